Context: an optimization exercise on an open-source flow, tuned for small area. The choices shown serve that exercise and are no tape-out recipe.
The RTL was checked by simulation tests, not by an equivalence proof against the original design.
Order is by start time. A run may have started before the one above it ended, and the first run may already hold edits.
Not every run is shown, and edits may drop behaviour that the tests do not exercise.

==> flow/design.v <==
module iris_core (
    input  wire        clk,
    input  wire        rst,         
    input  wire        cmd_valid,
    output wire        cmd_ready,
    input  wire [39:0] cmd,
    output reg         rsp_valid,
    output wire [39:0] rsp
);
    localparam [7:0] TERM = 8'h01;
    localparam [7:0] OP_RB_CREATE   = 8'h01;
    localparam [7:0] OP_RB_PUSH     = 8'h02;
    localparam [7:0] OP_RB_POP      = 8'h03;
    localparam [7:0] OP_SNAP_BIND   = 8'h10;
    localparam [7:0] OP_SNAP_UNBIND = 8'h11;
    localparam [7:0] OP_SNAP_WR     = 8'h12;
    localparam [7:0] OP_HDR_BIND    = 8'h14;
    localparam [7:0] OP_HDR_UNBIND  = 8'h15;
    localparam [7:0] OP_HDR_WR      = 8'h16;
    localparam [7:0] OP_OUT_RD      = 8'h18;
    localparam [7:0] OP_LPS_RD      = 8'h19;
    localparam [7:0] OP_PM_LPS      = 8'h20;
    localparam [7:0] OP_PM_MATCH    = 8'h21;
    localparam [7:0] OP_ROT         = 8'h22;
    localparam [7:0] OP_VALIDATE    = 8'h23;
    localparam [7:0] OP_SYNC        = 8'h24;
    localparam [7:0] OP_REG_RD      = 8'h30;
    localparam [7:0] ST_OK               = 8'h00;
    localparam [7:0] ST_FULL             = 8'h01;
    localparam [7:0] ST_EMPTY            = 8'h02;
    localparam [7:0] ST_ALLOC_FAIL       = 8'h03;
    localparam [7:0] ST_VALID            = 8'h10;
    localparam [7:0] ST_HEADER_NOT_FOUND = 8'h11;
    localparam [7:0] ST_PAYLOAD_INVALID  = 8'h12;
    localparam [7:0] ST_NULL_OR_EMPTY    = 8'h13;
    localparam [7:0] ST_EMPTY_HEADER     = 8'h14;
    localparam [7:0] ST_NO_BUFFER        = 8'h20;
    localparam [7:0] ST_BAD_ARG          = 8'h21;
    localparam [7:0] ST_ILLEGAL_CMD      = 8'h22;
    localparam [7:0] ST_NOT_READY        = 8'h23;
    localparam [2:0] FS_START     = 3'd0;
    localparam [2:0] FS_REJECTED  = 3'd1;
    localparam [2:0] FS_NOT_FOUND = 3'd2;
    localparam [2:0] FS_VALID     = 3'd5;
    localparam [2:0] FS_INVALID   = 3'd6;
    localparam [2:0] S_IDLE = 3'd0;
    localparam [2:0] S_MOD  = 3'd1;    
    localparam [2:0] S_LPS  = 3'd2;    
    localparam [2:0] S_SCAN = 3'd3;    
    localparam [2:0] S_ROT  = 3'd4;    
    localparam [2:0] S_VAL  = 3'd5;    
    reg  [3:0]   ph;
    reg  [127:0] stg;
    reg  [127:0] snp;
    reg  [63:0]  hdr;
    reg  [127:0] outb;
    reg  [23:0]  lps;
    reg  [7:0]   vv;
    wire [7:0] stg_t = stg[7:0];
    wire [7:0] snp_t = snp[7:0];
    wire [7:0] hdr_t = hdr[7:0];
    wire [7:0] out_t = outb[7:0];
    wire [2:0] lps_t = lps[2:0];
    wire       v_t   = vv[0];
    reg        rb_valid;
    reg [4:0]  capacity;
    reg [3:0]  head;
    reg [3:0]  tail;
    reg        snap_present;
    reg [4:0]  data_len;
    reg        hdr_present;
    reg [3:0]  hdr_len;
    reg [2:0]  fs_state;
    reg [3:0]  lps_len;
    reg        hp_valid;
    reg [3:0]  header_pos;
    reg [4:0]  out_len;
    reg [4:0]  rsp_st;
    reg [7:0]  rsp_d;
    assign rsp = {2'b00, rsp_st[4:3], 1'b0, rsp_st[2:0], 24'd0, rsp_d};
    reg [2:0]  state;
    reg        sub;        
    reg        ksync;      
    reg        klps;       
    reg [7:0]  c;
    reg        prev;       
    reg [2:0]  lpsval;
    reg [3:0]  k;          
    reg [4:0]  v;          
    reg [3:0]  rem;        
    reg        ok;
    wire [3:0] m = hdr_len;
    wire [4:0] n = data_len;
    wire [7:0]  op    = cmd[39:32];
    wire [31:0] arg   = cmd[31:0];
    wire [23:0] idx   = cmd[31:8];
    wire [7:0]  abyte = cmd[7:0];
    wire fmt_n_ok = (arg == 32'd0);
    wire fmt_b_ok = (arg[31:8] == 24'd0);
    wire fmt_i_ok = (arg[7:0] == 8'd0);
    reg legal;
    always @(*) begin
        case (op)
            OP_RB_CREATE, OP_SNAP_BIND, OP_SNAP_WR, OP_HDR_BIND, OP_HDR_WR, OP_ROT:
                legal = 1'b1;
            OP_RB_PUSH, OP_REG_RD:
                legal = fmt_b_ok;
            OP_OUT_RD, OP_LPS_RD:
                legal = fmt_i_ok;
            OP_RB_POP, OP_SNAP_UNBIND, OP_HDR_UNBIND, OP_PM_LPS, OP_PM_MATCH,
            OP_VALIDATE, OP_SYNC:
                legal = fmt_n_ok;
            default:
                legal = 1'b0;
        endcase
    end
    wire [3:0] head_next = ({1'b0, head} + 5'd1 == capacity) ? 4'd0 : head + 4'd1;
    wire       rb_empty  = rb_valid && (head == tail);
    wire       rb_full   = rb_valid && (head_next == tail);
    wire       snap_ok   = snap_present && (n != 5'd0);
    wire       is_push = (op == OP_RB_PUSH);
    wire       is_pop  = (op == OP_RB_POP);
    wire       p16     = is_push || is_pop || op == OP_SNAP_WR || op == OP_OUT_RD;
    wire       p8      = (op == OP_HDR_WR) || (op == OP_LPS_RD);
    wire [3:0] tgt     = is_push ? head : is_pop ? tail : idx[3:0];
    wire       at_tgt  = (ph[2:0] == tgt[2:0]) && (p8 || ph[3] == tgt[3]);
    wire       rot_mod = (op == OP_ROT) && snap_ok;
    assign cmd_ready = (state == S_IDLE) ? (!(p16 || p8) || at_tgt) && !rot_mod
                                         : (state == S_MOD) && (v == 5'd31);
    wire accept = cmd_valid && cmd_ready;
    reg        reg_ok;
    reg [4:0]  reg_val;
    always @(*) begin
        reg_ok  = 1'b1;
        reg_val = 5'd0;
        case (abyte)
            8'h00: reg_val = {2'd0, rb_full, rb_empty, rb_valid};
            8'h01: reg_val = capacity;
            8'h02: reg_val = {1'b0, head};
            8'h03: reg_val = {1'b0, tail};
            8'h04: reg_val = {4'd0, snap_present};
            8'h05: reg_val = data_len;
            8'h06: reg_val = {4'd0, hdr_present};
            8'h07: reg_val = {1'b0, hdr_len};
            8'h08: reg_val = {1'b0, lps_len};
            8'h09: reg_val = {4'd0, hp_valid};
            8'h0A: reg_val = {1'b0, header_pos};
            8'h0B: reg_val = out_len;
            8'h0C: reg_val = {2'd0, fs_state};
            8'h10: reg_val = 5'd16;
            8'h11: reg_val = 5'd16;
            8'h12: reg_val = 5'd8;
            8'h13: reg_val = 5'd1;
            default: reg_ok = 1'b0;
        endcase
    end
    wire [2:0] t      = ph[2:0];
    wire       eq     = (hdr_t == c);
    wire       lmode  = (state == S_LPS);
    wire       first  = lmode ? (k == 4'd0) : (v == 5'd0);
    wire       vnew   = eq && (((t == 3'd0) && !(lmode && first)) || (prev && !first));
    wire       sweep  = (state == S_LPS || state == S_SCAN) && sub;
    wire [3:0] m1     = m - 4'd1;
    wire [4:0] spos   = v - {1'b0, m1};           
    wire       s_last = (spos == n - 5'd1);
    wire [4:0] k_inc  = {1'b0, k} + 5'd1;
    wire [4:0] rem_i  = {1'b0, rem} + 5'd1;
    wire       mbit   = arg[~v];
    wire [4:0] rsh    = {rem, mbit};
    wire [3:0] rstep  = (rsh >= n) ? (rsh - n) : rsh[3:0];
    wire [1:0] cmin   = (m >= 4'd3) ? 2'd3 : m[1:0];
    wire       vbad   = ((ph < {2'b00, cmin}) && (out_t != hdr_t)) ||
                        ({1'b0, ph} == out_len - 5'd1 && out_t != TERM);
    wire       ok_nx  = ok && !vbad;
    wire do_cmd  = accept && (state == S_IDLE) && legal;
    wire stg_we  = do_cmd && is_push && rb_valid && (head_next != tail);
    wire snp_we  = do_cmd && (op == OP_SNAP_WR) && (idx < 24'd16);
    wire hdr_we  = do_cmd && (op == OP_HDR_WR) && (idx < 24'd8);
    wire lps_we  = (state == S_LPS) && sub && (t == k[2:0]);
    wire out_we  = (state == S_ROT) && sub && (ph == k);
    always @(posedge clk) begin
        stg  <= {stg_we ? abyte : stg_t, stg[127:8]};
        snp  <= {snp_we ? abyte : snp_t, snp[127:8]};
        hdr  <= {hdr_we ? abyte : hdr_t, hdr[63:8]};
        outb <= {out_we ? c : out_t, outb[127:8]};
        lps  <= {lps_we ? lpsval : lps_t, lps[23:3]};
        vv   <= {sweep ? vnew : v_t, vv[7:1]};
        prev <= v_t;
    end
    task respond(input [7:0] st, input [7:0] rd);
        begin
            rsp_valid <= 1'b1;
            rsp_st    <= {st[5], st[4], st[2], st[1], st[0]};
            rsp_d     <= rd;
        end
    endtask
    always @(posedge clk) begin
        if (rst) begin
            ph           <= 4'd0;
            rb_valid     <= 1'b0;
            capacity     <= 5'd0;
            head         <= 4'd0;
            tail         <= 4'd0;
            snap_present <= 1'b0;
            data_len     <= 5'd0;
            hdr_present  <= 1'b0;
            hdr_len      <= 4'd0;
            fs_state     <= FS_START;
            lps_len      <= 4'd0;
            hp_valid     <= 1'b0;
            header_pos   <= 4'd0;
            out_len      <= 5'd0;
            state        <= S_IDLE;
            rsp_valid    <= 1'b0;
            rsp_st       <= 5'd0;
            rsp_d        <= 8'd0;
        end else begin
            ph        <= ph + 4'd1;
            rsp_valid <= 1'b0;
            case (state)
            S_IDLE: if (cmd_valid && rot_mod && legal) begin
                rem   <= 4'd0;
                v     <= 5'd0;
                state <= S_MOD;
            end else if (accept) begin
                if (!legal) begin
                    respond(ST_ILLEGAL_CMD, 8'd0);
                end else begin
                    case (op)
                    OP_RB_CREATE: begin
                        head <= 4'd0;
                        tail <= 4'd0;
                        if (arg == 32'd0 || arg > 32'd16) begin
                            rb_valid <= 1'b0;
                            capacity <= 5'd0;
                            respond(ST_ALLOC_FAIL, 8'd0);
                        end else begin
                            rb_valid <= 1'b1;
                            capacity <= arg[4:0];
                            respond(ST_OK, 8'd0);
                        end
                    end
                    OP_RB_PUSH: begin
                        if (!rb_valid)
                            respond(ST_NO_BUFFER, 8'd0);
                        else if (head_next == tail)
                            respond(ST_FULL, 8'd0);
                        else begin
                            head <= head_next;
                            respond(ST_OK, 8'd0);
                        end
                    end
                    OP_RB_POP: begin
                        if (!rb_valid)
                            respond(ST_NO_BUFFER, 8'd0);
                        else if (head == tail)
                            respond(ST_EMPTY, 8'd0);
                        else begin
                            tail <= ({1'b0, tail} + 5'd1 == capacity) ? 4'd0 : tail + 4'd1;
                            respond(ST_OK, stg_t);
                        end
                    end
                    OP_SNAP_BIND: begin
                        if (arg > 32'd16)
                            respond(ST_BAD_ARG, 8'd0);
                        else begin
                            snap_present <= 1'b1;
                            data_len     <= arg[4:0];
                            respond(ST_OK, 8'd0);
                        end
                    end
                    OP_SNAP_UNBIND: begin
                        snap_present <= 1'b0;
                        data_len     <= 5'd0;
                        respond(ST_OK, 8'd0);
                    end
                    OP_SNAP_WR: begin
                        if (idx >= 24'd16)
                            respond(ST_BAD_ARG, 8'd0);
                        else
                            respond(ST_OK, 8'd0);
                    end
                    OP_HDR_BIND: begin
                        if (arg > 32'd8)
                            respond(ST_BAD_ARG, 8'd0);
                        else begin
                            hdr_present <= 1'b1;
                            hdr_len     <= arg[3:0];
                            respond(ST_OK, 8'd0);
                        end
                    end
                    OP_HDR_UNBIND: begin
                        hdr_present <= 1'b0;
                        hdr_len     <= 4'd0;
                        respond(ST_OK, 8'd0);
                    end
                    OP_HDR_WR: begin
                        if (idx >= 24'd8)
                            respond(ST_BAD_ARG, 8'd0);
                        else
                            respond(ST_OK, 8'd0);
                    end
                    OP_OUT_RD: begin
                        if (idx >= {19'd0, out_len})
                            respond(ST_BAD_ARG, 8'd0);
                        else
                            respond(ST_OK, out_t);
                    end
                    OP_LPS_RD: begin
                        if (idx >= {20'd0, lps_len})
                            respond(ST_BAD_ARG, 8'd0);
                        else
                            respond(ST_OK, {5'd0, lps_t});
                    end
                    OP_REG_RD: begin
                        if (!reg_ok)
                            respond(ST_BAD_ARG, 8'd0);
                        else
                            respond(ST_OK, {3'd0, reg_val});
                    end
                    OP_PM_LPS: begin
                        lps_len <= 4'd0;
                        if (!hdr_present)
                            respond(ST_NULL_OR_EMPTY, 8'd0);
                        else if (m == 4'd0)
                            respond(ST_EMPTY_HEADER, 8'd0);
                        else begin
                            klps  <= 1'b1;
                            ksync <= 1'b0;
                            k     <= 4'd0;
                            sub   <= 1'b0;
                            state <= S_LPS;
                        end
                    end
                    OP_PM_MATCH, OP_SYNC: begin
                        lps_len    <= 4'd0;
                        hp_valid   <= 1'b0;
                        header_pos <= 4'd0;
                        if (op == OP_SYNC) begin
                            out_len  <= 5'd0;
                            fs_state <= FS_START;
                        end
                        if (!snap_ok || !hdr_present) begin
                            if (op == OP_SYNC)
                                fs_state <= FS_REJECTED;
                            respond(ST_NULL_OR_EMPTY, 8'd0);
                        end else if (m == 4'd0) begin
                            if (op == OP_SYNC)
                                fs_state <= FS_REJECTED;
                            respond(ST_EMPTY_HEADER, 8'd0);
                        end else begin
                            klps  <= 1'b0;
                            ksync <= (op == OP_SYNC);
                            k     <= 4'd0;
                            sub   <= 1'b0;
                            state <= S_LPS;
                        end
                    end
                    OP_ROT: begin
                        out_len <= 5'd0;
                        respond(ST_NULL_OR_EMPTY, 8'd0);
                    end
                    OP_VALIDATE: begin
                        if (!hdr_present)
                            respond(ST_NULL_OR_EMPTY, 8'd0);
                        else if (m == 4'd0)
                            respond(ST_EMPTY_HEADER, 8'd0);
                        else if (out_len == 5'd0)
                            respond(ST_NOT_READY, 8'd0);
                        else begin
                            ksync <= 1'b0;
                            sub   <= 1'b0;
                            state <= S_VAL;
                        end
                    end
                    default: respond(ST_ILLEGAL_CMD, 8'd0);
                    endcase
                end
            end
            S_MOD: begin
                rem <= rstep;
                v   <= v + 5'd1;
                if (!cmd_valid) begin
                    state <= S_IDLE;
                end else if (v == 5'd31) begin
                    out_len <= 5'd0;
                    ksync   <= 1'b0;
                    k       <= 4'd0;
                    sub     <= 1'b0;
                    state   <= S_ROT;
                end
            end
            S_LPS: begin
                if (!sub) begin
                    if (t == k[2:0]) begin
                        c      <= hdr_t;
                        lpsval <= 3'd0;
                        sub    <= 1'b1;
                    end
                end else begin
                    if (vnew)
                        lpsval <= t + 3'd1;
                    if (t == k[2:0]) begin
                        sub <= 1'b0;
                        k   <= k_inc[3:0];
                        if (k_inc[3:0] == m) begin
                            lps_len <= m;
                            if (klps) begin
                                state <= S_IDLE;
                                respond(ST_OK, 8'd0);
                            end else if ({1'b0, m} > n) begin
                                if (ksync)
                                    fs_state <= FS_NOT_FOUND;
                                state <= S_IDLE;
                                respond(ST_HEADER_NOT_FOUND, 8'd0);
                            end else begin
                                k     <= 4'd0;
                                v     <= 5'd0;
                                state <= S_SCAN;
                            end
                        end
                    end
                end
            end
            S_SCAN: begin
                if (!sub) begin
                    if (ph == k) begin
                        c   <= snp_t;
                        sub <= 1'b1;
                    end
                end else begin
                    if (t == m1[2:0] && vnew) begin
                        hp_valid   <= 1'b1;
                        header_pos <= spos[3:0];
                        if (ksync) begin
                            rem   <= spos[3:0];
                            k     <= 4'd0;
                            sub   <= 1'b0;
                            state <= S_ROT;
                        end else begin
                            state <= S_IDLE;
                            respond(ST_OK, {4'd0, spos[3:0]});
                        end
                    end else if (t == k[2:0]) begin
                        if (s_last) begin
                            if (ksync)
                                fs_state <= FS_NOT_FOUND;
                            state <= S_IDLE;
                            respond(ST_HEADER_NOT_FOUND, 8'd0);
                        end else begin
                            v   <= v + 5'd1;
                            k   <= (k_inc == n) ? 4'd0 : k_inc[3:0];
                            sub <= 1'b0;
                        end
                    end
                end
            end
            S_ROT: begin
                if (!sub) begin
                    if (ph == rem) begin
                        c   <= snp_t;
                        sub <= 1'b1;
                    end
                end else if (ph == k) begin
                    k   <= k_inc[3:0];
                    rem <= (rem_i == n) ? 4'd0 : rem_i[3:0];
                    sub <= 1'b0;
                    if (k_inc == n) begin
                        out_len <= n;
                        if (ksync) begin
                            state <= S_VAL;
                        end else begin
                            state <= S_IDLE;
                            respond(ST_OK, 8'd0);
                        end
                    end
                end
            end
            S_VAL: begin
                if (!sub) begin
                    if (ph == 4'd15) begin
                        ok  <= (out_len >= {3'd0, cmin});
                        sub <= 1'b1;
                    end
                end else begin
                    ok <= ok_nx;
                    if (ph == 4'd15) begin
                        state <= S_IDLE;
                        if (ksync) begin
                            fs_state <= ok_nx ? FS_VALID : FS_INVALID;
                            respond(ok_nx ? ST_VALID : ST_PAYLOAD_INVALID, {4'd0, header_pos});
                        end else begin
                            respond(ok_nx ? ST_VALID : ST_PAYLOAD_INVALID, 8'd0);
                        end
                    end
                end
            end
            default: state <= S_IDLE;
            endcase
        end
    end
endmodule
==> flow/run.sh <==
#!/bin/bash
# synth_recipe.tcl (not shown) runs the flow's synth.tcl, then flattens the netlist and writes it again
# the make line also repeats each setting of config.mk as NAME=value (left out here)
make -C /OpenROAD-flow-scripts/flow DESIGN_CONFIG=/design/flow/config.mk WORK_HOME=/design/flow/orfs CLKGATE_MAP_FILE= SYNTH_SCRIPT=/design/flow/synth_recipe.tcl finish
==> flow/config.mk <==
export PLATFORM = sky130hd
export DESIGN_NAME = iris_core
export DESIGN_NICKNAME = iris_core
export VERILOG_FILES = /design/flow/design.v
export SDC_FILE = /design/flow/constraint.sdc
export NUM_CORES = 4
export LEC_CHECK = 0
export CAP_MARGIN = 20
export CORE_MARGIN = 2
export CORE_UTILIZATION = 40
export PLACE_DENSITY = 0.6
export SLEW_MARGIN = 20
==> flow/constraint.sdc <==
create_clock -name core_clock -period 10.0 [get_ports {clk}]
set_input_delay 2.0000 -clock core_clock [delete_from_list [all_inputs] [get_ports {clk}]]
set_output_delay 2.0000 -clock core_clock [all_outputs]
set_load 0.01 [all_outputs]
==> run summary, run 1 <==
run status=complete, no violations; EDFF count, synth=28; ratio of cells with drive above 1 in the final layout=11.9%; GR Overflow Total=0; setup skew after layout=0.0193 ns; Crit. End Element=output pin; Yosys top cell by area=dfxtp_1; Placer Congestion=0.944; Initial Utilization=40.3%; register area=11700 um2; sequential element share of the synthesized area=61.4%; Port Buffers=57; TritonCTS clock tree=built; synth cell count leaders=dfxtp_1, nor2_1, nand2_1; Worst setup SP type=primary input; die width=223 um; antenna violations before repair=0; fill count=4343; total track usage=19.9%; vias in the first global route=12.3k; Worst-Skew Late Latency=0.59 ns; drt via density=5.35; io pins=85; worst-margin pin slew=1.21 ns; Root Buffer=clkbuf_16; cells after synthesis=1658; Final setup viols=0; Synth-to-Final Area Change=15.5%; count leader, synth=dfxtp_1; Yosys reg bits=572; Die Ht=223 um; hold buffer count at cts=0; PostCTS Resize Cnt=0; maximum clock path buffer count=3; fin crit period=7.37 ns; RSZ-0062 raised after global routing=no; # DRC=0; Crit Path Max Fanout=26; Worst Hold Class=flip-flop to flip-flop; WP data required=8.00 ns; period utilization=73.7%; final wirelength=49.4 mm; clock slew at reported path FFs=0.07 ns; distinct cell type count after synthesis=99; DR iter-0 viols=1232; First-pass DRT Iterations=6; WL per Instance=20.9 um; DR vias=12.7k; first-pass GRT wire length=75.3 mm; Max Slew Vio Count=0; Total Nets Final=1794; Synth top area share=57.0%; setup TNS=0 ns; CP Data Arrival Time=5.37 ns; Mapped Area=19100 um2; largest net degree at the start of global routing=56; area occupied by multi-input gates=6730 um2; Post-DRT Antenna Nets=0; Clock Sinks=572; DPL Wire Length=35.3 mm; path type of the worst setup path=primary input to output pin; cts bufs inserted=53; Synth Warn #=1; ant diodes=0; max cap viols=0; area of the core=47400 um2; asr flop ratio synth=0%; syn avg cell area=11.5 um2; Row Count=80; Setup Buffers After CTS=0; Slew headroom=18.2%; Synth area leaders=dfxtp_1, edfxtp_1, ha_1, mux2_2, xnor2_1; ys flop type=dfxtp_1; Fmax=136 MHz; H-tree depth=2; die area=49500 um2; Final Hold Viols=0
## critical path, cell delays in order
cell	delay, ns
clkdlybuf4s50_1	1.00
nor3b_2	0.54
a22oi_1	0.17
nor3b_1	0.30
nand4_1	0.23
o21ba_2	0.25
nand2b_1	0.17
o21ai_0	0.12
clkdlybuf4s50_1	0.59
## flip-flops by register name, indices dropped and copies added, names as in the netlist, 8 cells and up, named ones only
| name | flops |
|---|---|
| snp | 128 |
| rsp_d | 8 |
| hdr | 64 |
| lps | 24 |
| stg | 128 |
| outb | 128 |
| vv | 8 |
| c | 8 |
## kinds of logic (layout without fill, tap and decap cells)
| family | after synthesis | after routing | synth area share [%] |
|---|---|---|---|
| mux | 75 | 75 | 5.17 |
| compound gates | 280 | 280 | 10.4 |
| flops | 572 | 572 | 61.4 |
| xor+xnor | 83 | 83 | 3.95 |
| buf+inv | 166 | 234 | 3.95 |
| fa+ha+maj | 42 | 42 | 2.83 |
| simple gates | 439 | 439 | 12.3 |
| other cells | 1 | 27 | 0.0196 |
## layout make-up
class	count	share of cell area (%)
repair buffers	81	3.38
inverters	55	0.935
clock buffers	72	6.83
multi-input cells	946	30.5
flip-flops and latches	572	53.1
clock inverters	26	1.75
well taps	615	3.49
## metrics by stage
step	hold WS, ns	area (um2)	instances	setup WS (ns)	util, %
after floorplan	0.310	19200	1684	4.28	-
after detailed placement	0.312	20200	2269	2.64	42.5
after CTS	0.320	22100	2367	2.64	46.5
final	0.318	22100	2367	2.63	46.5
after global routing	0.327	22100	2367	2.45	46.5
after global placement	0.310	20200	2268	2.62	42.5
## metal layers
metal	global-route usage [%]	up-vias	wire length, um
li1	-	5900	-
met2	30.5	435	21700
met3	3.44	113	2930
met1	27.7	6222	22800
met5	0	-	0
met4	8.57	0	2000
## cells in the final DEF (no fill, tap or decap), types with 17 or more instances in the layout
cell type | Yosys | routed
buf_4 | 27 | 24
o21ai_0 | 60 | 60
nor2b_1 | 19 | 19
edfxtp_1 | 28 | 28
mux2i_1 | 17 | 17
ha_1 | 40 | 40
xor2_1 | 37 | 37
nand3_1 | 55 | 55
nor4_1 | 23 | 22
conb_1 | 1 | 27
a21oi_1 | 55 | 55
mux2_2 | 38 | 38
nand2_1 | 93 | 93
xnor2_1 | 44 | 44
dfxtp_1 | 544 | 544
inv_1 | 55 | 55
clkdlybuf4s50_1 | 0 | 56
clkbuf_16 | 0 | 54
nor2_1 | 94 | 94
nor3_1 | 33 | 33
## final timing paths
path,from,to,slack (ns),depth (start not counted)
max,cmd[33],cmd_ready,2.63,9
min,hdr[12],hdr[4],0.32,0
max reg2reg,hdr_len[0],rsp_d[4],5.07,14
min reg2reg,hdr[12],hdr[4],0.32,0
Power of run 1 is not shown: the default activity estimate is doubtful for this run.
==> run 2, diff against run 1 <==
==> flow/design.v (replaced) <==
module iris_core (
    input  wire        clk,
    input  wire        rst,         
    input  wire        cmd_valid,
    output wire        cmd_ready,
    input  wire [39:0] cmd,
    output reg         rsp_valid,
    output wire [39:0] rsp
);
    localparam [7:0] TERM = 8'h01;
    localparam [7:0] OP_RB_CREATE   = 8'h01;
    localparam [7:0] OP_RB_PUSH     = 8'h02;
    localparam [7:0] OP_RB_POP      = 8'h03;
    localparam [7:0] OP_SNAP_BIND   = 8'h10;
    localparam [7:0] OP_SNAP_UNBIND = 8'h11;
    localparam [7:0] OP_SNAP_WR     = 8'h12;
    localparam [7:0] OP_HDR_BIND    = 8'h14;
    localparam [7:0] OP_HDR_UNBIND  = 8'h15;
    localparam [7:0] OP_HDR_WR      = 8'h16;
    localparam [7:0] OP_OUT_RD      = 8'h18;
    localparam [7:0] OP_LPS_RD      = 8'h19;
    localparam [7:0] OP_PM_LPS      = 8'h20;
    localparam [7:0] OP_PM_MATCH    = 8'h21;
    localparam [7:0] OP_ROT         = 8'h22;
    localparam [7:0] OP_VALIDATE    = 8'h23;
    localparam [7:0] OP_SYNC        = 8'h24;
    localparam [7:0] OP_REG_RD      = 8'h30;
    localparam [7:0] ST_OK               = 8'h00;
    localparam [7:0] ST_FULL             = 8'h01;
    localparam [7:0] ST_EMPTY            = 8'h02;
    localparam [7:0] ST_ALLOC_FAIL       = 8'h03;
    localparam [7:0] ST_VALID            = 8'h10;
    localparam [7:0] ST_HEADER_NOT_FOUND = 8'h11;
    localparam [7:0] ST_PAYLOAD_INVALID  = 8'h12;
    localparam [7:0] ST_NULL_OR_EMPTY    = 8'h13;
    localparam [7:0] ST_EMPTY_HEADER     = 8'h14;
    localparam [7:0] ST_NO_BUFFER        = 8'h20;
    localparam [7:0] ST_BAD_ARG          = 8'h21;
    localparam [7:0] ST_ILLEGAL_CMD      = 8'h22;
    localparam [7:0] ST_NOT_READY        = 8'h23;
    localparam [2:0] FS_START     = 3'd0;
    localparam [2:0] FS_REJECTED  = 3'd1;
    localparam [2:0] FS_NOT_FOUND = 3'd2;
    localparam [2:0] FS_VALID     = 3'd5;
    localparam [2:0] FS_INVALID   = 3'd6;
    localparam [2:0] S_IDLE = 3'd0;
    localparam [2:0] S_MOD  = 3'd1;    
    localparam [2:0] S_LPS  = 3'd2;    
    localparam [2:0] S_SCAN = 3'd3;    
    localparam [2:0] S_ROT  = 3'd4;    
    localparam [2:0] S_VAL  = 3'd5;    
    reg  [3:0]   ph;
    reg  [127:0] stg;
    reg  [127:0] snp;
    reg  [63:0]  hdr;
    reg  [127:0] outb;
    reg  [23:0]  lps;
    reg  [7:0]   vv;
    wire [7:0] stg_t = stg[7:0];
    wire [7:0] snp_t = snp[7:0];
    wire [7:0] hdr_t = hdr[7:0];
    wire [7:0] out_t = outb[7:0];
    wire [2:0] lps_t = lps[2:0];
    wire       v_t   = vv[0];
    reg        rb_valid;
    reg [4:0]  capacity;
    reg [3:0]  head;
    reg [3:0]  tail;
    reg        snap_present;
    reg [4:0]  data_len;
    reg        hdr_present;
    reg [3:0]  hdr_len;
    reg [2:0]  fs_state;
    reg [3:0]  lps_len;
    reg        hp_valid;
    reg [3:0]  header_pos;
    reg [4:0]  out_len;
    reg [4:0]  rsp_st;
    reg [7:0]  rsp_d;
    assign rsp = {2'b00, rsp_st[4:3], 1'b0, rsp_st[2:0], 24'd0, rsp_d};
    reg [2:0]  state;
    reg        sub;        
    reg        ksync;      
    reg        klps;       
    reg [7:0]  c;
    reg        prev;       
    reg [2:0]  lpsval;
    reg [3:0]  k;          
    reg [4:0]  v;          
    reg [3:0]  rem;        
    reg        ok;
    wire [3:0] m = hdr_len;
    wire [4:0] n = data_len;
    wire [7:0]  op    = cmd[39:32];
    wire [31:0] arg   = cmd[31:0];
    wire [23:0] idx   = cmd[31:8];
    wire [7:0]  abyte = cmd[7:0];
    wire fmt_b_ok = (arg[31:8] == 24'd0);
    wire fmt_i_ok = (arg[7:0] == 8'd0);
    wire fmt_n_ok = fmt_b_ok && fmt_i_ok;
    wire o_create = (op == OP_RB_CREATE);
    wire o_push   = (op == OP_RB_PUSH);
    wire o_pop    = (op == OP_RB_POP);
    wire o_sbind  = (op == OP_SNAP_BIND);
    wire o_sunb   = (op == OP_SNAP_UNBIND);
    wire o_swr    = (op == OP_SNAP_WR);
    wire o_hbind  = (op == OP_HDR_BIND);
    wire o_hunb   = (op == OP_HDR_UNBIND);
    wire o_hwr    = (op == OP_HDR_WR);
    wire o_ord    = (op == OP_OUT_RD);
    wire o_lrd    = (op == OP_LPS_RD);
    wire o_lps    = (op == OP_PM_LPS);
    wire o_match  = (op == OP_PM_MATCH);
    wire o_rot    = (op == OP_ROT);
    wire o_val    = (op == OP_VALIDATE);
    wire o_sync   = (op == OP_SYNC);
    wire o_reg    = (op == OP_REG_RD);
    wire legal = o_create || o_sbind || o_swr || o_hbind || o_hwr || o_rot ||
                 ((o_push || o_reg) && fmt_b_ok) ||
                 ((o_ord || o_lrd) && fmt_i_ok) ||
                 ((o_pop || o_sunb || o_hunb || o_lps || o_match || o_val || o_sync) && fmt_n_ok);
    wire arg_hi5  = (arg[31:5] != 27'd0);
    wire arg_gt16 = arg_hi5 || (arg[4] && arg[3:0] != 4'd0);
    wire arg_gt8  = arg_hi5 || arg[4] || (arg[3] && arg[2:0] != 3'd0);
    wire idx_hi5  = (idx[23:5] != 19'd0);
    wire idx_ge16 = idx_hi5 || idx[4];
    wire idx_ge8  = idx_ge16 || idx[3];
    wire       p16     = o_push || o_pop || o_swr || o_ord;
    wire       p8      = o_hwr || o_lrd;
    wire [3:0] tgt     = o_pop ? tail : (o_swr || o_ord || p8) ? idx[3:0] : head;
    wire [3:0] tgt_inc = tgt + 4'd1;
    wire [3:0] ptr_nx  = ({1'b0, tgt_inc} == capacity) ? 4'd0 : tgt_inc;
    wire       rb_empty  = rb_valid && (head == tail);
    wire       rb_full   = rb_valid && (ptr_nx == tail);
    wire       snap_ok   = snap_present && (n != 5'd0);
    wire       m_zero    = (m == 4'd0);
    wire       at_tgt  = (ph[2:0] == tgt[2:0]) && (p8 || ph[3] == tgt[3]);
    wire       rot_mod = o_rot && snap_ok;
    wire idle = (state == S_IDLE);
    assign cmd_ready = idle ? (!(p16 || p8) || at_tgt) && !rot_mod
                            : (state == S_MOD) && (v == 5'd31);
    wire accept = cmd_valid && cmd_ready;
    wire do_cmd = accept && idle && legal;
    reg        reg_ok;
    reg [4:0]  reg_val;
    always @(*) begin
        reg_ok  = 1'b1;
        reg_val = 5'd0;
        case (abyte)
            8'h00: reg_val = {2'd0, rb_full, rb_empty, rb_valid};
            8'h01: reg_val = capacity;
            8'h02: reg_val = {1'b0, head};
            8'h03: reg_val = {1'b0, tail};
            8'h04: reg_val = {4'd0, snap_present};
            8'h05: reg_val = data_len;
            8'h06: reg_val = {4'd0, hdr_present};
            8'h07: reg_val = {1'b0, hdr_len};
            8'h08: reg_val = {1'b0, lps_len};
            8'h09: reg_val = {4'd0, hp_valid};
            8'h0A: reg_val = {1'b0, header_pos};
            8'h0B: reg_val = out_len;
            8'h0C: reg_val = {2'd0, fs_state};
            8'h10: reg_val = 5'd16;
            8'h11: reg_val = 5'd16;
            8'h12: reg_val = 5'd8;
            8'h13: reg_val = 5'd1;
            default: reg_ok = 1'b0;
        endcase
    end
    wire ord_bad = idx_hi5 || (idx[4:0] >= out_len);
    wire lrd_bad = idx_ge16 || (idx[3:0] >= lps_len);
    wire pm_null = !hdr_present || (!o_lps && !snap_ok);
    reg [7:0] ist;
    reg [7:0] idat;
    reg       ilong;
    always @(*) begin
        ist   = ST_OK;
        idat  = 8'd0;
        ilong = 1'b0;
        if (!legal)
            ist = ST_ILLEGAL_CMD;
        else if (o_create) begin
            if (arg == 32'd0 || arg_gt16) ist = ST_ALLOC_FAIL;
        end else if (o_push) begin
            if (!rb_valid) ist = ST_NO_BUFFER;
            else if (rb_full) ist = ST_FULL;
        end else if (o_pop) begin
            if (!rb_valid) ist = ST_NO_BUFFER;
            else if (rb_empty) ist = ST_EMPTY;
            else idat = stg_t;
        end else if (o_sbind) begin
            if (arg_gt16) ist = ST_BAD_ARG;
        end else if (o_swr) begin
            if (idx_ge16) ist = ST_BAD_ARG;
        end else if (o_hbind) begin
            if (arg_gt8) ist = ST_BAD_ARG;
        end else if (o_hwr) begin
            if (idx_ge8) ist = ST_BAD_ARG;
        end else if (o_ord) begin
            if (ord_bad) ist = ST_BAD_ARG;
            else idat = out_t;
        end else if (o_lrd) begin
            if (lrd_bad) ist = ST_BAD_ARG;
            else idat = {5'd0, lps_t};
        end else if (o_reg) begin
            if (!reg_ok) ist = ST_BAD_ARG;
            else idat = {3'd0, reg_val};
        end else if (o_lps || o_match || o_sync) begin
            if (pm_null) ist = ST_NULL_OR_EMPTY;
            else if (m_zero) ist = ST_EMPTY_HEADER;
            else ilong = 1'b1;
        end else if (o_rot) begin
            ist = ST_NULL_OR_EMPTY;
        end else if (o_val) begin
            if (!hdr_present) ist = ST_NULL_OR_EMPTY;
            else if (m_zero) ist = ST_EMPTY_HEADER;
            else if (out_len == 5'd0) ist = ST_NOT_READY;
            else ilong = 1'b1;
        end
    end
    wire [2:0] t      = ph[2:0];
    wire [4:0] ph_inc = {1'b0, ph} + 5'd1;
    wire       eq     = (hdr_t == c);
    wire       lmode  = (state == S_LPS);
    wire       first  = lmode ? (k == 4'd0) : (v == 5'd0);
    wire       vnew   = eq && (((t == 3'd0) && !(lmode && first)) || (prev && !first));
    wire       sweep  = (state == S_LPS || state == S_SCAN) && sub;
    wire [3:0] m1     = m - 4'd1;
    wire [4:0] spos   = v - {1'b0, m1};
    wire       s_last = (spos == n - 5'd1);
    wire [4:0] k_inc  = {1'b0, k} + 5'd1;
    wire [4:0] rem_i  = {1'b0, rem} + 5'd1;
    wire       at_k   = (t == k[2:0]) && (lmode || sub || ph[3] == k[3]);
    wire       mbit   = arg[~v];
    wire [4:0] rsh    = {rem, mbit};
    wire [3:0] rstep  = (rsh >= n) ? (rsh - n) : rsh[3:0];
    wire [1:0] cmin   = (m >= 4'd3) ? 2'd3 : m[1:0];
    wire       vbad   = ((ph < {2'b00, cmin}) && (out_t != hdr_t)) ||
                        (ph_inc == out_len && out_t != TERM);
    wire       ok_nx  = ok && !vbad;
    wire lps_end  = lmode && sub && at_k && (k_inc[3:0] == m);
    wire found    = (state == S_SCAN) && sub && (t == m1[2:0]) && vnew;
    wire scan_end = (state == S_SCAN) && sub && at_k && s_last;
    wire rot_step = (state == S_ROT) && sub && (ph == k);
    wire rot_end  = rot_step && (k_inc == n);
    wire val_end  = (state == S_VAL) && sub && (ph == 4'd15);
    reg       fin;
    reg [7:0] fst;
    always @(*) begin
        fin = 1'b0;
        fst = ST_OK;
        if (lps_end) begin
            if (klps) fin = 1'b1;
            else if ({1'b0, m} > n) begin fin = 1'b1; fst = ST_HEADER_NOT_FOUND; end
        end
        if (found && !ksync) fin = 1'b1;
        if (scan_end && !found) begin fin = 1'b1; fst = ST_HEADER_NOT_FOUND; end
        if (rot_end && !ksync) fin = 1'b1;
        if (val_end) begin fin = 1'b1; fst = ok_nx ? ST_VALID : ST_PAYLOAD_INVALID; end
    end
    wire [3:0] fdat = found ? spos[3:0] : (ksync && val_end) ? header_pos : 4'd0;
    wire stg_we  = do_cmd && o_push && rb_valid && !rb_full;
    wire snp_we  = do_cmd && o_swr && !idx_ge16;
    wire hdr_we  = do_cmd && o_hwr && !idx_ge8;
    wire lps_we  = lmode && sub && at_k;
    wire out_we  = rot_step;
    always @(posedge clk) begin
        stg  <= {stg_we ? abyte : stg_t, stg[127:8]};
        snp  <= {snp_we ? abyte : snp_t, snp[127:8]};
        hdr  <= {hdr_we ? abyte : hdr_t, hdr[63:8]};
        outb <= {out_we ? c : out_t, outb[127:8]};
        lps  <= {lps_we ? lpsval : lps_t, lps[23:3]};
        vv   <= {sweep ? vnew : v_t, vv[7:1]};
        prev <= v_t;
    end
    wire       rsp_go = (accept && idle && !ilong) || fin;
    wire [7:0] rst_nx = (idle) ? ist : fst;
    always @(posedge clk) begin
        if (rst)
            rsp_valid <= 1'b0;
        else
            rsp_valid <= rsp_go;
        rsp_st <= {rst_nx[5], rst_nx[4], rst_nx[2], rst_nx[1], rst_nx[0]};
        rsp_d  <= idle ? idat : {4'd0, fdat};
    end
    always @(posedge clk) begin
        if (rst) begin
            rb_valid     <= 1'b0;
            capacity     <= 5'd0;
            head         <= 4'd0;
            tail         <= 4'd0;
            snap_present <= 1'b0;
            data_len     <= 5'd0;
            hdr_present  <= 1'b0;
            hdr_len      <= 4'd0;
            fs_state     <= FS_START;
            lps_len      <= 4'd0;
            hp_valid     <= 1'b0;
            header_pos   <= 4'd0;
            out_len      <= 5'd0;
        end else begin
            if (do_cmd) begin
                if (o_create) begin
                    head <= 4'd0;
                    tail <= 4'd0;
                    rb_valid <= (ist == ST_OK);
                    capacity <= (ist == ST_OK) ? arg[4:0] : 5'd0;
                end
                if (o_push && ist == ST_OK)
                    head <= ptr_nx;
                if (o_pop && ist == ST_OK)
                    tail <= ptr_nx;
                if (o_sbind && !arg_gt16) begin
                    snap_present <= 1'b1;
                    data_len     <= arg[4:0];
                end
                if (o_sunb) begin
                    snap_present <= 1'b0;
                    data_len     <= 5'd0;
                end
                if (o_hbind && !arg_gt8) begin
                    hdr_present <= 1'b1;
                    hdr_len     <= arg[3:0];
                end
                if (o_hunb) begin
                    hdr_present <= 1'b0;
                    hdr_len     <= 4'd0;
                end
                if (o_lps || o_match || o_sync)
                    lps_len <= 4'd0;
                if (o_match || o_sync) begin
                    hp_valid   <= 1'b0;
                    header_pos <= 4'd0;
                end
                if (o_sync) begin
                    out_len  <= 5'd0;
                    fs_state <= ilong ? FS_START : FS_REJECTED;
                end
                if (o_rot)
                    out_len <= 5'd0;
            end
            if (state == S_MOD && accept)
                out_len <= 5'd0;
            if (lps_end)
                lps_len <= m;
            if (found) begin
                hp_valid   <= 1'b1;
                header_pos <= spos[3:0];
            end
            if (rot_end)
                out_len <= n;
            if (ksync) begin
                if ((lps_end && {1'b0, m} > n) || (scan_end && !found))
                    fs_state <= FS_NOT_FOUND;
                if (val_end)
                    fs_state <= ok_nx ? FS_VALID : FS_INVALID;
            end
        end
    end
    always @(posedge clk) begin
        if (rst) begin
            ph    <= 4'd0;
            state <= S_IDLE;
        end else begin
            ph <= ph_inc[3:0];
            case (state)
            S_IDLE: begin
                sub <= 1'b0;
                k   <= 4'd0;
                if (cmd_valid && rot_mod) begin
                    rem   <= 4'd0;
                    v     <= 5'd0;
                    state <= S_MOD;
                end else if (do_cmd && ilong) begin
                    klps  <= o_lps;
                    ksync <= o_sync;
                    state <= o_val ? S_VAL : S_LPS;
                end
            end
            S_MOD: begin
                rem   <= rstep;
                v     <= v + 5'd1;
                ksync <= 1'b0;
                if (!cmd_valid)
                    state <= S_IDLE;
                else if (v == 5'd31)
                    state <= S_ROT;
            end
            S_LPS: begin
                if (!sub) begin
                    if (at_k) begin
                        c      <= hdr_t;
                        lpsval <= 3'd0;
                        sub    <= 1'b1;
                    end
                end else begin
                    if (vnew)
                        lpsval <= t + 3'd1;
                    if (at_k) begin
                        sub <= 1'b0;
                        k   <= k_inc[3:0];
                        if (lps_end) begin
                            k <= 4'd0;
                            v <= 5'd0;
                            if (fin) state <= S_IDLE;
                            else     state <= S_SCAN;
                        end
                    end
                end
            end
            S_SCAN: begin
                if (!sub) begin
                    if (at_k) begin
                        c   <= snp_t;
                        sub <= 1'b1;
                    end
                end else if (found) begin
                    rem   <= spos[3:0];
                    k     <= 4'd0;
                    sub   <= 1'b0;
                    state <= ksync ? S_ROT : S_IDLE;
                end else if (at_k) begin
                    if (s_last)
                        state <= S_IDLE;
                    v   <= v + 5'd1;
                    k   <= (k_inc == n) ? 4'd0 : k_inc[3:0];
                    sub <= 1'b0;
                end
            end
            S_ROT: begin
                if (!sub) begin
                    if (ph == rem) begin
                        c   <= snp_t;
                        sub <= 1'b1;
                    end
                end else if (rot_step) begin
                    k   <= k_inc[3:0];
                    rem <= (rem_i == n) ? 4'd0 : rem_i[3:0];
                    sub <= 1'b0;
                    if (rot_end)
                        state <= ksync ? S_VAL : S_IDLE;
                end
            end
            S_VAL: begin
                if (!sub) begin
                    if (ph == 4'd15) begin
                        ok  <= (out_len >= {3'd0, cmin});
                        sub <= 1'b1;
                    end
                end else begin
                    ok <= ok_nx;
                    if (val_end)
                        state <= S_IDLE;
                end
            end
            default: state <= S_IDLE;
            endcase
        end
    end
endmodule
==> flow/flow/run.sh (new file) <==
#!/bin/bash
# Own layout flow: the standard ORFS flow, with an area-oriented ABC
# script in synthesis and CTS arguments from flow/cts_args (if present).
# Each tool's full output goes to a log file in the work folder.
set -euo pipefail
W=$(pwd)
export AREA_ABC_SCRIPT=$W/flow/area.abc
export FLOW_SYNTH_TCL=$W/synth_recipe.tcl
# flow settings from the standard flow's config.mk, also on make's command line (as standard.sh does)
knobs=()
while read -r k v; do
  knobs+=("$k=$v")
done < <(sed -n 's/^export \(CAP_MARGIN\|CORE_MARGIN\|CORE_UTILIZATION\|PLACE_DENSITY\|SLEW_MARGIN\|CTS_CLUSTER_SIZE\|CTS_CLUSTER_DIAMETER\|CTS_BUF_LIST\|DIE_AREA\|CORE_AREA\|GPL_TIMING_DRIVEN\|GPL_ROUTABILITY_DRIVEN\) = \(.*\)$/\1 \2/p' config.mk)
if [[ -f flow/cts_args ]]; then
  export CTS_ARGS="$(cat flow/cts_args)"
fi
make -C "$FLOW_HOME" DESIGN_CONFIG="$W/config.mk" WORK_HOME="$W/orfs" CLKGATE_MAP_FILE= \
  SYNTH_SCRIPT="$W/flow/synth.tcl" "${knobs[@]}" finish > "$W/make_flow.log" 2>&1
R="$W/orfs/results/${FLOW_PLATFORM:-sky130hd}/iris_core/base"
: # left out here: write the final layout as DEF
==> flow/flow/area.abc (new file) <==
strash
dch -f
amap
strash
dch -f
amap
topo
==> flow/flow/cts_args (new file) <==
-sink_clustering_enable -repair_clock_nets -dont_use_dummy_load -sink_clustering_size 26 -sink_clustering_max_diameter 120
==> flow/flow/synth.tcl (new file) <==
# Standard synthesis (synth_recipe.tcl, sourced below) with one change: the
# combinational mapping runs an area-oriented ABC script (flow/area.abc)
# instead of ORFS's delay-oriented one. Registers are mapped before ABC
# runs and ABC never sees them, so they are the standard synthesis's.
proc abc {args} {
  set i [lsearch $args -script]
  if {$i >= 0} {
    set args [lreplace $args [expr {$i + 1}] [expr {$i + 1}] $::env(AREA_ABC_SCRIPT)]
  }
  puts "area flow: abc $args"
  yosys abc {*}$args
}
source $::env(FLOW_SYNTH_TCL)
==> flow/standard.sh (new file) <==
#!/bin/bash
# synth_recipe.tcl (not shown) runs the flow's synth.tcl, then flattens the netlist and writes it again
# the make line also repeats each setting of config.mk as NAME=value (left out here)
make -C /OpenROAD-flow-scripts/flow DESIGN_CONFIG=/design/flow/config.mk WORK_HOME=/design/flow/orfs CLKGATE_MAP_FILE= SYNTH_SCRIPT=/design/flow/synth_recipe.tcl "${@:-finish}"
removed: flow/run.sh
==> run summary, run 2 <==
cell mode on critical path=nor2_1; vias in the first global route=10.9k; Max Slew Vio Count=0; count leader, synth=dfxtp_1; die area=44600 um2; Port Buffers=57; Clock Sinks=572; Yosys reg bits=572; Crit. End Element=flip-flop; Compound-Gate Fraction of Synth Area=13.3%; WP data required=10.45 ns; worst hold margin=0.308 ns; Worst setup SP type=primary input; Post-Layout Cell Count=2179; CP Buf/Inv Count=4; Yosys top cell by area=dfxtp_1; clock slew at reported path FFs=0.10 ns; path type of the worst setup path=primary input to flip-flop; slowest CP cell=nor4_4; Initial Utilization=40.7%; final wirelength=45.1 mm; cells after synthesis=1547; most frequent cells in the layout=dfxtp_1, nor2_1, clkinv_1, o22ai_1, clkdlybuf4s50_1; worst-margin pin slew=1.15 ns; commonest non-fill, non-tap cell in the layout=dfxtp_1; run status=complete, no violations; WL per Instance=20.7 um; Row Count=75; setup skew after layout=0.0455 ns; First-pass DRT Iterations=5; sequential element share of the synthesized area=68.3%; DPL Wire Length=33.7 mm; simple-gate portion of the synthesized area=10.2%; main combinational cell family by area after synthesis=compound AO/OA/AOI/OAI gates; Final setup viols=0; period utilization=91.5%; PostCTS Resize Cnt=0; max cap viols=0; distinct cell type count after synthesis=47; Slew headroom=21.3%; area of the core=42100 um2; maximum clock path buffer count=3; drt via density=5.39; RSZ-0062 raised after global routing=no; Synth area leaders=dfxtp_1, edfxtp_1, nor2_1, clkinv_1, o22ai_1; Root Buffer=clkbuf_16; total track usage=20.1%; Post-DRT Antenna Nets=0; syn avg cell area=11.1 um2; largest net degree at the start of global routing=59; Die Ht=211 um; adder-cell share of the synthesized area=3.00%; Synth top area share=63.4%; area share of xor/xnor cells in the synthesized design=0.102%; synth cell count leaders=dfxtp_1, nor2_1, clkinv_1; EDFF count, synth=28; H-tree depth=1; asr flop ratio synth=0%; Largest stage delay, worst path=0.62 ns; fin crit period=9.15 ns; GR Overflow Total=0; antenna violations before repair=0; Worst Hold Class=flip-flop to flip-flop; fill count=3930; Synth-to-Final Area Change=11.1%; ant diodes=0; CP Data Arrival Time=9.60 ns; Worst-Skew Late Latency=0.60 ns; io pins=85; Placer Congestion=0.943; setup TNS=0 ns; DR vias=11.7k; Setup Buffers After CTS=0; reg2reg setup slack=4.06 ns; placed cells=2153; Final Hold Viols=0; first-pass GRT wire length=66.9 mm; Mapped Area=17200 um2; # DRC=0; Crit Path Max Fanout=13; Fmax=109 MHz; largest registers=outb x128, snp x128, stg x128; cts bufs inserted=26; TritonCTS clock tree=built; Synth Warn #=1; DR iter-0 viols=1051; ys flop type=dfxtp_1; cell family with most CP delay=simple AND/OR/NAND/NOR gates; hold buffer count at cts=0; mux cell area share after synthesis=0%; ratio of cells with drive above 1 in the final layout=2.62%; die width=211 um; Total Nets Final=1725
## run 2: cell families after synthesis
group / after synthesis
flops: 572
fa+ha+maj: 40
xor+xnor: 2
buf+inv: 203
simple gates: 389
compound gates: 340
other cells: 1
## run 2: path summary, 6_finish.rpt
path,end,startpoint,cells after the start
worst min-delay path,snp[42],snp[50],0
worst min register to register,snp[42],snp[50],0
worst max register to register,state[2],ph[2],14
worst max-delay path,head[0],cmd[39],25
## run 2: cell type report
class | count | area (um2) | area share (%)
flip-flops and latches | 572 | 11700 | 61.5
repair buffers | 68 | 648 | 3.40
inverters | 176 | 661 | 3.46
multi-input cells | 798 | 4710 | 24.7
well taps | 539 | 674 | 3.54
clock buffers | 26 | 651 | 3.41
## run 2: per-layer routing
metal / GRT usage [%] / part of all wire (%) / up-vias
met3: 3.98 / 7.6 / 103
met2: 30.3 / 42 / 493
li1: - / - / 5539
met5: 0 / 0 / -
met1: 28.9 / 47 / 5611
met4: 6.65 / 3.7 / 0
## run 2: metrics by stage
step / setup slack, ns / util [%] / cell area [um2]
floorplan: 1.70 / - / 17300
CTS: 1.16 / 45.3 / 19100
detailed placement: 0.556 / 43.7 / 18400
global placement: 0.228 / 43.7 / 18400
finish: 0.851 / 45.3 / 19100
global route: 0.453 / 45.3 / 19100
Power of run 2 is not shown: the default activity estimate is doubtful for this run.
==> run 3, diff against run 2 <==
--- a/flow/design.v
+++ b/flow/design.v
@@ -84,10 +84,10 @@
     reg        klps;       
     reg [7:0]  c;
     reg        prev;       
-    reg [2:0]  lpsval;
     reg [3:0]  k;          
     reg [4:0]  v;          
     reg [3:0]  rem;        
+    wire [2:0] lpsval = rem[2:0];
     reg        ok;
     wire [3:0] m = hdr_len;
     wire [4:0] n = data_len;
@@ -141,32 +141,30 @@
                             : (state == S_MOD) && (v == 5'd31);
     wire accept = cmd_valid && cmd_ready;
     wire do_cmd = accept && idle && legal;
-    reg        reg_ok;
-    reg [4:0]  reg_val;
+    wire [3:0] rno    = abyte[3:0];
+    wire       reg_ok = (abyte[7:5] == 3'd0) &&
+                        (abyte[4] ? (rno[3:2] == 2'd0) : (rno <= 4'd12));
+    reg  [4:0] lo_v;
     always @(*) begin
-        reg_ok  = 1'b1;
-        reg_val = 5'd0;
-        case (abyte)
-            8'h00: reg_val = {2'd0, rb_full, rb_empty, rb_valid};
-            8'h01: reg_val = capacity;
-            8'h02: reg_val = {1'b0, head};
-            8'h03: reg_val = {1'b0, tail};
-            8'h04: reg_val = {4'd0, snap_present};
-            8'h05: reg_val = data_len;
-            8'h06: reg_val = {4'd0, hdr_present};
-            8'h07: reg_val = {1'b0, hdr_len};
-            8'h08: reg_val = {1'b0, lps_len};
-            8'h09: reg_val = {4'd0, hp_valid};
-            8'h0A: reg_val = {1'b0, header_pos};
-            8'h0B: reg_val = out_len;
-            8'h0C: reg_val = {2'd0, fs_state};
-            8'h10: reg_val = 5'd16;
-            8'h11: reg_val = 5'd16;
-            8'h12: reg_val = 5'd8;
-            8'h13: reg_val = 5'd1;
-            default: reg_ok = 1'b0;
+        case (rno)
+            4'h0: lo_v = {2'd0, rb_full, rb_empty, rb_valid};
+            4'h1: lo_v = capacity;
+            4'h2: lo_v = {1'b0, head};
+            4'h3: lo_v = {1'b0, tail};
+            4'h4: lo_v = {4'd0, snap_present};
+            4'h5: lo_v = data_len;
+            4'h6: lo_v = {4'd0, hdr_present};
+            4'h7: lo_v = {1'b0, hdr_len};
+            4'h8: lo_v = {1'b0, lps_len};
+            4'h9: lo_v = {4'd0, hp_valid};
+            4'hA: lo_v = {1'b0, header_pos};
+            4'hB: lo_v = out_len;
+            4'hC: lo_v = {2'd0, fs_state};
+            default: lo_v = 5'bx;
         endcase
     end
+    wire [4:0] hi_v    = {~rno[1], rno[1] & ~rno[0], 2'b00, rno[1] & rno[0]};
+    wire [4:0] reg_val = abyte[4] ? hi_v : lo_v;
     wire ord_bad = idx_hi5 || (idx[4:0] >= out_len);
     wire lrd_bad = idx_ge16 || (idx[3:0] >= lps_len);
     wire pm_null = !hdr_present || (!o_lps && !snap_ok);
@@ -390,12 +388,12 @@
                 if (!sub) begin
                     if (at_k) begin
                         c      <= hdr_t;
-                        lpsval <= 3'd0;
+                        rem    <= 4'd0;
                         sub    <= 1'b1;
                     end
                 end else begin
                     if (vnew)
-                        lpsval <= t + 3'd1;
+                        rem    <= {1'b0, t + 3'd1};
                     if (at_k) begin
                         sub <= 1'b0;
                         k   <= k_inc[3:0];
--- a/flow/flow/run.sh
+++ b/flow/flow/run.sh
@@ -11,6 +11,8 @@
 while read -r k v; do
   knobs+=("$k=$v")
 done < <(sed -n 's/^export \(CAP_MARGIN\|CORE_MARGIN\|CORE_UTILIZATION\|PLACE_DENSITY\|SLEW_MARGIN\|CTS_CLUSTER_SIZE\|CTS_CLUSTER_DIAMETER\|CTS_BUF_LIST\|DIE_AREA\|CORE_AREA\|GPL_TIMING_DRIVEN\|GPL_ROUTABILITY_DRIVEN\) = \(.*\)$/\1 \2/p' config.mk)
+# every port keeps its buffer; the smallest buffer cell is enough here
+export BUFFER_PORTS_ARGS="-buffer_cell sky130_fd_sc_hd__buf_1"
 if [[ -f flow/cts_args ]]; then
   export CTS_ARGS="$(cat flow/cts_args)"
 fi
==> flow/flow/area.abc (replaced) <==
strash
&get -n
&deepsyn -T 20
&put
dch -f
amap
topo
==> flow/flow/cts_args (replaced) <==
-sink_clustering_enable -repair_clock_nets -dont_use_dummy_load -sink_clustering_size 24 -sink_clustering_max_diameter 120
==> run summary, run 3 <==
mux cell area share after synthesis=0%; largest registers=outb x128, snp x128, stg x128; synth cell count leaders=dfxtp_1, clkinv_1, nor2_1; area share of xor/xnor cells in the synthesized design=0%; Register-to-Register Path Depth=11; reg2reg setup slack=4.80 ns; PostCTS Resize Cnt=0; Crit Path Max Fanout=5; first-pass GRT wire length=63.1 mm; DPL Wire Length=31.4 mm; ys flop type=dfxtp_1; most frequent cells in the layout=dfxtp_1, clkinv_1, nor2_1, o22ai_1, a21oi_1; Crit. Startpoint=cmd[39]; maximum clock path buffer count=3; vias in the first global route=10.4k; Synth-to-Final Area Change=9.14%; cts bufs inserted=27; RSZ-0062 raised after global routing=no; cells after synthesis=1470; adder-cell share of the synthesized area=3.01%; FF-to-FF End=state[0]; WL per Instance=20.0 um; simple-gate portion of the synthesized area=9.54%; max cap viols=0; First-pass DRT Iterations=5; Fmax=125 MHz; largest net degree at the start of global routing=25; Final setup viols=0; syn avg cell area=11.4 um2; Reg2Reg Launch Point=state[0]; ant diodes=0; antenna violations before repair=0; Slew headroom=26.5%; io pins=85; hold buffer count at cts=0; asr flop ratio synth=0%; setup skew after layout=0.0565 ns; Row Count=74; drt via density=5.19; Placer Congestion=0.962; Clock Sinks=569; total track usage=19.2%; Die Ht=208 um; # DRC=0; Synth top area share=65.2%; count leader, synth=dfxtp_1; GR Overflow Total=0; wl on met1=19.4 mm; path type of the worst setup path=primary input to output pin; period utilization=79.7%; metal3 WL=2.70 mm; CP Data Arrival Time=5.97 ns; TritonCTS clock tree=built; highest metal used=met4; Final Hold Viols=0; Port Buffers=57; commonest non-fill, non-tap cell in the layout=dfxtp_1; Compound-Gate Fraction of Synth Area=12.7%; die width=208 um; Worst Hold Class=flip-flop to flip-flop; Setup Buffers After CTS=0; distinct cell type count after synthesis=49; Post-DRT Antenna Nets=0; Yosys reg bits=569; Synth area leaders=dfxtp_1, edfxtp_1, clkinv_1, nor2_1, o22ai_1; WP data required=8.00 ns; Max Slew Vio Count=0; main combinational cell family by area after synthesis=compound AO/OA/AOI/OAI gates; Total Nets Final=1647; DR iter-0 viols=970; Worst setup SP type=primary input; ratio of cells with drive above 1 in the final layout=2.37%; EDFF count, synth=25; Mapped Area=16700 um2; sequential element share of the synthesized area=69.7%; fin crit period=7.97 ns; H-tree depth=1; clock slew at reported path FFs=0.09 ns; Root Buffer=clkbuf_16; run status=complete, no violations; final wirelength=42.0 mm; Yosys top cell by area=dfxtp_1; worst-margin pin slew=1.09 ns; Initial Utilization=40.7%; detailed route wirelength on metal2=18.3 mm; area of the core=41000 um2; Critical Path End=cmd_ready; setup TNS=0 ns; Crit. End Element=output pin; die area=43400 um2; Synth Warn #=1; DR vias=10.9k; Worst-Skew Late Latency=0.59 ns
## run 3: cell count changes in the layout (fill, tap and decap cells not counted), moves of 15 or more
cell	previous run	this run
buf_1	0	57
clkdlybuf4s50_1	56	0
o22ai_1	102	87
a21oi_1	54	70
a22oi_1	23	7
nor2_1	214	165
## run 3: cell families (layout without fill, tap and decap cells)
| kind of cell | Yosys count | in the layout |
|---|---|---|
| compound gates | 317 | 317 |
| fa+ha+maj | 39 | 39 |
| buf+inv | 194 | 261 |
| flops | 569 | 569 |
| other cells | 1 | 27 |
| simple gates | 350 | 350 |
## run 3: critical path, stage by stage
cell	delay, ns
buf_1	0.07
or2_0	0.23
or3_1	0.39
or3_1	0.43
nor2_1	0.17
clkinv_1	0.12
nor2_1	0.27
nor2_1	0.13
a222oi_1	0.65
clkinv_1	0.28
o22ai_1	0.16
a2111oi_0	0.09
a21oi_1	0.27
nor2_1	0.09
a21oi_1	0.26
clkinv_1	0.18
buf_1	0.16
## run 3: routing by layer
layer  up-vias  track usage, %
met5         -               0
met4         0            7.19
met3        88            3.17
met2       388            29.7
met1      5176            27.0
li1       5230               -
## run 3: worst min path at each step
stage	startpoint	endpoint	slack (ns)	cells after the start
after global placement	stg[54]	stg[46]	0.31	0
final	hdr[46]	hdr[38]	0.30	0
after CTS	snp[85]	snp[77]	0.29	0
after global routing	hdr[46]	hdr[38]	0.29	0
after detailed placement	hdr[45]	hdr[37]	0.31	0
after floorplan	hdr[8]	hdr[0]	0.31	0
## run 3: area by class of cell
| class | count | area (um2) |
|---|---|---|
| tap | 532 | 666 |
| sequential | 569 | 11600 |
| fill | 3881 | 22800 |
| clock buffer | 27 | 676 |
| multi-input combinational | 733 | 4320 |
| timing repair buffer | 67 | 289 |
| inverter | 167 | 627 |
## run 3: metrics by stage
stage | setup slack, ns | util (%) | hold slack [ns] | instance area [um2] | cells
floorplan | 2.65 | - | 0.310 | 16800 | 1496
CTS | 1.98 | 44.4 | 0.291 | 18200 | 2095
global route | 1.61 | 44.4 | 0.294 | 18200 | 2095
detailed placement | 2.00 | 42.8 | 0.312 | 17500 | 2068
global placement | 2.06 | 42.8 | 0.310 | 17500 | 2068
finish | 2.03 | 44.4 | 0.296 | 18200 | 2095
Power of run 3 is not shown: the default activity estimate is doubtful for this run.
==> run 4, diff against run 3 <==
--- a/flow/design.v
+++ b/flow/design.v
@@ -168,54 +168,32 @@
     wire ord_bad = idx_hi5 || (idx[4:0] >= out_len);
     wire lrd_bad = idx_ge16 || (idx[3:0] >= lps_len);
     wire pm_null = !hdr_present || (!o_lps && !snap_ok);
-    reg [7:0] ist;
-    reg [7:0] idat;
-    reg       ilong;
-    always @(*) begin
-        ist   = ST_OK;
-        idat  = 8'd0;
-        ilong = 1'b0;
-        if (!legal)
-            ist = ST_ILLEGAL_CMD;
-        else if (o_create) begin
-            if (arg == 32'd0 || arg_gt16) ist = ST_ALLOC_FAIL;
-        end else if (o_push) begin
-            if (!rb_valid) ist = ST_NO_BUFFER;
-            else if (rb_full) ist = ST_FULL;
-        end else if (o_pop) begin
-            if (!rb_valid) ist = ST_NO_BUFFER;
-            else if (rb_empty) ist = ST_EMPTY;
-            else idat = stg_t;
-        end else if (o_sbind) begin
-            if (arg_gt16) ist = ST_BAD_ARG;
-        end else if (o_swr) begin
-            if (idx_ge16) ist = ST_BAD_ARG;
-        end else if (o_hbind) begin
-            if (arg_gt8) ist = ST_BAD_ARG;
-        end else if (o_hwr) begin
-            if (idx_ge8) ist = ST_BAD_ARG;
-        end else if (o_ord) begin
-            if (ord_bad) ist = ST_BAD_ARG;
-            else idat = out_t;
-        end else if (o_lrd) begin
-            if (lrd_bad) ist = ST_BAD_ARG;
-            else idat = {5'd0, lps_t};
-        end else if (o_reg) begin
-            if (!reg_ok) ist = ST_BAD_ARG;
-            else idat = {3'd0, reg_val};
-        end else if (o_lps || o_match || o_sync) begin
-            if (pm_null) ist = ST_NULL_OR_EMPTY;
-            else if (m_zero) ist = ST_EMPTY_HEADER;
-            else ilong = 1'b1;
-        end else if (o_rot) begin
-            ist = ST_NULL_OR_EMPTY;
-        end else if (o_val) begin
-            if (!hdr_present) ist = ST_NULL_OR_EMPTY;
-            else if (m_zero) ist = ST_EMPTY_HEADER;
-            else if (out_len == 5'd0) ist = ST_NOT_READY;
-            else ilong = 1'b1;
-        end
-    end
+    wire pm_cmd  = o_lps || o_match || o_sync;
+    wire create_ok = (arg != 32'd0) && !arg_gt16;
+    wire push_ok = rb_valid && !rb_full;
+    wire pop_ok  = rb_valid && !rb_empty;
+    wire e_nobuf = (o_push || o_pop) && !rb_valid;
+    wire e_full  = o_push && rb_full;
+    wire e_empty = o_pop && rb_empty;
+    wire e_alloc = o_create && !create_ok;
+    wire e_bad   = (o_sbind && arg_gt16) || (o_swr && idx_ge16) ||
+                   (o_hbind && arg_gt8) || (o_hwr && idx_ge8) ||
+                   (o_ord && ord_bad) || (o_lrd && lrd_bad) || (o_reg && !reg_ok);
+    wire hdr_in  = (pm_cmd && !pm_null) || (o_val && hdr_present);
+    wire e_null  = (pm_cmd && pm_null) || o_rot || (o_val && !hdr_present);
+    wire e_ehdr  = hdr_in && m_zero;
+    wire e_nrdy  = o_val && hdr_present && !m_zero && (out_len == 5'd0);
+    wire ilong   = legal && hdr_in && !m_zero && !(o_val && out_len == 5'd0);
+    wire [4:0] ist5 = legal ? {e_nobuf || e_bad || e_nrdy,
+                               e_null || e_ehdr,
+                               e_ehdr,
+                               e_empty || e_alloc || e_null || e_nrdy,
+                               e_full || e_alloc || e_bad || e_null || e_nrdy}
+                            : 5'b10010;
+    wire [7:0] idat = ({8{legal && o_pop && pop_ok}} & stg_t) |
+                      ({8{legal && o_ord && !ord_bad}} & out_t) |
+                      ({8{legal && o_lrd && !lrd_bad}} & {5'd0, lps_t}) |
+                      ({8{legal && o_reg && reg_ok}} & {3'd0, reg_val});
     wire [2:0] t      = ph[2:0];
     wire [4:0] ph_inc = {1'b0, ph} + 5'd1;
     wire       eq     = (hdr_t == c);
@@ -257,7 +235,7 @@
         if (val_end) begin fin = 1'b1; fst = ok_nx ? ST_VALID : ST_PAYLOAD_INVALID; end
     end
     wire [3:0] fdat = found ? spos[3:0] : (ksync && val_end) ? header_pos : 4'd0;
-    wire stg_we  = do_cmd && o_push && rb_valid && !rb_full;
+    wire stg_we  = do_cmd && o_push && push_ok;
     wire snp_we  = do_cmd && o_swr && !idx_ge16;
     wire hdr_we  = do_cmd && o_hwr && !idx_ge8;
     wire lps_we  = lmode && sub && at_k;
@@ -272,13 +250,12 @@
         prev <= v_t;
     end
     wire       rsp_go = (accept && idle && !ilong) || fin;
-    wire [7:0] rst_nx = (idle) ? ist : fst;
     always @(posedge clk) begin
         if (rst)
             rsp_valid <= 1'b0;
         else
             rsp_valid <= rsp_go;
-        rsp_st <= {rst_nx[5], rst_nx[4], rst_nx[2], rst_nx[1], rst_nx[0]};
+        rsp_st <= idle ? ist5 : {fst[5], fst[4], fst[2], fst[1], fst[0]};
         rsp_d  <= idle ? idat : {4'd0, fdat};
     end
     always @(posedge clk) begin
@@ -301,12 +278,12 @@
                 if (o_create) begin
                     head <= 4'd0;
                     tail <= 4'd0;
-                    rb_valid <= (ist == ST_OK);
-                    capacity <= (ist == ST_OK) ? arg[4:0] : 5'd0;
+                    rb_valid <= create_ok;
+                    capacity <= create_ok ? arg[4:0] : 5'd0;
                 end
-                if (o_push && ist == ST_OK)
+                if (o_push && push_ok)
                     head <= ptr_nx;
-                if (o_pop && ist == ST_OK)
+                if (o_pop && pop_ok)
                     tail <= ptr_nx;
                 if (o_sbind && !arg_gt16) begin
                     snap_present <= 1'b1;
--- a/flow/flow/run.sh
+++ b/flow/flow/run.sh
@@ -11,6 +11,7 @@
 while read -r k v; do
   knobs+=("$k=$v")
 done < <(sed -n 's/^export \(CAP_MARGIN\|CORE_MARGIN\|CORE_UTILIZATION\|PLACE_DENSITY\|SLEW_MARGIN\|CTS_CLUSTER_SIZE\|CTS_CLUSTER_DIAMETER\|CTS_BUF_LIST\|DIE_AREA\|CORE_AREA\|GPL_TIMING_DRIVEN\|GPL_ROUTABILITY_DRIVEN\) = \(.*\)$/\1 \2/p' config.mk)
+export SKIP_REPAIR_TIE_FANOUT=1
 # every port keeps its buffer; the smallest buffer cell is enough here
 export BUFFER_PORTS_ARGS="-buffer_cell sky130_fd_sc_hd__buf_1"
 if [[ -f flow/cts_args ]]; then
==> run summary, run 4 <==
Clock Sinks=569; Slew headroom=33.3%; reg2reg setup slack=4.69 ns; Root Buffer=clkbuf_16; Synth top area share=65.3%; Reg2Reg Launch Point=ph[1]; Total Nets Final=1619; First-pass DRT Iterations=6; Mapped Area=16700 um2; Final setup viols=0; Setup Buffers After CTS=0; cts bufs inserted=27; antenna violations before repair=0; cells after synthesis=1468; io pins=85; syn avg cell area=11.4 um2; fin crit period=7.88 ns; Yosys top cell by area=dfxtp_1; worst hold margin=0.310 ns; Die Ht=208 um; hold buffer count at cts=0; Worst Hold Class=flip-flop to flip-flop; asr flop ratio synth=0%; Synth area leaders=dfxtp_1, o22ai_1, edfxtp_1, clkinv_1, nor2_1; worst-margin pin slew=0.991 ns; die width=208 um; DR iter-0 viols=940; count leader, synth=dfxtp_1; most frequent cells in the layout=dfxtp_1, clkinv_1, nor2_1, o22ai_1, buf_1; Crit. Startpoint=cmd[39]; WP data required=8.00 ns; Yosys reg bits=569; EDFF count, synth=25; Worst-Skew Late Latency=0.58 ns; FF-to-FF End=v[4]; # DRC=0; Crit. End Element=output pin; largest registers=outb x128, snp x128, stg x128; largest net degree at the start of global routing=28; Initial Utilization=40.7%; H-tree depth=1; die area=43300 um2; vias in the first global route=10.4k; pre-CTS WS=2.06 ns; Fmax=127 MHz; RSZ-0062 raised after global routing=no; Critical Path End=cmd_ready; commonest non-fill, non-tap cell in the layout=dfxtp_1; area of the core=41000 um2; PostCTS Resize Cnt=0; sequential element share of the synthesized area=69.8%; Synth-to-Final Area Change=8.64%; CP Data Arrival Time=5.88 ns; GR Overflow Total=0; post-route setup slack=2.12 ns; Register-to-Register Path Depth=9; TritonCTS clock tree=built; Synth Warn #=1; Max Slew Vio Count=0; Post-DRT Antenna Nets=0; Worst setup SP type=primary input; Row Count=74; ys flop type=dfxtp_1; total track usage=19.4%; final wirelength=42.8 mm; ratio of cells with drive above 1 in the final layout=2.54%; DPL Wire Length=32.4 mm; Crit Path Max Fanout=6; max cap viols=0; run status=complete, no violations; Placer Congestion=0.982; setup TNS=0 ns; period utilization=78.8%; WL per Instance=20.7 um; DR vias=11.0k; synth cell count leaders=dfxtp_1, clkinv_1, nor2_1; maximum clock path buffer count=3; Port Buffers=57; first-pass GRT wire length=63.6 mm; setup skew after layout=0.0400 ns; Final Hold Viols=0; clock slew at reported path FFs=0.10 ns; drt via density=5.33; path type of the worst setup path=primary input to output pin; ant diodes=0; distinct cell type count after synthesis=46
run 4: cell count changes in the layout (fill, tap and decap cells not counted), moves of 12 or more:
cell      previous run  this run
nor3_1              42        54
o22ai_1             87       137
or3_1               22         8
conb_1              27         1
nor2_1             165       140
a21oi_1             70        31
clkinv_1           167       190
run 4: how the worst min path moves through the flow:
| stage | start | to | slack [ns] | cells past startpoint |
|---|---|---|---|---|
| final | snp[92] | snp[84] | 0.31 | 0 |
| after global routing | stg[78] | stg[70] | 0.31 | 0 |
| after global placement | hdr[31] | hdr[23] | 0.31 | 0 |
| after CTS | stg[78] | stg[70] | 0.31 | 0 |
| after detailed placement | outb[9] | outb[1] | 0.31 | 0 |
| after floorplan | hdr[8] | hdr[0] | 0.31 | 0 |
run 4: cell type report:
type | count | area (um2)
fillers | 3841 | 22900
flip-flops and latches | 569 | 11600
multi-input cells | 682 | 4130
inverters | 190 | 713
clock buffers | 27 | 676
well taps | 532 | 666
repair buffers | 67 | 289
run 4: metrics by stage:
step | area (um2) | util, % | cells
floorplan | 16700 | - | 1468
global placement | 17400 | 42.5 | 2040
detailed placement | 17400 | 42.5 | 2040
CTS | 18100 | 44.2 | 2067
global route | 18100 | 44.2 | 2067
finish | 18100 | 44.2 | 2067
run 4: metal layers:
metal	vias up	global-route usage, %	share of wire, %
met2	405	28.0	41
li1	5225	-	-
met5	-	0	0
met3	94	3.05	6.7
met4	0	7.29	3.9
met1	5286	29.2	48
run 4: worst max-delay path, stage by stage:
cell and delay (ns):
buf_1 0.13, nor2_1 0.23, nand2b_1 0.12, nor3_1 0.25
clkinv_1 0.13, nor2_1 0.21, clkinv_1 0.15, nor2_1 0.36
nor2_1 0.14, a222oi_1 0.79, clkinv_1 0.22, o22ai_1 0.20
or4_1 0.15, o21a_1 0.15, nor2_1 0.06, a21oi_1 0.32
clkinv_1 0.11, buf_1 0.16
run 4: logic make-up (layout without fill, tap and decap cells):
logic type               after synthesis  in the layout  share of synthesized area, %
AND/OR/NAND/NOR                      331            331                          9.12
buffers and inverters                217            284                          5.49
adder cells (fa/ha/maj)               39             39                          3.02
other                                  1              1                        0.0225
AO/OA/AOI/OAI                        311            311                          12.5
flip-flops                           569            569                          69.8
Power of run 4 is not shown: the default activity estimate is doubtful for this run.
==> run 5, diff against run 4 <==
==> flow/flow/cts_args (replaced) <==
-sink_clustering_enable -repair_clock_nets -dont_use_dummy_load -sink_clustering_size 28 -sink_clustering_max_diameter 100
--- a/flow/config.mk
+++ b/flow/config.mk
@@ -7,6 +7,6 @@
 export LEC_CHECK = 0
 export CAP_MARGIN = 20
 export CORE_MARGIN = 2
-export CORE_UTILIZATION = 40
-export PLACE_DENSITY = 0.6
+export CORE_UTILIZATION = 60
+export PLACE_DENSITY = 0.75
 export SLEW_MARGIN = 20
==> run summary, run 5 <==
Largest stage delay, worst path=0.76 ns; maximum clock path buffer count=3; fill count=2112; antenna violations before repair=1; Crit Path Max Fanout=7; global-route met2 utilization=42.3%; cts bufs inserted=24; ant diodes=0; EDFF count, synth=25; area of the core=27600 um2; clock slew at reported path FFs=0.10 ns; Final setup viols=0; fin crit period=7.68 ns; period utilization=76.8%; CP Data Arrival Time=5.68 ns; die width=171 um; asr flop ratio synth=0%; GR peak layer=met2; path type of the worst setup path=primary input to output pin; Max Slew Vio Count=0; largest registers=outb x128, snp x128, stg x128; hold buffer count at cts=0; RSZ-0062 raised after global routing=no; Post-DRT Antenna Nets=0; Initial Utilization=60.5%; Register-to-Register Path Depth=18; GR Overflow Total=0; ordered cell list for the critical path=buf_1 -> clkinv_1 -> nand2_1 -> nor3_1 -> clkinv_1 -> nor2_1 -> clkinv_1 -> nor2_1 -> nor2_1 -> a222oi_1 -> o22ai_1 -> or4_1 -> o21a_1 -> nor2_1 -> a21oi_1 -> clkinv_1 -> buf_1; die area=29100 um2; ratio of cells with drive above 1 in the final layout=2.29%; first-pass GRT wire length=62.3 mm; drt via density=5.88; count leader, synth=dfxtp_1; DR iter-0 viols=1317; Worst-Skew Late Latency=0.58 ns; First-pass DRT Iterations=7; run status=complete, no violations; Final Hold Viols=0; total track usage=28.5%; distinct cell type count after synthesis=46; Synth top area share=65.3%; routing usage on met1=41.9%; commonest non-fill, non-tap cell in the layout=dfxtp_1; Row Count=61; critical path depth in cells=17; synth cell count leaders=dfxtp_1, clkinv_1, nor2_1; Worst setup SP type=primary input; M3 GR Usage=5.18%; pre-CTS WS=2.07 ns; Hold Path Cell Cnt=0; Yosys reg bits=569; H-tree depth=1; max cap viols=0; register area=11600 um2; final core utilization=64.7%; cell family with most CP delay=simple AND/OR/NAND/NOR gates; PostCTS Resize Cnt=0; WL per Instance=21.6 um; DPL Wire Length=30.4 mm; ys flop type=dfxtp_1; Mapped Area=16700 um2; worst hold margin=0.282 ns; DR vias=11.2k; sequential element share of the synthesized area=69.8%; largest net degree at the start of global routing=29; Synth-to-Final Area Change=6.98%; Yosys top cell by area=dfxtp_1; Setup Buffers After CTS=0; setup skew after layout=0.0746 ns; Worst Hold Class=flip-flop to flip-flop; Placer Congestion=0.992; post-route setup slack=2.32 ns; area occupied by multi-input gates=4130 um2; worst-margin pin slew=0.926 ns; WP data required=8.00 ns; TritonCTS clock tree=built; Clock Sinks=569; Total Nets Final=1615; Synth Warn #=1; most frequent cells in the layout=dfxtp_1, clkinv_1, nor2_1, o22ai_1, buf_1; io pins=85; Port Buffers=57; final wirelength=41.2 mm; Root Buffer=clkbuf_16; vias in the first global route=10.7k; Die Ht=171 um; Fmax=130 MHz; setup TNS=0 ns; syn avg cell area=11.4 um2; Slew headroom=37.6%; Synth area leaders=dfxtp_1, o22ai_1, edfxtp_1, clkinv_1, nor2_1; CP Buf/Inv Count=6; # DRC=0; Crit. End Element=output pin; cells after synthesis=1468; slowest CP cell=a222oi_1
run 5: cell type report:
| cell class | instances | share of cell area [%] |
|---|---|---|
| sequential | 569 | 65.3 |
| inverter | 190 | 4.00 |
| tap | 378 | 2.65 |
| multi-input combinational | 682 | 23.2 |
| timing repair buffer | 66 | 1.58 |
| clock buffer | 24 | 3.37 |
run 5: kinds of logic (layout without fill, tap and decap cells):
kind of cell / after synthesis / in the layout / synth area share [%]
other cells: 1 / 1 / 0.0225
buf+inv: 217 / 280 / 5.49
compound gates: 311 / 311 / 12.5
fa+ha+maj: 39 / 39 / 3.02
simple gates: 331 / 331 / 9.12
flops: 569 / 569 / 69.8
run 5: per-layer routing:
metal  routed length, um  vias to the layer above
li1                    -                     5216
met1               18700                     5278
met2               17100                      622
met3                3890                      115
met4                1510                        0
met5                   0                        -
run 5: worst paths after layout:
path,from,slack (ns),endpoint
max reg2reg,tail[0],4.94,head[3]
min reg2reg,outb[73],0.28,outb[65]
min,outb[73],0.28,outb[65]
max,cmd[34],2.32,cmd_ready
run 5: metrics by stage:
stage               instance area, um2  instances
finish                           17800       1909
global route                     17800       1909
CTS                              17800       1909
detailed placement               17200       1885
global placement                 17200       1885
floorplan                        16700       1468
Power of run 5 is not shown: the default activity estimate is doubtful for this run.
==> run 6, diff against run 5 <==
--- a/flow/design.v
+++ b/flow/design.v
@@ -46,6 +46,7 @@
     localparam [2:0] S_IDLE = 3'd0;
     localparam [2:0] S_MOD  = 3'd1;    
     localparam [2:0] S_LPS  = 3'd2;    
+    localparam [2:0] S_LPSO = 3'd6;    
     localparam [2:0] S_SCAN = 3'd3;    
     localparam [2:0] S_ROT  = 3'd4;    
     localparam [2:0] S_VAL  = 3'd5;    
@@ -81,14 +82,11 @@
     reg [2:0]  state;
     reg        sub;        
     reg        ksync;      
-    reg        klps;       
-    reg [7:0]  c;
+    reg [7:0]  c;          
     reg        prev;       
     reg [3:0]  k;          
     reg [4:0]  v;          
-    reg [3:0]  rem;        
-    wire [2:0] lpsval = rem[2:0];
-    reg        ok;
+    wire [2:0] lpsval = v[2:0];
     wire [3:0] m = hdr_len;
     wire [4:0] n = data_len;
     wire [7:0]  op    = cmd[39:32];
@@ -197,28 +195,31 @@
     wire [2:0] t      = ph[2:0];
     wire [4:0] ph_inc = {1'b0, ph} + 5'd1;
     wire       eq     = (hdr_t == c);
-    wire       lmode  = (state == S_LPS);
+    wire       lmode  = (state[1:0] == 2'b10);    
+    wire       klps   = state[2];
     wire       first  = lmode ? (k == 4'd0) : (v == 5'd0);
     wire       vnew   = eq && (((t == 3'd0) && !(lmode && first)) || (prev && !first));
-    wire       sweep  = (state == S_LPS || state == S_SCAN) && sub;
+    wire       sweep  = (lmode || state == S_SCAN) && sub;
     wire [3:0] m1     = m - 4'd1;
     wire [4:0] spos   = v - {1'b0, m1};
     wire       s_last = (spos == n - 5'd1);
     wire [4:0] k_inc  = {1'b0, k} + 5'd1;
-    wire [4:0] rem_i  = {1'b0, rem} + 5'd1;
+    wire [4:0] v_inc  = v + 5'd1;
+    wire [3:0] k_wrap = (k_inc == n) ? 4'd0 : k_inc[3:0];
     wire       at_k   = (t == k[2:0]) && (lmode || sub || ph[3] == k[3]);
     wire       mbit   = arg[~v];
-    wire [4:0] rsh    = {rem, mbit};
+    wire [4:0] rsh    = {k, mbit};
     wire [3:0] rstep  = (rsh >= n) ? (rsh - n) : rsh[3:0];
     wire [1:0] cmin   = (m >= 4'd3) ? 2'd3 : m[1:0];
     wire       vbad   = ((ph < {2'b00, cmin}) && (out_t != hdr_t)) ||
                         (ph_inc == out_len && out_t != TERM);
+    wire       ok     = c[0];    
     wire       ok_nx  = ok && !vbad;
-    wire lps_end  = lmode && sub && at_k && (k_inc[3:0] == m);
+    wire lps_end  = lmode && sub && at_k && (t == m1[2:0]);    
     wire found    = (state == S_SCAN) && sub && (t == m1[2:0]) && vnew;
     wire scan_end = (state == S_SCAN) && sub && at_k && s_last;
-    wire rot_step = (state == S_ROT) && sub && (ph == k);
-    wire rot_end  = rot_step && (k_inc == n);
+    wire rot_step = (state == S_ROT) && sub && (ph == v[3:0]);
+    wire rot_end  = rot_step && (v_inc == n);
     wire val_end  = (state == S_VAL) && sub && (ph == 4'd15);
     reg       fin;
     reg [7:0] fst;
@@ -343,34 +344,32 @@
                 sub <= 1'b0;
                 k   <= 4'd0;
                 if (cmd_valid && rot_mod) begin
-                    rem   <= 4'd0;
                     v     <= 5'd0;
                     state <= S_MOD;
                 end else if (do_cmd && ilong) begin
-                    klps  <= o_lps;
                     ksync <= o_sync;
-                    state <= o_val ? S_VAL : S_LPS;
+                    state <= o_val ? S_VAL : o_lps ? S_LPSO : S_LPS;
                 end
             end
             S_MOD: begin
-                rem   <= rstep;
-                v     <= v + 5'd1;
+                k     <= rstep;
+                v     <= v_inc;
                 ksync <= 1'b0;
                 if (!cmd_valid)
                     state <= S_IDLE;
                 else if (v == 5'd31)
                     state <= S_ROT;
             end
-            S_LPS: begin
+            S_LPS, S_LPSO: begin
                 if (!sub) begin
                     if (at_k) begin
                         c      <= hdr_t;
-                        rem    <= 4'd0;
+                        v      <= 5'd0;
                         sub    <= 1'b1;
                     end
                 end else begin
                     if (vnew)
-                        rem    <= {1'b0, t + 3'd1};
+                        v      <= {2'b00, t + 3'd1};
                     if (at_k) begin
                         sub <= 1'b0;
                         k   <= k_inc[3:0];
@@ -390,27 +389,27 @@
                         sub <= 1'b1;
                     end
                 end else if (found) begin
-                    rem   <= spos[3:0];
-                    k     <= 4'd0;
+                    k     <= spos[3:0];
+                    v     <= 5'd0;
                     sub   <= 1'b0;
                     state <= ksync ? S_ROT : S_IDLE;
                 end else if (at_k) begin
                     if (s_last)
                         state <= S_IDLE;
-                    v   <= v + 5'd1;
-                    k   <= (k_inc == n) ? 4'd0 : k_inc[3:0];
+                    v   <= v_inc;
+                    k   <= k_wrap;
                     sub <= 1'b0;
                 end
             end
             S_ROT: begin
                 if (!sub) begin
-                    if (ph == rem) begin
+                    if (at_k) begin
                         c   <= snp_t;
                         sub <= 1'b1;
                     end
                 end else if (rot_step) begin
-                    k   <= k_inc[3:0];
-                    rem <= (rem_i == n) ? 4'd0 : rem_i[3:0];
+                    v   <= v_inc;
+                    k   <= k_wrap;
                     sub <= 1'b0;
                     if (rot_end)
                         state <= ksync ? S_VAL : S_IDLE;
@@ -419,11 +418,11 @@
             S_VAL: begin
                 if (!sub) begin
                     if (ph == 4'd15) begin
-                        ok  <= (out_len >= {3'd0, cmin});
+                        c[0] <= (out_len >= {3'd0, cmin});
                         sub <= 1'b1;
                     end
                 end else begin
-                    ok <= ok_nx;
+                    c[0] <= ok_nx;
                     if (val_end)
                         state <= S_IDLE;
                 end
==> flow/flow/cts_args (replaced) <==
-sink_clustering_enable -repair_clock_nets -dont_use_dummy_load -sink_clustering_size 30 -sink_clustering_max_diameter 90
--- a/flow/config.mk
+++ b/flow/config.mk
@@ -7,6 +7,6 @@
 export LEC_CHECK = 0
 export CAP_MARGIN = 20
 export CORE_MARGIN = 2
-export CORE_UTILIZATION = 60
-export PLACE_DENSITY = 0.75
+export CORE_UTILIZATION = 65
+export PLACE_DENSITY = 0.8
 export SLEW_MARGIN = 20
==> run summary, run 6 <==
run status=complete, no violations; RSZ-0062 raised after global routing=no; drt via density=6.32; EDFF count, synth=19; Final Cell Area=17500 um2; DR vias=11.6k; period utilization=76.4%; Die Ht=163 um; Worst setup SP type=primary input; Final Hold Viols=0; Synth Warn #=1; largest registers=outb x128, snp x128, stg x128; asr flop ratio synth=0%; Max Slew Vio Count=0; Total Nets Final=1591; WL per Instance=25.5 um; Placed Area=16900 um2; hold endpoint=hdr[42]; Row Count=58; fin crit period=7.64 ns; Post-DRT Antenna Nets=0; ant diodes=0; setup TNS=0 ns; Placer Congestion=1.04; cts bufs inserted=23; DR iter-0 viols=1672; ratio of cells with drive above 1 in the final layout=2.06%; clock slew at reported path FFs=0.11 ns; Register-to-Register Path Depth=15; syn avg cell area=11.3 um2; Hold Startpoint=hdr[50]; final wirelength=46.9 mm; CP Data Arrival Time=5.64 ns; Synth area leaders=dfxtp_1, o22ai_1, clkinv_1, edfxtp_1, nor2_1; maximum clock path buffer count=3; setup skew after layout=0.102 ns; WP data required=8.00 ns; Yosys reg bits=563; Synth top area share=66.2%; DPL Wire Length=32.8 mm; commonest non-fill, non-tap cell in the layout=dfxtp_1; worst hold margin=0.272 ns; # DRC=0; antenna violations before repair=2; worst-margin pin slew=1.08 ns; Yosys top cell by area=dfxtp_1; Port Buffers=57; Crit Path Max Fanout=6; First-pass DRT Iterations=6; Hold Path Cell Cnt=0; largest net degree at the start of global routing=31; sequential element share of the synthesized area=69.7%; Final setup viols=0; io pins=85; Root Buffer=clkbuf_16; first-pass GRT wire length=69.4 mm; max cap viols=0; hold buffer count at cts=0; fill count=1718; most frequent cells in the layout=dfxtp_1, clkinv_1, nor2_1, o22ai_1, buf_1; Clock Sinks=563; area occupied by multi-input gates=4090 um2; die width=163 um; FF-to-FF End=head[3]; vias in the first global route=11.3k; die area=26600 um2; synth cell count leaders=dfxtp_1, clkinv_1, nor2_1; Setup Buffers After CTS=0; PostCTS Resize Cnt=0; H-tree depth=1; cells after synthesis=1449; Slew headroom=26.3%; Reg2Reg Launch Point=data_len[1]; Crit. End Element=output pin; Mapped Area=16400 um2; reg2reg setup slack=4.85 ns; distinct cell type count after synthesis=50; Fmax=131 MHz; area of the core=25000 um2; Worst-Skew Late Latency=0.58 ns; GR Overflow Total=0; Synth-to-Final Area Change=6.41%; Initial Utilization=65.7%; path type of the worst setup path=primary input to output pin; ys flop type=dfxtp_1; Worst Hold Class=flip-flop to flip-flop; count leader, synth=dfxtp_1; total track usage=35.5%; TritonCTS clock tree=built; register area=11500 um2
-- run 6: changes by cell type in the layout (fill, tap and decap cells not counted), sizes merged, moves of 5 or more --
cell,previous run,this run
o21ai,32,50
nor3,54,42
o22ai,137,121
nor2,140,128
nand4,10,5
and3,2,8
edfxtp,25,19
o221ai,20,12
a211oi,8,15
-- run 6: cell type report --
| cell class | count | area share (%) |
|---|---|---|
| Clock buffer | 23 | 3.29 |
| Inverter | 188 | 4.03 |
| Multi-Input combinational cell | 671 | 23.4 |
| Sequential cell | 563 | 65.5 |
| Tap cell | 330 | 2.36 |
| Timing Repair Buffer | 62 | 1.44 |
-- run 6: cell families (layout without fill, tap and decap cells) --
| logic type | count (synthesis) | count (layout) | synth area share (%) |
|---|---|---|---|
| simple gates | 309 | 309 | 8.60 |
| buf+inv | 215 | 273 | 5.53 |
| fa+ha+maj | 39 | 39 | 3.06 |
| compound gates | 322 | 322 | 13.1 |
| other cells | 1 | 1 | 0.0228 |
| flops | 563 | 563 | 69.7 |
-- run 6: worst max-delay path, stage by stage --
cell and delay [ns]:
buf_1 0.06, or2_0 0.23, or3_1 0.38, or3_1 0.41
nor2_1 0.33, nor2_1 0.15, a222oi_1 0.63, clkinv_1 0.26
o22ai_1 0.16, nor4_1 0.10, a21oi_1 0.21, nor2_1 0.10
a21oi_1 0.35, clkinv_1 0.12, buf_1 0.14
-- run 6: how the worst max path moves through the flow --
stage	from	end	slack (ns)	depth (start not counted)
after floorplan	cmd[39]	head[0]	3.13	20
after global routing	cmd[39]	cmd_ready	2.06	15
final	cmd[39]	cmd_ready	2.36	15
after CTS	cmd[39]	cmd_ready	2.47	15
after detailed placement	cmd[39]	head[3]	2.39	20
after global placement	cmd[39]	head[2]	2.13	20
-- run 6: layer usage --
layer	wire, um	track usage [%]	part of all wire, %
met5	13	0	0.028
met2	21000	56.9	45
met4	2380	14.4	5.1
met1	18600	47.4	40
met3	4870	7.64	10
-- run 6: stage by stage --
stage | cells | setup WS (ns) | util, %
3_5_place_dp | 1814 | 2.39 | 67.5
5_1_grt | 1837 | 2.06 | 69.9
6_report | 1837 | 2.36 | 69.9
4_1_cts | 1837 | 2.47 | 69.8
3_3_place_gp | 1814 | 2.13 | 67.5
2_1_floorplan | 1449 | 3.13 | -
Power of run 6 is not shown: the default activity estimate is doubtful for this run.
==> run 7, diff against run 6 <==
--- a/flow/flow/run.sh
+++ b/flow/flow/run.sh
@@ -1,6 +1,8 @@
 #!/bin/bash
 # Own layout flow: the standard ORFS flow, with an area-oriented ABC
-# script in synthesis and CTS arguments from flow/cts_args (if present).
+# script in synthesis (flow/area.abc, adders left to ABC), port buffers of
+# the smallest buffer cell, one tie cell for the constant outputs, and CTS
+# arguments from flow/cts_args (no dummy loads, larger sink clusters).
 # Each tool's full output goes to a log file in the work folder.
 set -euo pipefail
 W=$(pwd)
@@ -17,7 +19,9 @@
 if [[ -f flow/cts_args ]]; then
   export CTS_ARGS="$(cat flow/cts_args)"
 fi
+# ADDER_MAP_FILE empty: adders are left to ABC instead of being mapped to
+# half/full adder cells first (smaller here)
 make -C "$FLOW_HOME" DESIGN_CONFIG="$W/config.mk" WORK_HOME="$W/orfs" CLKGATE_MAP_FILE= \
-  SYNTH_SCRIPT="$W/flow/synth.tcl" "${knobs[@]}" finish > "$W/make_flow.log" 2>&1
+  ADDER_MAP_FILE= SYNTH_SCRIPT="$W/flow/synth.tcl" "${knobs[@]}" finish > "$W/make_flow.log" 2>&1
 R="$W/orfs/results/${FLOW_PLATFORM:-sky130hd}/iris_core/base"
 : # left out here: write the final layout as DEF
==> flow/flow/area.abc (replaced) <==
strash
&get -n
&deepsyn -T 20
&put
dch -f
amap
strash
&get -n
&deepsyn -T 20
&put
dch -f
amap
topo
==> run summary, run 7 <==
Total Nets Final=1538; fill count=1753; Clock Sinks=563; Max Slew Vio Count=0; period utilization=75.1%; Setup Buffers After CTS=0; setup TNS=0 ns; largest registers=outb x128, snp x128, stg x128; main combinational cell family by area after synthesis=compound AO/OA/AOI/OAI gates; Final Hold Viols=0; ordered cell list for the critical path=buf_1 -> clkinv_1 -> nor3_1 -> nor2_1 -> a222oi_1 -> a21oi_1 -> a221o_1 -> nor3_1 -> a21oi_1 -> o21ai_0 -> buf_1; worst-margin pin slew=1.06 ns; ant diodes=0; PostCTS Resize Cnt=0; cell family with most CP delay=compound AO/OA/AOI/OAI gates; syn avg cell area=11.1 um2; path type of the worst setup path=primary input to output pin; Yosys top cell by area=dfxtp_1; Crit. End Element=output pin; cts bufs inserted=23; vias in the first global route=10.6k; ys flop type=dfxtp_1; First-pass DRT Iterations=8; hold buffer count at cts=0; pre-CTS WS=2.66 ns; cells after synthesis=1435; Port Buffers=57; commonest non-fill, non-tap cell in the layout=dfxtp_1; slowest CP cell=nor3_1; # DRC=0; simple-gate portion of the synthesized area=9.15%; Synth area leaders=dfxtp_1, nor2_1, edfxtp_1, clkinv_1, o22ai_1; adder-cell share of the synthesized area=0%; first-pass GRT wire length=61.8 mm; register area=11500 um2; die width=161 um; sequential element share of the synthesized area=71.7%; reg2reg setup slack=4.97 ns; Fmax=133 MHz; Initial Utilization=65.9%; Largest stage delay, worst path=0.67 ns; Synth Warn #=1; area of the core=24200 um2; antenna violations before repair=1; Worst setup SP type=primary input; DR vias=11.0k; area occupied by multi-input gates=3760 um2; largest net degree at the start of global routing=31; Synth top area share=68.1%; max cap viols=0; die area=25900 um2; CP Data Arrival Time=5.51 ns; mux cell area share after synthesis=0%; Die Ht=161 um; Worst-Skew Late Latency=0.56 ns; EDFF count, synth=19; synth cell count leaders=dfxtp_1, nor2_1, clkinv_1; Placer Congestion=1.03; maximum clock path buffer count=3; Yosys reg bits=563; DR iter-0 viols=1504; H-tree depth=1; Mapped Area=16000 um2; GR Overflow Total=0; Post-DRT Antenna Nets=0; Slew headroom=29.1%; asr flop ratio synth=0%; run status=complete, no violations; fin crit period=7.51 ns; Final setup viols=0; distinct cell type count after synthesis=50; post-route setup slack=2.49 ns; count leader, synth=dfxtp_1; DPL Wire Length=29.8 mm; TritonCTS clock tree=built; drt via density=6.05; CP Buf/Inv Count=3; WP data required=8.00 ns; RSZ-0062 raised after global routing=no; clock slew at reported path FFs=0.10 ns; Crit Path Max Fanout=8; ratio of cells with drive above 1 in the final layout=2.01%; area share of xor/xnor cells in the synthesized design=0%; Root Buffer=clkbuf_16; io pins=85; WL per Instance=22.5 um; Compound-Gate Fraction of Synth Area=14.3%; Worst Hold Class=flip-flop to flip-flop; most frequent cells in the layout=dfxtp_1, nor2_1, clkinv_1, o22ai_1, a21oi_1; Synth-to-Final Area Change=6.51%; setup skew after layout=0.0479 ns; total track usage=31.6%; Row Count=57; final wirelength=40.8 mm
## run 7: worst register-to-register path, delay by kind of cell (launching register included)
family	cells	cell delay (ns)
buf+inv	5	1.08
flops	1	0.55
simple gates	7	1.17
compound gates	8	2.15
## run 7: cell families after synthesis
kind of cell,after synthesis
flops,563
compound gates,352
simple gates,341
buf+inv,178
other cells,1
## run 7: routing by layer
metal	GRT usage [%]	vias up	wire length, um
met1	42.9	5103	16500
li1	-	5096	-
met4	13.3	2	2070
met5	0	-	14
met2	49.2	659	17800
met3	7.41	141	4420
## run 7: area by class of cell
cell class	instances	share of cell area, %
clock buffer	23	3.38
inverter	151	3.33
multi-input combinational	694	22.1
sequential	563	67.3
tap	324	2.38
timing repair buffer	62	1.48
## run 7: per-stage QoR
step,utilization (%),cell area (um2),instances,hold WS [ns]
after floorplan,-,16000,1435,0.310
after global placement,67.8,16400,1794,0.310
after detailed placement,67.8,16400,1794,0.312
after CTS,70.2,17000,1817,0.294
after global routing,70.2,17000,1817,0.292
final,70.2,17000,1817,0.287
## run 7: path summary, 6_finish.rpt
| path | startpoint | endpoint | cells after the start |
|---|---|---|---|
| setup reg to reg | v[0] | state[1] | 20 |
| setup / recovery | cmd[32] | cmd_ready | 11 |
| hold / removal | stg[56] | stg[48] | 0 |
| hold reg to reg | stg[56] | stg[48] | 0 |
Power of run 7 is not shown: the default activity estimate is doubtful for this run.

[port drivers added, routing unchanged]
No port has a modelled driver above. Below, the same layouts with a new extraction and two added sets of constraints.
Step 1: set_driving_cell puts a clkbuf_16 on clk and a buf_2 on each other input, an assumption about the parent block.
Step 2, shift: input delay + t, output delay - t, t = (earliest + latest rising clock arrival at the registers) / 2. This alone moves slack from input paths to output paths.
Slacks: ideal ports / drivers / drivers and shift; pairs: ideal ports / drivers.
run	t, ns	setup slack, ns	clock arrival spread, ns
run 1	0.641	2.633 / 2.612 / 2.612	0.022 / 0.022
run 2	0.623	0.851 / 0.884 / 0.262	0.059 / 0.059
run 3	0.617	2.027 / 2.006 / 2.006	0.072 / 0.071
run 4	0.624	2.116 / 2.063 / 1.766	0.046 / 0.046
run 5	0.596	2.316 / 2.294 / 1.878	0.075 / 0.075
run 6	0.579	2.362 / 2.342 / 2.154	0.103 / 0.103
run 7	0.581	2.489 / 2.457 / 2.315	0.049 / 0.048
After both steps setup and hold are still met in every run listed. For run 2, which loses most, drivers alone change the setup slack by +0.033 ns; drivers and shift together by -0.589 ns.
